From an optimization exercise on the open Yosys and OpenROAD flow, aimed at small area; shortcuts taken in it are not production practice. Where RTL was checked, it was by simulation tests only, not by an equivalence proof against the original. The runs stand in the order in which they began. Some may have run side by side, so a run need not build on the results above it, and the first need not be the original design. Some runs may be left out. An edit can pass the tests and still lose a function that they never use. Only the layout flow was run in runs 2 to 5; the RTL was not checked for function there.

**config.mk**
```make
export PLATFORM = sky130hd
export DESIGN_NAME = hp_emc
export DESIGN_NICKNAME = hp_emc
export VERILOG_FILES = /design/flow/design.v
export SDC_FILE = /design/flow/constraint.sdc
export NUM_CORES = 4
export LEC_CHECK = 0
export CAP_MARGIN = 20
export CORE_MARGIN = 2
export CORE_UTILIZATION = 40
export SLEW_MARGIN = 20
```
**run.sh**
```bash
#!/bin/bash
# synth_recipe.tcl (not shown) runs the flow's synth.tcl, then flattens the netlist and writes it again
# the make line also repeats each setting of config.mk as NAME=value (left out here)
make -C /OpenROAD-flow-scripts/flow DESIGN_CONFIG=/design/flow/config.mk WORK_HOME=/design/flow/orfs CLKGATE_MAP_FILE= SYNTH_SCRIPT=/design/flow/synth_recipe.tcl finish
```
**design.v**
```verilog
module bcd_add12 (
    input  wire [47:0] x,
    input  wire [47:0] y,
    input  wire        cin,
    output reg  [47:0] s,
    output reg         cout
);
    integer i;
    reg [4:0] d;
    reg       c;
    always @* begin
        c = cin;
        s = 48'd0;
        for (i = 0; i < 12; i = i + 1) begin
            d = {1'b0, x[4*i +: 4]} + {1'b0, y[4*i +: 4]} + {4'd0, c};
            if (d > 5'd9) begin
                d = d + 5'd6;
                c = 1'b1;
            end else begin
                c = 1'b0;
            end
            s[4*i +: 4] = d[3:0];
        end
        cout = c;
    end
endmodule
module hp_emc (
    input  wire        clk,
    input  wire        rst,
    input  wire        start,
    input  wire [15:0] ir,
    input  wire [15:0] a_in,
    input  wire [15:0] b_in,
    input  wire [15:0] se_in,
    input  wire        dc_in,
    input  wire [47:0] ar1_in,
    input  wire [47:0] ar2_in,
    output wire        ready,
    output reg         done,
    output wire [1:0]  fail,
    output wire [15:0] a_out,
    output wire [15:0] b_out,
    output wire [15:0] se_out,
    output wire        dc_out,
    output wire [47:0] ar1_out,
    output wire [47:0] ar2_out
);
    localparam [3:0] O_OTH = 4'd0,  O_MWA = 4'd1,  O_CMY = 4'd2,  O_CMX = 4'd3,
                     O_FXA = 4'd4,  O_NRM = 4'd5,  O_CDC = 4'd6,  O_FMP = 4'd7,
                     O_FDV = 4'd8,  O_MRX = 4'd9,  O_DRS = 4'd10, O_MRY = 4'd11,
                     O_MLY = 4'd12, O_MPY = 4'd13;
    localparam [2:0] S_IDLE = 3'd0, S_CHK = 3'd1, S_MAIN = 3'd2, S_WB = 3'd3,
                     S_ABSA = 3'd4, S_ABSB = 3'd5;
    reg [47:0] r1, r2;
    reg [15:0] ra, rb, rs, rx;
    reg        dc;
    reg [2:0]  st;
    reg [3:0]  ph;       
    reg [4:0]  cnt;      
    reg [3:0]  op;
    reg        t;        
    reg        s;        
    reg        c;        
    reg        sc;       
    reg        f1, f2;   
    reg [3:0]  dly;      
    assign ready   = (st == S_IDLE);
    assign a_out   = ra;
    assign b_out   = rb;
    assign se_out  = rs;
    assign dc_out  = dc;
    assign ar1_out = r1;
    assign ar2_out = r2;
    wire ld = ready & start;
    reg [3:0] op_in;
    always @* begin
        case (ir)
            16'h7200: op_in = O_MWA;
            16'h7220: op_in = O_CMY;
            16'h7260: op_in = O_CMX;
            16'h7280: op_in = O_FXA;
            16'h7340: op_in = O_NRM;
            16'h73C0: op_in = O_CDC;
            16'h7A00: op_in = O_FMP;
            16'h7A21: op_in = O_FDV;
            16'h7B00: op_in = O_MRX;
            16'h7B21: op_in = O_DRS;
            16'h7B40: op_in = O_MRY;
            16'h7B61: op_in = O_MLY;
            16'h7B8F: op_in = O_MPY;
            default:  op_in = O_OTH;
        endcase
    end
    wire oMWA = (op == O_MWA), oCMY = (op == O_CMY), oCMX = (op == O_CMX),
         oFXA = (op == O_FXA), oNRM = (op == O_NRM), oCDC = (op == O_CDC),
         oFMP = (op == O_FMP), oFDV = (op == O_FDV), oMRX = (op == O_MRX),
         oDRS = (op == O_DRS), oMRY = (op == O_MRY), oMLY = (op == O_MLY),
         oMPY = (op == O_MPY);
    wire sCHK = (st == S_CHK), sMAIN = (st == S_MAIN), sWB = (st == S_WB),
         sABSA = (st == S_ABSA), sABSB = (st == S_ABSB);
    wire ph0  = (ph == 4'd0);
    wire ph11 = (ph == 4'd11);
    wire lo4  = (ph[3:2] == 2'b00);
    wire mid4 = (ph[3:2] == 2'b01);
    wire [3:0] t1 = r1[3:0], t2 = r2[3:0], tA = ra[3:0], tB = rb[3:0],
               tS = rs[3:0], tX = rx[3:0];
    wire isADD = sMAIN & (oFXA | oMWA | oFMP | oFDV);
    wire isCM  = sMAIN & (oCMX | oCMY);
    wire isSHL = sMAIN & (oNRM | oMLY);
    wire isSHR = sMAIN & (oMRX | oMRY | oDRS);
    wire isMUL = sMAIN & oMPY;
    wire isNEG = sWB & oMPY;
    reg [3:0] xr, x, y;
    reg       cin0;
    always @* begin
        if (isADD | (isCM & oCMY))                       xr = t2;
        else if (isCM)                                   xr = t1;
        else if (sABSB | ((isMUL | isNEG) & ph[2]))      xr = tB;
        else                                             xr = tA;
        if (isCM)
            x = {~(xr[3] | xr[2] | xr[1]), xr[2] ^ xr[1], xr[1], ~xr[0]};  
        else if (isMUL)
            x = {xr[2:0], sc & ~ph0};
        else if (sABSA | sABSB | isNEG)
            x = xr ^ {4{t}};
        else
            x = xr;
        if (isADD)
            y = oMWA ? (lo4 ? tB : 4'd0) : t1;
        else if (isMUL & lo4 & t)
            y = tX;
        else
            y = 4'd0;
        if (isADD)      cin0 = (cnt == 5'd0) & dc;
        else if (isCM)  cin0 = 1'b1;
        else if (isMUL) cin0 = 1'b0;
        else            cin0 = t;
    end
    wire       cin  = ph0 ? cin0 : c;
    wire [4:0] sum5 = {1'b0, x} + {1'b0, y} + {4'd0, cin};
    wire       dec  = isADD | isCM;
    wire       gt9  = sum5[4] | (sum5[3] & (sum5[2] | sum5[1]));
    wire [3:0] res  = (dec & gt9) ? (sum5[3:0] + 4'd6) : sum5[3:0];
    wire       co   = dec ? gt9 : sum5[4];
    wire [3:0] stuff = ((cnt == 5'd0) & ~oDRS) ? ra[7:4] : 4'd0;  
    wire       wrAS  = oMLY | oDRS | ((oMRX | oMRY) & (cnt != 5'd0));
    reg [3:0] e1, e2, eA, eB, eS, eX;
    always @* begin
        e1 = t1;
        if (isCM & oCMX)                 e1 = res;
        else if (isSHR & (oMRX | oDRS))  e1 = ph11 ? stuff : r1[7:4];
        e2 = t2;
        if (isADD | (isCM & oCMY))       e2 = res;
        else if (isSHL)                  e2 = ph0 ? (oMLY ? ra[3:0] : 4'd0) : dly;
        else if (isSHR & oMRY)           e2 = ph11 ? stuff : r2[7:4];
        eA = tA;
        if (sABSA & lo4)                 eA = 4'd0;
        else if ((isMUL | isNEG) & lo4)  eA = res;
        else if (sWB & lo4 & (oFMP | wrAS)) eA = ph0 ? dly : 4'd0;
        eB = tB;
        if (sABSB & lo4)                 eB = res;
        else if ((isMUL | isNEG) & mid4) eB = res;
        else if (sWB & lo4 & (oNRM | oFDV))
            eB = ph0 ? cnt[3:0] : ((ph == 4'd1) ? {3'd0, cnt[4]} : 4'd0);
        eS = tS;
        if (sWB & lo4 & wrAS)            eS = ph0 ? dly : 4'd0;
        eX = tX;
        if (sABSA & lo4)                 eX = res;
    end
    function bad;
        input [3:0] d;
        bad = d[3] & (d[2] | d[1]);
    endfunction
    wire chk1 = oFXA | oFMP | oFDV | oCMX;
    wire chk2 = oFXA | oFMP | oFDV | oCMY | oMWA;
    wire stf  = oMRX | oMRY | oMLY;
    wire f1n  = f1 | (chk1 & bad(t1)) | (chk2 & bad(t2)) | (oMWA & bad(tB));
    wire f2n  = f2 | (oFDV ? (|t1) : ((ph[1:0] == 2'b00) ? bad(tA) : (|tA)));
    wire failn = f1n | (oFDV & ~f2n) | (stf & f2n);
    assign fail = f1 ? 2'd1 : (oFDV & ~f2) ? 2'd2 : (stf & f2) ? 2'd3 : 2'd0;
    reg more;
    always @* begin
        more = 1'b0;
        if (sCHK) begin
            if (oNRM)                      more = (t2 == 4'd0);
            else if (oFMP | oMRX | oMRY)   more = (rb[7:4] != 4'd0);
            else                           more = 1'b1;
        end else begin
            if (oNRM)                      more = (dly == 4'd0) & (cnt != 5'd11);
            else if (oFMP | oMRX | oMRY)   more = ((cnt[3:0] + 4'd1) != rb[7:4]);
            else if (oFDV)                 more = ~co & (cnt != 5'd15);
            else if (oMPY)                 more = (cnt != 5'd15);
        end
    end
    always @(posedge clk) begin
        r1 <= {e1, r1[47:4]};
        r2 <= {e2, r2[47:4]};
        ra <= {eA, ra[15:4]};
        rb <= {eB, rb[15:4]};
        rs <= {eS, rs[15:4]};
        rx <= {eX, rx[15:4]};
        c  <= co;
        sc <= xr[3];
        ph <= ph11 ? 4'd0 : ph + 4'd1;
        if (sCHK) begin
            f1 <= f1n;
            f2 <= f2n;
        end
        if (isSHL)
            dly <= t2;
        else if (isSHR & ph0)
            dly <= oMRY ? t2 : t1;
        else if (isADD & oFMP & ph11)
            dly <= dly + {3'd0, co};
        if (sMAIN & ph11 & ~(oFDV & co))
            cnt <= cnt + 5'd1;
        if (isADD & ph11 & (oFXA | oMWA))
            dc <= co;
        else if (sWB & ph0) begin
            if (oNRM)
                dc <= (cnt == 5'd12);
            else if (~(oFXA | oMWA | oMPY | (op == O_OTH)))
                dc <= 1'b0;
        end
        if (ph11) begin
            if (sCHK) begin
                t <= ra[3];
                s <= ra[3];
            end else if (sABSA) begin
                t <= rb[3];
                s <= s ^ rb[3];
            end else begin
                t <= (sMAIN & ~more) ? s : rb[3];
            end
        end
        done <= 1'b0;
        if (ph11) begin
            case (st)
                S_CHK: begin
                    if (failn) begin
                        st   <= S_IDLE;
                        done <= 1'b1;
                    end else if (oMPY)
                        st <= S_ABSA;
                    else if (more & ~(oCDC | (op == O_OTH)))
                        st <= S_MAIN;
                    else
                        st <= S_WB;
                end
                S_MAIN: st <= more ? S_MAIN : S_WB;
                S_ABSA: st <= S_ABSB;
                S_ABSB: st <= S_MAIN;
                S_WB: begin
                    st   <= S_IDLE;
                    done <= 1'b1;
                end
                default: ;
            endcase
        end
        if (ld) begin
            r1  <= ar1_in;
            r2  <= ar2_in;
            ra  <= a_in;
            rb  <= b_in;
            rs  <= se_in;
            dc  <= dc_in;
            op  <= op_in;
            st  <= S_CHK;
            ph  <= 4'd0;
            cnt <= 5'd0;
            f1  <= 1'b0;
            f2  <= 1'b0;
            dly <= 4'd0;
        end
        if (rst) begin
            st   <= S_IDLE;
            done <= 1'b0;
        end
    end
endmodule
```
**constraint.sdc**
```tcl
create_clock -name core_clock -period 22.0 [get_ports {clk}]
set_input_delay 4.4000 -clock core_clock [delete_from_list [all_inputs] [get_ports {clk}]]
set_output_delay 4.4000 -clock core_clock [all_outputs]
set_load 0.01 [all_outputs]
```
==> metrics.csv, run 1 <==
metric;value;unit
Worst Setup SP;op[0];
Resize count post-CTS;0;
CTS Sinks;188;
endpoints failing setup;0;
Seq/Total Area, Yosys;44.6;%
critical path's most frequent cell;nand2_1;
initial DRC count;589;
synthesis-to-layout area growth;44.7;%
max-slew violation count;0;
Final Critical Period;7080;ps
skew final;11.6;ps
slowest stage delay, CP;720;ps
DR top layer;met5;
EDFF count, synth;7;
I/O pins;313;
Hold-fix buffers, CTS;0;
critical path peak fanout;22;
HP Class;register to register;
Synth area leader;dfxtp_1;
DRC errors left;0;
Crit path max-delay family;simple AND/OR/NAND/NOR gates;
crit path to;fail[1];
Slew @ Worst Pin;1170;ps
GPL Wtd Cong;0.888;
Clock Tree Root;clkbuf_16;
first-pass GRT wire length;47.5;mm
Avg Inst Size Synth;7.75;sq um
via-per-instance ratio;5.02;
maximum clock rate;141;MHz
Mapped Nets;1291;
worst reg2reg setup slack;15840;ps
Final Hold Fails;0;
via count;8411;
Async S/R FF share, synth;0;%
Area contributors post-synth;dfxtp_1 42%, nand2_1 20%, o21ai_0 3.3%;
CP cell instances;nor2_1, nand2_1, nand2_1, a21oi_1, nor3b_1, clkdlybuf4s50_1;
relative slew slack;20.9;%
max_cap viols;0;
CTS buffer count;17;
nets;1568;
drt pass-1 iters;5;
clock tree buffer depth;2;
Yosys top cell area share;42.1;%
crit path max-delay cell type;edfxtp_1;
Routed WL;31.7;mm
met2 routed WL;15.1;mm
# Post-CTS Setup Buffers;0;
gate count of the mapped netlist;1110;
DR WL met3;2.81;mm
Total Routing Usage GR;27.9;%
ys flop type;dfxtp_1;
reg-to-reg endpoint;dly[1];
htree depth;4;
Buf/Inv on CP;1;
initial core utilization;40.8;%
run status;no timing/DRC/antenna violations;
Reg2Reg Depth;22;
kind of end point of the critical path;output pin;
Mapped Area;8600;sq um
largest net degree at the start of global routing;91;
worst setup path class;register to output pin;
share of cells above drive strength 1;4.07;%
Cell variety after synth;76;
CTS tree;done;
die width;151;um
CP startpoint kind;register;
Setup TNS;0;ps
met1 WL;12.9;mm
wire per inst;18.9;um
die area;22700;sq um
Core Area;21100;sq um
Die Y;151;um
WP data arrival;2680;ps
synthesized flop and latch total;188;
site row count;53;
RR Startpoint;op[3];
clk slew on worst S/H paths;80;ps
Ys Warns;1;
required time worst endpoint;17600;ps
HPWL after detailed placement;24.2;mm
RSZ-0062 raised after global routing;false;
total gr overflow;0;
Tcrit/Tclk final;32.2;%
later-pin clock latency in the skew report;430;ps
critical path depth;6;
vias in the first global route;8130;
fill cell count;1978;
number of antenna violations at the first check in global routing;3;
antenna violation net count after detailed routing;0;
number of port buffers;312;
-- layout by cell type (no fill, tap or decap), drive strengths merged, types with 4 or more instances in the layout --
cell and count:
nor2 48, a311oi 5, edfxtp 7, nand2b 6
a21o 5, nand2 449, a31oi 6, nor3 15
mux2i 22, or3 5, nor4 7, o211ai 5
buf 6, clkbuf 18, nand3 14, inv 31
nand3b 5, clkdlybuf4s50 312, xor2 8, a22o 6
mux2 5, xnor2 17, and3 11, dfxtp 181
a211oi 12, nor3b 4, nor2b 8, a22oi 14
ha 15, o21ai 62, o31ai 6, a21oi 32
-- cells in the mapped netlist, drive strengths merged, types with 15 or more instances --
cell and n:
mux2i 22, o21ai 62, dfxtp 181, a21oi 32, nand2 449, nor3 15, xnor2 17, inv 22
ha 15, buf 17, clkbuf 43, nor2 48
-- layer usage --
layer / GRT usage, % / up-vias
met5: 0 / -
met4: 9.86 / 2
met3: 10.0 / 48
met2: 45.5 / 317
met1: 33.9 / 3786
li1: - / 4258
-- stage by stage --
| stage | cells | setup slack (ps) | hold slack, ps | utilization, % | cell area, sq um |
|---|---|---|---|---|---|
| floorplan | 1110 | 16070 | 310 | - | 8600 |
| global placement | 1643 | 14570 | 311 | 56.3 | 11900 |
| detailed placement | 1643 | 14540 | 312 | 56.3 | 11900 |
| CTS | 1675 | 14930 | 325 | 59.0 | 12400 |
| global route | 1675 | 14740 | 325 | 59.0 | 12400 |
| finish | 1677 | 14920 | 324 | 59.0 | 12400 |
-- cell families (layout without fill, tap and decap cells) --
family          after synthesis  count (layout)  share of synthesized area [%]
simple gates                589             589                           28.8
flops                       188             188                           44.6
fa+ha+maj                    17              17                           2.65
other cells                   0               2                              0
xor+xnor                     26              26                           2.81
compound gates              181             181                           13.9
mux                          27              27                           3.22
buf+inv                      82             372                           3.99
-- flip-flops by register name, indices dropped and copies added, names as in the netlist, 3 cells and up --
name / count
st: 3
rb: 16
cnt: 5
ph: 4
op: 4
rs: 16
dly: 4
r2: 48
ra: 16
rx: 16
r1: 48
-- layout make-up --
type	count	area, sq um	area share (%)
antenna	2	5.00	0.0402
clock buffer	18	429	3.45
clock inverter	14	144	1.16
inverter	22	87.6	0.704
multi-input combinational	840	4430	35.6
sequential	188	3830	30.8
tap	275	344	2.76
timing repair buffer	318	3170	25.5
-- worst min path at each step --
| stage | slack (ps) | startpoint | end | cells past startpoint |
|---|---|---|---|---|
| after floorplan | 310 | rx[4] | rx[0] | 0 |
| after global placement | 310 | rx[11] | rx[7] | 0 |
| after detailed placement | 310 | rx[15] | rx[11] | 0 |
| after CTS | 320 | rx[13] | rx[9] | 0 |
| after global routing | 330 | rx[13] | rx[9] | 0 |
| final | 320 | rx[13] | rx[9] | 0 |
Power of run 1 is not shown: the default activity estimate is doubtful for this run.
==> run 2: changes to the inputs <==
==> design.v (replaced) <==
module bcd_add12 (
    input  wire [47:0] x,
    input  wire [47:0] y,
    input  wire        cin,
    output reg  [47:0] s,
    output reg         cout
);
    integer i;
    reg [4:0] d;
    reg       c;
    always @* begin
        c = cin;
        s = 48'd0;
        for (i = 0; i < 12; i = i + 1) begin
            d = {1'b0, x[4*i +: 4]} + {1'b0, y[4*i +: 4]} + {4'd0, c};
            if (d > 5'd9) begin
                d = d + 5'd6;
                c = 1'b1;
            end else begin
                c = 1'b0;
            end
            s[4*i +: 4] = d[3:0];
        end
        cout = c;
    end
endmodule
module hp_emc (
    input  wire        clk,
    input  wire        rst,
    input  wire        start,
    input  wire [15:0] ir,
    input  wire [15:0] a_in,
    input  wire [15:0] b_in,
    input  wire [15:0] se_in,
    input  wire        dc_in,
    input  wire [47:0] ar1_in,
    input  wire [47:0] ar2_in,
    output wire        ready,
    output wire        done,
    output wire [1:0]  fail,
    output wire [15:0] a_out,
    output wire [15:0] b_out,
    output wire [15:0] se_out,
    output wire        dc_out,
    output wire [47:0] ar1_out,
    output wire [47:0] ar2_out
);
    localparam [3:0] O_MWA = 4'b0000, O_CMY = 4'b0001, O_NRM = 4'b0010,
                     O_CMX = 4'b0011, O_FXA = 4'b0100, O_OTH = 4'b0101,
                     O_CDC = 4'b0110, O_FMP = 4'b1000, O_FDV = 4'b1001,
                     O_MPY = 4'b1010, O_MRX = 4'b1100, O_DRS = 4'b1101,
                     O_MRY = 4'b1110, O_MLY = 4'b1111;
    localparam [2:0] S_IDLE = 3'd0, S_CHK = 3'd1, S_MAIN = 3'd2, S_WB = 3'd3,
                     S_DONE = 3'd4, S_CLR = 3'd5;
    reg [47:0] r1, r2;
    reg [15:0] ra, rb, rs, rx;
    reg        dc;
    reg [2:0]  st;
    reg [3:0]  ph;       
    reg [4:0]  cnt;      
    reg [3:0]  op;
    reg        t;        
    reg        c;        
    reg        f1, f2;   
    reg [3:0]  dly;      
    assign a_out   = ra;
    assign b_out   = rb;
    assign se_out  = rs;
    assign dc_out  = dc;
    assign ar1_out = r1;
    assign ar2_out = r2;
    wire ph0  = (ph == 4'd0);
    wire ph11 = (ph == 4'd11);
    wire lo4  = (ph[3:2] == 2'b00);
    wire mid4 = (ph[3:2] == 2'b01);
    assign ready = (st == S_IDLE);
    assign done  = (st == S_DONE) & ph0;
    wire   clr   = (st == S_DONE) | (st == S_CLR);
    wire   ld    = ready & start;
    wire g     = ir[11];
    wire cmn   = (ir[15:12] == 4'b0111) & ~ir[10] & ir[9] & ~ir[4];
    wire ok0   = (ir[8] == (ir[6] & ~ir[5])) & ~(ir[7] & ir[5]) & (ir[3:0] == 4'd0);
    wire ok1   = (ir[8] ? (~ir[7] | (~ir[6] & ~ir[5])) : (~ir[7] & ~ir[6])) &
                 (ir[3:1] == {3{ir[7]}}) & (ir[0] == (ir[5] | ir[7]));
    wire valid = cmn & (g ? ok1 : ok0);
    wire [3:0] op_in = valid ? {g, g ? (ir[8] & ~ir[7]) : ir[7], ir[6] | (g & ir[7]), ir[5]}
                             : O_OTH;
    wire oMWA = (op == O_MWA), oCMY = (op == O_CMY), oCMX = (op == O_CMX),
         oFXA = (op == O_FXA), oNRM = (op == O_NRM), oCDC = (op == O_CDC),
         oFMP = (op == O_FMP), oFDV = (op == O_FDV), oMRX = (op == O_MRX),
         oDRS = (op == O_DRS), oMRY = (op == O_MRY), oMLY = (op == O_MLY),
         oMPY = (op == O_MPY), oOTH = (op == O_OTH);
    wire sCHK = (st == S_CHK), sMAIN = (st == S_MAIN), sWB = (st == S_WB);
    wire [3:0] t1 = r1[3:0], t2 = r2[3:0], tA = ra[3:0], tB = rb[3:0],
               tS = rs[3:0], tX = rx[3:0];
    wire isADD = sMAIN & (oFXA | oMWA | oFMP | oFDV);
    wire isCM  = sMAIN & (oCMX | oCMY);
    wire isSHL = sMAIN & (oNRM | oMLY);
    wire isSHR = sMAIN & (oMRX | oMRY | oDRS);
    wire isMUL = sMAIN & oMPY;
    wire last  = (cnt[3:0] == 4'd15);
    reg [3:0] x, y;
    always @* begin
        if (isCM)
            x = oCMX ? {~(t1[3] | t1[2] | t1[1]), t1[2] ^ t1[1], t1[1], ~t1[0]}   
                     : {~(t2[3] | t2[2] | t2[1]), t2[2] ^ t2[1], t2[1], ~t2[0]};
        else if (isMUL)
            x = tB;
        else
            x = t2;
        if (isADD)
            y = oMWA ? (lo4 ? tB : 4'd0) : t1;
        else if (isMUL & t)
            y = tX ^ {4{last}};
        else
            y = 4'd0;
    end
    wire       cin0 = isCM | ((cnt == 5'd0) & dc);
    wire       cin  = ph0 ? cin0 : c;
    wire [4:0] sum5 = {1'b0, x} + {1'b0, y} + {4'd0, cin};
    wire       dec  = ~isMUL;
    wire       gt9  = sum5[4] | (sum5[3] & (sum5[2] | sum5[1]));
    wire [3:0] res  = (dec & gt9) ? (sum5[3:0] + 4'd6) : sum5[3:0];
    wire       co   = dec ? gt9 : sum5[4];
    wire ml = (ph == 4'd3) ? (rb[4] ^ (t & rx[4])) : ra[4];
    wire mh = (ph == 4'd7) ? (x[3] ^ y[3] ^ co) : (rb[4] ^ (t & (rx[4] ^ last)) ^ co);
    wire [3:0] stuff = ((cnt == 5'd0) & ~oDRS) ? ra[7:4] : 4'd0;  
    wire       wrAS  = oMLY | oDRS | ((oMRX | oMRY) & (cnt != 5'd0));
    wire       pre   = sCHK & oMPY & lo4;
    reg [3:0] e1, e2, eA, eB, eS, eX;
    always @* begin
        e1 = t1;
        if (isCM & oCMX)                 e1 = res;
        else if (isSHR & (oMRX | oDRS))  e1 = ph11 ? stuff : r1[7:4];
        e2 = t2;
        if (isADD | (isCM & oCMY))       e2 = res;
        else if (isSHL)                  e2 = ph0 ? (oMLY ? tA : 4'd0) : dly;
        else if (isSHR & oMRY)           e2 = ph11 ? stuff : r2[7:4];
        eA = tA;
        if (isMUL & lo4)            eA = {ml, tA[3:1]};
        else if (sWB & lo4 & (oFMP | wrAS)) eA = ph0 ? dly : 4'd0;
        eB = tB;
        if (pre)                         eB = 4'd0;
        else if (isMUL & mid4)           eB = {mh, res[3:1]};
        else if (sWB & lo4 & (oNRM | oFDV))
            eB = ph0 ? cnt[3:0] : ((ph == 4'd1) ? {3'd0, cnt[4]} : 4'd0);
        eS = tS;
        if (sWB & lo4 & wrAS)            eS = ph0 ? dly : 4'd0;
        eX = pre ? tB : tX;
        if (clr) begin
            e1 = 4'd0; e2 = 4'd0; eA = 4'd0; eB = 4'd0; eS = 4'd0;
        end
    end
    function bad;
        input [3:0] d;
        bad = d[3] & (d[2] | d[1]);
    endfunction
    wire chk1 = oFXA | oFMP | oFDV | oCMX;
    wire chk2 = oFXA | oFMP | oFDV | oCMY | oMWA;
    wire stf  = oMRX | oMRY | oMLY;
    wire f1n  = f1 | (chk1 & bad(t1)) | (chk2 & bad(t2)) | (oMWA & bad(tB));
    wire f2n  = f2 | (oFDV ? (|t1) : ((ph[1:0] == 2'b00) ? bad(tA) : (|tA)));
    wire failn = f1n | (oFDV & ~f2n) | (stf & f2n);
    assign fail = f1 ? 2'd1 : (oFDV & ~f2) ? 2'd2 : (stf & f2) ? 2'd3 : 2'd0;
    reg more;
    always @* begin
        more = 1'b0;
        if (sCHK) begin
            if (oNRM)                      more = (t2 == 4'd0);
            else if (oFMP | oMRX | oMRY)   more = (rb[7:4] != 4'd0);
            else                           more = ~(oCDC | oOTH);
        end else begin
            if (oNRM)                      more = (dly == 4'd0) & (cnt != 5'd11);
            else if (oFMP | oMRX | oMRY)   more = ((cnt[3:0] + 4'd1) != rb[7:4]);
            else if (oFDV)                 more = ~co & (cnt != 5'd15);
            else if (oMPY)                 more = ~last;
        end
    end
    always @(posedge clk) begin
        r1 <= ({48{ld}} & ar1_in) | {e1, r1[47:4]};
        r2 <= ({48{ld}} & ar2_in) | {e2, r2[47:4]};
        ra <= ({16{ld}} & a_in)   | {eA, ra[15:4]};
        rb <= ({16{ld}} & b_in)   | {eB, rb[15:4]};
        rs <= ({16{ld}} & se_in)  | {eS, rs[15:4]};
        rx <= {eX, rx[15:4]};
    end
    always @(posedge clk) begin
        c  <= (isMUL & (ph == 4'd3)) ? (t & last) : co;
        ph <= ph11 ? 4'd0 : ph + 4'd1;
        if (sCHK) begin
            f1 <= f1n;
            f2 <= f2n;
        end
        if (isSHL)
            dly <= t2;
        else if (isSHR & ph0)
            dly <= oMRY ? t2 : t1;
        else if (isADD & oFMP & ph11)
            dly <= dly + {3'd0, co};
        if (sMAIN & ph11 & ~(oFDV & co))
            cnt <= cnt + 5'd1;
        if (isADD & ph11 & (oFXA | oMWA))
            dc <= co;
        else if (sWB & ph0) begin
            if (oNRM)
                dc <= (cnt == 5'd12);
            else if (~(oFXA | oMWA | oMPY | oOTH))
                dc <= 1'b0;
        end
        if (ph11)
            t <= ra[4];      
        if (ph11) begin
            case (st)
                S_CHK:  st <= failn ? S_DONE : more ? S_MAIN : S_WB;
                S_MAIN: st <= more ? S_MAIN : S_WB;
                S_WB:   st <= S_DONE;
                S_DONE: st <= S_IDLE;
                S_CLR:  st <= S_IDLE;
                default: ;
            endcase
        end
        if (ld) begin
            dc  <= dc_in;
            op  <= op_in;
            st  <= S_CHK;
            ph  <= 4'd0;
            cnt <= 5'd0;
            f1  <= 1'b0;
            f2  <= 1'b0;
            dly <= 4'd0;
        end
        if (rst) begin
            st <= S_CLR;
            ph <= 4'd0;
        end
    end
endmodule
==> flow/run.sh (new file) <==
#!/bin/bash
# Layout: the standard flow (standard.sh), with
#  - synthesis: the standard script, with an area-oriented ABC mapping and
#    no hard-adder mapping (flow/synth.tcl);
#  - port buffers of the smallest buffer cell;
#  - a clock tree of small buffers without dummy loads;
# and config.mk's settings. Each step's output goes to its own log here.
set -euo pipefail
export FLOW_WORK=$PWD
bash standard.sh SYNTH_SCRIPT=$PWD/flow/synth.tcl ADDER_MAP_FILE= synth > synth.log 2>&1
bash standard.sh "BUFFER_PORTS_ARGS=-buffer_cell sky130_fd_sc_hd__buf_1" \
  "CTS_ARGS=-sink_clustering_enable -repair_clock_nets -sink_clustering_size 24 -buf_list sky130_fd_sc_hd__clkbuf_8 -dont_use_dummy_load" \
  finish > layout.log 2>&1
==> flow/area.abc (new file) <==
&get -n
&st
&dch
&nf -a
&st
&syn2
&dch
&nf -a
&st
&dch
&nf -a
&put
==> flow/synth.tcl (new file) <==
# The standard synthesis (synth_recipe.tcl: ORFS synthesis without the fsm
# and share passes, flattened, function nets renamed), with the technology
# mapping of the logic done by an area-oriented ABC script. Registers are
# mapped by dfflibmap before abc runs and are left as they are.
set my_abc_script [file join [file dirname [file normalize [info script]]] area.abc]
proc abc {args} {
  global my_abc_script
  set i [lsearch $args -script]
  if {$i >= 0} { set args [lreplace $args $i [expr {$i+1}]] }
  set j [lsearch $args -D]
  if {$j >= 0} { set args [lreplace $args $j [expr {$j+1}]] }
  lappend args -script $my_abc_script
  puts "area abc: $args"
  yosys abc {*}$args
}
source $::env(FLOW_WORK)/synth_recipe.tcl
==> standard.sh (new file) <==
#!/bin/bash
# synth_recipe.tcl (not shown) runs the flow's synth.tcl, then flattens the netlist and writes it again
# the make line also repeats each setting of config.mk as NAME=value (left out here)
make -C /OpenROAD-flow-scripts/flow DESIGN_CONFIG=/design/flow/config.mk WORK_HOME=/design/flow/orfs CLKGATE_MAP_FILE= SYNTH_SCRIPT=/design/flow/synth_recipe.tcl "${@:-finish}"
--- a/config.mk
+++ b/config.mk
@@ -7,5 +7,6 @@
 export LEC_CHECK = 0
 export CAP_MARGIN = 20
 export CORE_MARGIN = 2
-export CORE_UTILIZATION = 40
+export CORE_UTILIZATION = 65
+export PLACE_DENSITY = 0.75
 export SLEW_MARGIN = 20
removed: run.sh
==> run 2 against run 1 <==
  * Critical path depth fell by 2
  * Fmax increased by 6.1%
  * Highest routed layer is now met4
  * Register-to-register slack better by 1600 ps
  * Cell area down 29%
  * Final cell count fell by 29%
==> metrics.csv, run 2 <==
metric;value;unit;change
max_cap viols;0;;unchanged
most frequent cell after synthesis;dfxtp_1;;
Die Y;109;um;-28%
RSZ-0062 raised after global routing;false;;
RR Startpoint;op[1];;
max-slew violation count;0;;unchanged
Non-Filler Instances;1199;;-29%
initial core utilization;66.5;%;+26 points
site row count;38;;-28%
Synth area leader;dfxtp_1;;
via-per-instance ratio;5.98;;+19%
Total Routing Usage GR;36.1;%;+8.2 points
Tcrit/Tclk final;30.3;%;-1.8 points
required time worst endpoint;17600;ps;about the same
# Post-CTS Setup Buffers;0;;unchanged
Hold Path End;rx[9];;
commonest non-fill, non-tap cell in the layout;buf_1;;
Async S/R FF share, synth;0;%;unchanged
endpoints failing setup;0;;unchanged
Mapped Nets;892;;-31%
reg-to-reg endpoint;cnt[2];;
drt pass-1 iters;6;;+1
nets;1225;;-22%
later-pin clock latency in the skew report;460;ps;+30 ps
antenna violation net count after detailed routing;0;;unchanged
synthesized flop and latch total;185;;-1.6%
HPWL after detailed placement;16.7;mm;-31%
Setup TNS;0;ps;unchanged
worst hold stages;0;;unchanged
Hold-fix buffers, CTS;0;;unchanged
ys flop type;dfxtp_1;;
CTS tree;done;;
Reg2Reg Depth;11;;-50%
vias in the first global route;6578;;-19%
top flop regs;r1: 48 flops, r2: 48 flops;;
Resize count post-CTS;0;;unchanged
Routed WL;22.1;mm;-30%
Area contributors post-synth;dfxtp_1 50%, a21o_1 14%, o21ai_0 4.2%;;
Mapped Area;7170;sq um;-17%
most frequent cells in the layout;312 x buf_1, 179 x dfxtp_1, 131 x a21o_1;;
CP startpoint kind;register;;
Clock Tree Root;clkbuf_8;;
antenna cells;0;;-2
CTS Sinks;185;;-1.6%
fill cell count;719;;-64%
skew final;19.2;ps;+7.60 ps
worst reg2reg setup slack;17440;ps;+1600 ps
total gr overflow;0;;unchanged
number of antenna violations at the first check in global routing;0;;-3
run status;no timing/DRC/antenna violations;;
wire per inst;18.5;um;-2.2%
kind of end point of the critical path;output pin;;
commonest cells in the netlist;179 x dfxtp_1, 131 x a21o_1, 60 x o21ai_0, 58 x nand2_1, 44 x nor2_1;;
clock tree buffer depth;2;;unchanged
synthesis-to-layout area growth;22.4;%;
WP data arrival;2270;ps;-410 ps
CTS buffer count;17;;unchanged
die area;11900;sq um;-48%
share of cells above drive strength 1;2.08;%;-2.0 points
first-pass GRT wire length;32.7;mm;-31%
number of port buffers;312;;unchanged
initial DRC count;723;;+23%
htree depth;4;;unchanged
DRC errors left;0;;unchanged
Final Critical Period;6670;ps;-406 ps
via count;7166;;-15%
EDFF count, synth;6;;-1
worst setup path class;register to output pin;;
hold_sp;rx[13];;
I/O pins;313;;unchanged
GPL Wtd Cong;0.988;;+11%
Cells after DPL;1182;;-28%
Cell variety after synth;59;;-22%
Final Hold Fails;0;;unchanged
clk slew on worst S/H paths;90;ps;about the same
Avg Inst Size Synth;9.85;sq um;+27%
Yosys top cell area share;50.0;%;+7.8 points
relative slew slack;35.2;%;+14 points
maximum clock rate;150;MHz;+6.1%
HP Class;register to register;;
largest net degree at the start of global routing;100;;+9.9%
die width;109;um;-28%
Worst Setup SP;op[1];;
Core Area;10800;sq um;-49%
Ys Warns;1;;unchanged
Seq/Total Area, Yosys;52.5;%;+7.9 points
gate count of the mapped netlist;728;;-34%
Slew @ Worst Pin;972;ps;-198 ps
critical path peak fanout;26;;+18%
==> run 2: changes by cell type after synthesis, moves of 7 or more <==
cell and delta:
a221o_1 +7, a21oi_1 +8, a21o_1 +126, clkbuf_1 -43
clkinv_1 +7, nand2_1 -391, inv_1 -21, a211oi_1 -9
buf_2 -10, a22oi_1 -10, mux2i_1 -19, nand2b_1 +7
ha_1 -15
==> run 2: worst max-delay path: stages, from the launching register on <==
cell and delay [ps]:
edfxtp_1 720, nand2b_1 360, or3_1 390, a21oi_1 180, buf_1 170
==> run 2: layout make-up <==
class                           count  area, sq um  area share (%)
Sequential cell                   185         3760            42.9
Multi-Input combinational cell    536         3390            38.6
Timing Repair Buffer              314         1190            13.5
Clock buffer                       17          234            2.66
Tap cell                          140          175            1.99
Inverter                            7         28.8           0.328
==> run 2: worst max path at each step <==
stage | end | slack [ps] | cells past startpoint
3_3_place_gp | op[2] | 15600 | 4
3_5_place_dp | op[3] | 15550 | 4
5_1_grt | done | 15170 | 4
4_1_cts | fail[1] | 15340 | 4
6_report | fail[1] | 15330 | 4
2_1_floorplan | dc | 14180 | 4
==> run 2: routing by layer <==
| metal | vias to the layer above | part of all wire (%) | GRT usage, % |
|---|---|---|---|
| li1 | 3385 | - | - |
| met1 | 3336 | 40 | 44.8 |
| met2 | 403 | 49 | 61.1 |
| met3 | 42 | 8.9 | 8.79 |
| met4 | 0 | 2.1 | 12.6 |
| met5 | - | 0 | 0 |
==> run 2: kinds of logic after synthesis <==
group / count (synthesis) / synth area share (%)
AOI/OAI and AO/OA: 304 / 29.1
and+or+nand+nor: 206 / 14.7
DFF: 185 / 52.5
xor gates and xnor gates: 17 / 2.08
buffers and inverters: 7 / 0.366
muxes: 7 / 1.05
adders and majority gates: 2 / 0.279
==> run 2: stage by stage <==
stage	instance area (sq um)	setup slack (ps)	utilization (%)	hold slack, ps
after global placement	8540	15600	79.1	311
final	8780	15330	81.4	308
after CTS	8780	15340	81.4	308
after global routing	8780	15170	81.4	313
after floorplan	7170	14180	-	310
after detailed placement	8550	15550	79.2	314
Power of run 2 is not shown: the default activity estimate is doubtful for this run.
==> run 3: changes to the inputs <==
--- a/design.v
+++ b/design.v
@@ -74,8 +74,8 @@
     wire lo4  = (ph[3:2] == 2'b00);
     wire mid4 = (ph[3:2] == 2'b01);
     assign ready = (st == S_IDLE);
-    assign done  = (st == S_DONE) & ph0;
-    wire   clr   = (st == S_DONE) | (st == S_CLR);
+    assign done  = st[2] & ~st[0] & ph0;
+    wire   clr   = st[2];
     wire   ld    = ready & start;
     wire g     = ir[11];
     wire cmn   = (ir[15:12] == 4'b0111) & ~ir[10] & ir[9] & ~ir[4];
@@ -86,11 +86,13 @@
     wire [3:0] op_in = valid ? {g, g ? (ir[8] & ~ir[7]) : ir[7], ir[6] | (g & ir[7]), ir[5]}
                              : O_OTH;
     wire oMWA = (op == O_MWA), oCMY = (op == O_CMY), oCMX = (op == O_CMX),
-         oFXA = (op == O_FXA), oNRM = (op == O_NRM), oCDC = (op == O_CDC),
+         oFXA = (op == O_FXA), oNRM = (op == O_NRM),
          oFMP = (op == O_FMP), oFDV = (op == O_FDV), oMRX = (op == O_MRX),
          oDRS = (op == O_DRS), oMRY = (op == O_MRY), oMLY = (op == O_MLY),
-         oMPY = (op == O_MPY), oOTH = (op == O_OTH);
-    wire sCHK = (st == S_CHK), sMAIN = (st == S_MAIN), sWB = (st == S_WB);
+         oOTH = (op == O_OTH);
+    wire oCDC = ~op[3] & op[2] & op[1];
+    wire oMPY = op[3] & ~op[2] & op[1];
+    wire sCHK = ~st[2] & ~st[1] & st[0], sMAIN = st[1] & ~st[0], sWB = st[1] & st[0];
     wire [3:0] t1 = r1[3:0], t2 = r2[3:0], tA = ra[3:0], tB = rb[3:0],
                tS = rs[3:0], tX = rx[3:0];
     wire isADD = sMAIN & (oFXA | oMWA | oFMP | oFDV);
@@ -98,16 +100,12 @@
     wire isSHL = sMAIN & (oNRM | oMLY);
     wire isSHR = sMAIN & (oMRX | oMRY | oDRS);
     wire isMUL = sMAIN & oMPY;
-    wire last  = (cnt[3:0] == 4'd15);
-    reg [3:0] x, y;
-    always @* begin
-        if (isCM)
-            x = oCMX ? {~(t1[3] | t1[2] | t1[1]), t1[2] ^ t1[1], t1[1], ~t1[0]}   
-                     : {~(t2[3] | t2[2] | t2[1]), t2[2] ^ t2[1], t2[1], ~t2[0]};
-        else if (isMUL)
-            x = tB;
-        else
-            x = t2;
+    wire last  = cnt[4];      
+    reg [3:0] xs, x, y;
+    always @* begin
+        xs = isMUL ? tB : (isCM & oCMX) ? t1 : t2;
+        x  = isCM ? {~(xs[3] | xs[2] | xs[1]), xs[2] ^ xs[1], xs[1], ~xs[0]}   
+                  : xs;
         if (isADD)
             y = oMWA ? (lo4 ? tB : 4'd0) : t1;
         else if (isMUL & t)
@@ -124,7 +122,7 @@
     wire       co   = dec ? gt9 : sum5[4];
     wire ml = (ph == 4'd3) ? (rb[4] ^ (t & rx[4])) : ra[4];
     wire mh = (ph == 4'd7) ? (x[3] ^ y[3] ^ co) : (rb[4] ^ (t & (rx[4] ^ last)) ^ co);
-    wire [3:0] stuff = ((cnt == 5'd0) & ~oDRS) ? ra[7:4] : 4'd0;  
+    wire [3:0] stuff = ((cnt == 5'd1) & ~oDRS) ? ra[7:4] : 4'd0;  
     wire       wrAS  = oMLY | oDRS | ((oMRX | oMRY) & (cnt != 5'd0));
     wire       pre   = sCHK & oMPY & lo4;
     reg [3:0] e1, e2, eA, eB, eS, eX;
@@ -134,7 +132,7 @@
         else if (isSHR & (oMRX | oDRS))  e1 = ph11 ? stuff : r1[7:4];
         e2 = t2;
         if (isADD | (isCM & oCMY))       e2 = res;
-        else if (isSHL)                  e2 = ph0 ? (oMLY ? tA : 4'd0) : dly;
+        else if (isSHL)                  e2 = dly;
         else if (isSHR & oMRY)           e2 = ph11 ? stuff : r2[7:4];
         eA = tA;
         if (isMUL & lo4)            eA = {ml, tA[3:1]};
@@ -164,17 +162,11 @@
     assign fail = f1 ? 2'd1 : (oFDV & ~f2) ? 2'd2 : (stf & f2) ? 2'd3 : 2'd0;
     reg more;
     always @* begin
-        more = 1'b0;
-        if (sCHK) begin
-            if (oNRM)                      more = (t2 == 4'd0);
-            else if (oFMP | oMRX | oMRY)   more = (rb[7:4] != 4'd0);
-            else                           more = ~(oCDC | oOTH);
-        end else begin
-            if (oNRM)                      more = (dly == 4'd0) & (cnt != 5'd11);
-            else if (oFMP | oMRX | oMRY)   more = ((cnt[3:0] + 4'd1) != rb[7:4]);
-            else if (oFDV)                 more = ~co & (cnt != 5'd15);
-            else if (oMPY)                 more = ~last;
-        end
+        if (oNRM)                      more = (e2 == 4'd0) & (cnt != 5'd12);
+        else if (oFMP | oMRX | oMRY)   more = (cnt[3:0] != rb[7:4]);
+        else if (oFDV)                 more = sCHK | (~co & (cnt != 5'd15));
+        else if (oMPY)                 more = ~last;
+        else                           more = sCHK & ~(oCDC | oOTH);
     end
     always @(posedge clk) begin
         r1 <= ({48{ld}} & ar1_in) | {e1, r1[47:4]};
@@ -186,7 +178,7 @@
     end
     always @(posedge clk) begin
         c  <= (isMUL & (ph == 4'd3)) ? (t & last) : co;
-        ph <= ph11 ? 4'd0 : ph + 4'd1;
+        ph <= (ph11 | ready | rst) ? 4'd0 : ph + 4'd1;
         if (sCHK) begin
             f1 <= f1n;
             f2 <= f2n;
@@ -197,7 +189,9 @@
             dly <= oMRY ? t2 : t1;
         else if (isADD & oFMP & ph11)
             dly <= dly + {3'd0, co};
-        if (sMAIN & ph11 & ~(oFDV & co))
+        else if (sCHK & oMLY & ph11)
+            dly <= ra[7:4];      
+        if (sMAIN & (oFDV ? (ph11 & ~co) : ph0))
             cnt <= cnt + 5'd1;
         if (isADD & ph11 & (oFXA | oMWA))
             dc <= co;
@@ -223,15 +217,12 @@
             dc  <= dc_in;
             op  <= op_in;
             st  <= S_CHK;
-            ph  <= 4'd0;
             cnt <= 5'd0;
             f1  <= 1'b0;
             f2  <= 1'b0;
             dly <= 4'd0;
         end
-        if (rst) begin
+        if (rst)
             st <= S_CLR;
-            ph <= 4'd0;
-        end
     end
 endmodule
--- a/flow/run.sh
+++ b/flow/run.sh
@@ -9,5 +9,5 @@
 export FLOW_WORK=$PWD
 bash standard.sh SYNTH_SCRIPT=$PWD/flow/synth.tcl ADDER_MAP_FILE= synth > synth.log 2>&1
 bash standard.sh "BUFFER_PORTS_ARGS=-buffer_cell sky130_fd_sc_hd__buf_1" \
-  "CTS_ARGS=-sink_clustering_enable -repair_clock_nets -sink_clustering_size 24 -buf_list sky130_fd_sc_hd__clkbuf_8 -dont_use_dummy_load" \
+  "CTS_ARGS=-sink_clustering_enable -repair_clock_nets -sink_clustering_size 32 -sink_clustering_max_diameter 200 -buf_list sky130_fd_sc_hd__clkbuf_8 -root_buf sky130_fd_sc_hd__clkbuf_8 -dont_use_dummy_load" \
   finish > layout.log 2>&1
==> flow/area.abc (replaced) <==
strash
&get -n
&fraig -x
&put
scorr
dc2
dretime
strash
&get -n
&dch -f
&nf -a
&put
==> run 3 against run 2 <==
  * Still clean
  * Cell area down 0.97%
  * Hold slack better by 24 ps
  * Register-to-register slack worse by 950 ps
  * Count of clock-buffer cells in the layout unchanged
  * First-iteration DRC count up 15%
  * Via count up 0.57%
  * Core utilization down 0.43 points
  * Die area down 1.1%
  * Flip-flop and latch count unchanged
  * Setup slack worse by 220 ps
  * Clock skew up 11 ps
  * Largest cell class unchanged
  * Highest routed layer unchanged
==> metrics.csv, run 3 <==
metric;value;unit;change
number of port buffers;312;;unchanged
antenna cells;0;;unchanged
total gr overflow;0;;unchanged
crit path max-delay cell type;edfxtp_1;;
Total Routing Usage GR;37.3;%;+1.3 points
number of antenna violations at the first check in global routing;1;;+1
Final Critical Period;6890;ps;+223 ps
GPL Wtd Cong;1.01;;+2.6%
initial DRC count;831;;+15%
HPWL after detailed placement;16.9;mm;+1.2%
fill cell count;743;;+3.3%
Setup TNS;0;ps;unchanged
clock tree buffer depth;2;;unchanged
initial core utilization;66.0;%;-0.46 points
I/O pins;313;;unchanged
Synth area leader;dfxtp_1;;
max-slew violation count;0;;unchanged
Async S/R FF share, synth;0;%;unchanged
DRC errors left;0;;unchanged
Routed WL;22.1;mm;-0.16%
run status;no timing/DRC/antenna violations;;
via-per-instance ratio;5.94;;-0.67%
CTS tree;done;;
# Post-CTS Setup Buffers;0;;unchanged
via count;7207;;+0.57%
Seq/Total Area, Yosys;53.1;%;+0.60 points
worst setup path class;register to output pin;;
Die Y;108;um;-0.55%
CP cell instances;clkinv_1, nor3_1, nand2_1, o21a_1, nor2_1, buf_1;;
synthesis-to-layout area growth;22.6;%;
critical path peak fanout;15;;-42%
WHS;333;ps;+24.1 ps
Final Hold Fails;0;;unchanged
clk slew on worst S/H paths;90;ps;about the same
Tcrit/Tclk final;31.3;%;+1.0 points
later-pin clock latency in the skew report;460;ps;about the same
synthesized flop and latch total;185;;unchanged
Ys Warns;1;;unchanged
Area contributors post-synth;dfxtp_1 51%, a21o_1 14%, o21ai_0 3.9%;;
nets;1240;;+1.2%
CP startpoint kind;register;;
Clock Tree Root;clkbuf_8;;
maximum clock rate;145;MHz;-3.2%
Mapped Nets;906;;+1.6%
first-pass GRT wire length;33.8;mm;+3.3%
Yosys top cell area share;50.5;%;+0.57 points
Slew @ Worst Pin;1040;ps;+66.1 ps
most frequent cells in the layout;312 x buf_1, 179 x dfxtp_1, 128 x a21o_1;;
drt pass-1 iters;7;;+1
max_cap viols;0;;unchanged
relative slew slack;30.2;%;-5.0 points
final design utilization;80.9;%;-0.43 points
ys flop type;dfxtp_1;;
Cell variety after synth;50;;-15%
EDFF count, synth;6;;unchanged
Mapped Area;7090;sq um;-1.1%
RSZ-0062 raised after global routing;false;;
site row count;38;;unchanged
WP data arrival;2490;ps;+220 ps
share of cells above drive strength 1;1.96;%;-0.12 points
HP Class;register to register;;
CTS Sinks;185;;unchanged
endpoints failing setup;0;;unchanged
commonest non-fill, non-tap cell in the layout;buf_1;;
largest net degree at the start of global routing;100;;unchanged
Hold-fix buffers, CTS;0;;unchanged
vias in the first global route;6757;;+2.7%
die area;11800;sq um;-1.1%
wire per inst;18.2;um;-1.4%
CTS buffer count;17;;unchanged
commonest cells in the netlist;179 x dfxtp_1, 128 x a21o_1, 72 x nand2_1, 62 x nor2_1, 55 x o21ai_0;;
htree depth;4;;unchanged
Core Area;10700;sq um;-0.44%
die width;108;um;-0.55%
top flop regs;r1: 48 flops, r2: 48 flops;;
slowest stage delay, CP;660;ps;-60 ps
Resize count post-CTS;0;;unchanged
required time worst endpoint;17600;ps;about the same
gate count of the mapped netlist;742;;+1.9%
skew final;30.0;ps;+10.8 ps
kind of end point of the critical path;output pin;;
most frequent cell after synthesis;dfxtp_1;;
antenna violation net count after detailed routing;0;;unchanged
Avg Inst Size Synth;9.56;sq um;-3.0%
==> run 3: worst paths after layout <==
check / from / end / slack (ps) / cells after the start
max: op[3] / fail[1] / 15110 / 6
min: rx[5] / rx[1] / 330 / 0
max reg2reg: op[3] / st[0] / 16490 / 15
min reg2reg: rx[5] / rx[1] / 330 / 0
==> run 3: metal layers <==
metal	wire length, um	vias to the layer above	global-route usage (%)
li1	-	3368	-
met1	8490	3359	46.3
met5	0	-	0
met2	10800	429	62.6
met4	639	0	13.2
met3	2180	51	10.0
==> run 3: per-stage QoR <==
| stage | cells | setup slack [ps] | instance area, sq um |
|---|---|---|---|
| after global routing | 1214 | 14930 | 8700 |
| after CTS | 1214 | 15190 | 8700 |
| final | 1214 | 15110 | 8700 |
| after floorplan | 742 | 14290 | 7090 |
| after detailed placement | 1197 | 15280 | 8460 |
| after global placement | 1197 | 15350 | 8460 |
==> run 3: area by class of cell <==
| type | instances | area, sq um | share of cell area, % |
|---|---|---|---|
| multi-input cells | 545 | 3280 | 37.7 |
| clock buffers | 17 | 234 | 2.69 |
| flip-flops and latches | 185 | 3760 | 43.3 |
| well taps | 140 | 175 | 2.01 |
| inverters | 12 | 47.5 | 0.547 |
| repair buffers | 315 | 1190 | 13.7 |
==> run 3: cells by family (layout without fill, tap and decap cells) <==
logic type / Yosys count / in the layout / synth area share (%)
simple gates: 217 / 217 / 14.2
mux: 10 / 10 / 1.48
xor+xnor: 28 / 28 / 3.46
flops: 185 / 185 / 53.1
fa+ha+maj: 2 / 2 / 0.282
buf+inv: 12 / 344 / 0.635
compound gates: 288 / 288 / 26.9
==> run 3: critical path, delay by kind of cell, from the launching register on <==
family	cells	cell delay, ps
flops	1	660
compound gates	1	240
buf+inv	2	470
simple gates	3	680
Power of run 3 is not shown: the default activity estimate is doubtful for this run.
==> run 4: changes to the inputs <==
--- a/flow/run.sh
+++ b/flow/run.sh
@@ -9,5 +9,5 @@
 export FLOW_WORK=$PWD
 bash standard.sh SYNTH_SCRIPT=$PWD/flow/synth.tcl ADDER_MAP_FILE= synth > synth.log 2>&1
 bash standard.sh "BUFFER_PORTS_ARGS=-buffer_cell sky130_fd_sc_hd__buf_1" \
-  "CTS_ARGS=-sink_clustering_enable -repair_clock_nets -sink_clustering_size 32 -sink_clustering_max_diameter 200 -buf_list sky130_fd_sc_hd__clkbuf_8 -root_buf sky130_fd_sc_hd__clkbuf_8 -dont_use_dummy_load" \
+  "CTS_ARGS=-sink_clustering_enable -repair_clock_nets -sink_clustering_size 48 -sink_clustering_max_diameter 200 -buf_list sky130_fd_sc_hd__clkbuf_16 -root_buf sky130_fd_sc_hd__clkbuf_16 -dont_use_dummy_load" \
   finish > layout.log 2>&1
==> run 4 against run 3 <==
  * Still clean on timing, DRC and antenna
  * Non-clock buffer count unchanged
  * First-iteration DRC count is 1.6% higher
  * Cell area is 2.2% higher
  * Fmax shrank 0.47%
  * Final cell count did not move
  * Sequential share of layout area decreased by 0.93 points
  * Register-to-register slack lost 60 ps
  * Flip-flop and latch count is the same
  * Setup slack got worse by 32 ps
  * Synthesized cell count stayed put
  * Global-route usage is 0.63 points higher
  * Count of clock-buffer cells in the layout did not move
  * Critical path type unchanged
  * Critical endpoint unchanged
==> metrics.csv, run 4 <==
metric;value;unit;change
via-per-instance ratio;6.01;;+1.2%
die width;108;um;unchanged
die area;11800;sq um;unchanged
nets;1240;;unchanged
met2 routed WL;11.2;mm;+4.0%
htree depth;4;;unchanged
top flop regs;r1: 48 flops, r2: 48 flops;;
critical path peak fanout;15;;unchanged
WP data arrival;2530;ps;+40 ps
site row count;38;;unchanged
most frequent cells in the layout;312 x buf_1, 179 x dfxtp_1, 128 x a21o_1;;
maximum clock rate;144;MHz;-0.47%
Resize count post-CTS;0;;unchanged
first-pass GRT wire length;34.3;mm;+1.5%
HPWL after detailed placement;16.9;mm;unchanged
Final Critical Period;6930;ps;+32.3 ps
ys flop type;dfxtp_1;;
synthesis-to-layout area growth;25.3;%;
CTS Sinks;185;;unchanged
CTS tree;done;;
clock tree buffer depth;2;;unchanged
relative slew slack;29.2;%;-0.96 points
CP startpoint kind;register;;
Setup TNS;0;ps;unchanged
worst setup path class;register to output pin;;
Hold-fix buffers, CTS;0;;unchanged
DR top layer;met4;;
met1 WL;8.68;mm;+2.2%
# Post-CTS Setup Buffers;0;;unchanged
Area contributors post-synth;dfxtp_1 51%, a21o_1 14%, o21ai_0 3.9%;;
Tcrit/Tclk final;31.5;%;+0.15 points
clk slew on worst S/H paths;60;ps;-30 ps
RSZ-0062 raised after global routing;false;;
Die Y;108;um;unchanged
Cell variety after synth;50;;unchanged
Routed WL;22.7;mm;+2.6%
Avg Inst Size Synth;9.56;sq um;unchanged
register area;3760;sq um;unchanged
run status;no timing/DRC/antenna violations;;
endpoints failing setup;0;;unchanged
number of port buffers;312;;unchanged
multi-input logic area;3280;sq um;unchanged
largest net degree at the start of global routing;100;;unchanged
most frequent cell after synthesis;dfxtp_1;;
antenna cells;0;;unchanged
number of antenna violations at the first check in global routing;0;;-1
skew final;24.3;ps;-5.68 ps
GPL Wtd Cong;1.01;;unchanged
total gr overflow;0;;unchanged
share of cells above drive strength 1;1.96;%;unchanged
Clock Tree Root;clkbuf_16;;
HP Class;register to register;;
Final Hold Fails;0;;unchanged
Mapped Nets;906;;unchanged
CTS buffer count;17;;unchanged
gate count of the mapped netlist;742;;unchanged
Slew @ Worst Pin;1050;ps;+14.3 ps
commonest non-fill, non-tap cell in the layout;buf_1;;
commonest cells in the netlist;179 x dfxtp_1, 128 x a21o_1, 72 x nand2_1, 62 x nor2_1, 55 x o21ai_0;;
initial core utilization;66.0;%;unchanged
Synth area leader;dfxtp_1;;
fill cell count;691;;-7.0%
Seq/Total Area, Yosys;53.1;%;unchanged
vias in the first global route;6818;;+0.90%
required time worst endpoint;17600;ps;about the same
antenna violation net count after detailed routing;0;;unchanged
max_cap viols;0;;unchanged
Mapped Area;7090;sq um;unchanged
Total Routing Usage GR;38.0;%;+0.63 points
DR WL met3;2.15;mm;-1.4%
kind of end point of the critical path;output pin;;
max-slew violation count;0;;unchanged
I/O pins;313;;unchanged
synthesized flop and latch total;185;;unchanged
drt pass-1 iters;6;;-1
Ys Warns;1;;unchanged
Yosys top cell area share;50.5;%;unchanged
Async S/R FF share, synth;0;%;unchanged
later-pin clock latency in the skew report;430;ps;-30 ps
via count;7293;;+1.2%
DRC errors left;0;;unchanged
Core Area;10700;sq um;unchanged
initial DRC count;844;;+1.6%
wire per inst;18.7;um;+2.6%
EDFF count, synth;6;;unchanged
-- run 4: cell counts after synthesis --
Identical to the previous run, type by type.
-- run 4: worst paths after layout --
path,slack (ps),to,depth (start not counted),from
setup / recovery,15070,fail[1],6,op[3]
hold / removal,330,rx[11],0,rx[15]
setup reg to reg,16430,st[0],15,op[3]
hold reg to reg,330,rx[11],0,rx[15]
-- run 4: worst max-delay path, stage by stage, from the launching register on --
cell and delay (ps):
edfxtp_1 650, clkinv_1 300, nor3_1 370, nand2_1 230
o21a_1 250, nor2_1 110, buf_1 200
-- run 4: logic make-up (layout without fill, tap and decap cells) --
logic type	after synthesis	after routing	synth area share, %
adders and majority gates	2	2	0.282
xor gates and xnor gates	28	28	3.46
AOI/OAI and AO/OA	288	288	26.9
DFF	185	185	53.1
muxes	10	10	1.48
buffers and inverters	12	344	0.635
and+or+nand+nor	217	217	14.2
-- run 4: metal layers --
layer / vias to the layer above / global-route usage (%)
met5: - / 0
met4: 0 / 13.9
met3: 66 / 9.10
met2: 455 / 64.4
met1: 3412 / 47.0
li1: 3360 / -
-- run 4: layout make-up --
| class | count | share of cell area (%) |
|---|---|---|
| clock buffer | 17 | 4.79 |
| sequential | 185 | 42.3 |
| timing repair buffer | 315 | 13.4 |
| tap | 140 | 1.97 |
| multi-input combinational | 545 | 36.9 |
| inverter | 12 | 0.535 |
-- run 4: per-stage QoR --
step	utilization (%)	worst slack, ps	instances	hold slack, ps	cell area (sq um)
final	82.7	15070	1214	328	8890
after global routing	82.7	14930	1214	335	8890
after CTS	82.7	15190	1214	328	8890
after detailed placement	78.7	15280	1197	314	8460
after global placement	78.7	15350	1197	311	8460
after floorplan	-	14290	742	310	7090
Power of run 4 is not shown: the default activity estimate is doubtful for this run.
==> run 5: changes to the inputs <==
--- a/design.v
+++ b/design.v
@@ -103,13 +103,17 @@
     wire last  = cnt[4];      
     reg [3:0] xs, x, y;
     always @* begin
-        xs = isMUL ? tB : (isCM & oCMX) ? t1 : t2;
-        x  = isCM ? {~(xs[3] | xs[2] | xs[1]), xs[2] ^ xs[1], xs[1], ~xs[0]}   
-                  : xs;
-        if (isADD)
-            y = oMWA ? (lo4 ? tB : 4'd0) : t1;
-        else if (isMUL & t)
-            y = tX ^ {4{last}};
+        xs = ((isCM & oCMX) | (isSHR & ~oMRY)) ? t1 : t2;
+        if (isCM)
+            x = {~(xs[3] | xs[2] | xs[1]), xs[2] ^ xs[1], xs[1], ~xs[0]};   
+        else if (isMUL)
+            x = t ? (tX ^ {4{last}}) : 4'd0;
+        else
+            x = xs;
+        if (isADD & ~oMWA)
+            y = t1;
+        else if ((isADD & lo4) | isMUL)
+            y = tB;
         else
             y = 4'd0;
     end
@@ -183,10 +187,8 @@
             f1 <= f1n;
             f2 <= f2n;
         end
-        if (isSHL)
-            dly <= t2;
-        else if (isSHR & ph0)
-            dly <= oMRY ? t2 : t1;
+        if (isSHL | (isSHR & ph0))
+            dly <= xs;
         else if (isADD & oFMP & ph11)
             dly <= dly + {3'd0, co};
         else if (sCHK & oMLY & ph11)
--- a/flow/run.sh
+++ b/flow/run.sh
@@ -9,5 +9,5 @@
 export FLOW_WORK=$PWD
 bash standard.sh SYNTH_SCRIPT=$PWD/flow/synth.tcl ADDER_MAP_FILE= synth > synth.log 2>&1
 bash standard.sh "BUFFER_PORTS_ARGS=-buffer_cell sky130_fd_sc_hd__buf_1" \
-  "CTS_ARGS=-sink_clustering_enable -repair_clock_nets -sink_clustering_size 48 -sink_clustering_max_diameter 200 -buf_list sky130_fd_sc_hd__clkbuf_16 -root_buf sky130_fd_sc_hd__clkbuf_16 -dont_use_dummy_load" \
+  "CTS_ARGS=-sink_clustering_enable -repair_clock_nets -sink_clustering_size 24 -buf_list sky130_fd_sc_hd__clkbuf_8 -dont_use_dummy_load" \
   finish > layout.log 2>&1
==> flow/area.abc (replaced) <==
strash
&get -n
&fraig -x
&put
dc2
strash
&get -n
&dch -f
&nf -a
&put
--- a/config.mk
+++ b/config.mk
@@ -7,6 +7,6 @@
 export LEC_CHECK = 0
 export CAP_MARGIN = 20
 export CORE_MARGIN = 2
-export CORE_UTILIZATION = 65
-export PLACE_DENSITY = 0.75
+export CORE_UTILIZATION = 78
+export PLACE_DENSITY = 0.85
 export SLEW_MARGIN = 20
==> run 5 against run 4 <==
  * The run now fails in 3_3_place_gp
  * Synthesized area is 1.2% lower
  * Synthesized cell count is 3.6% lower
==> metrics.csv, run 5 <==
metric;value;unit;change
I/O pins;313;;unchanged
Synth area leader;dfxtp_1;;
commonest cells in the netlist;179 x dfxtp_1, 127 x a21o_1, 69 x nand2_1, 52 x a21oi_1, 51 x o21ai_0;;
Error;[ERROR GPL-0301] Utilization 103.993 % exceeds 100%.;;
initial core utilization;80.4;%;+14 points
Mapped Nets;879;;-3.0%
site row count;34;;-11%
failing step;3_3_place_gp;;
Cell variety after synth;52;;+4.0%
Die Y;98.8;um;-8.9%
Area contributors post-synth;dfxtp_1 51%, a21o_1 14%, a21oi_1 3.7%;;
most frequent cell after synthesis;dfxtp_1;;
EDFF count, synth;6;;unchanged
ys flop type;dfxtp_1;;
Avg Inst Size Synth;9.80;sq um;+2.6%
Mapped Area;7010;sq um;-1.2%
Yosys top cell area share;51.1;%;+0.60 points
Ys Warns;1;;unchanged
synthesized flop and latch total;185;;unchanged
run status;stopped before the end;;
Async S/R FF share, synth;0;%;unchanged
gate count of the mapped netlist;715;;-3.6%
die width;98.8;um;-8.9%
number of port buffers;312;;unchanged
Seq/Total Area, Yosys;53.7;%;+0.63 points
run 5: changes by cell type after synthesis, moves of 6 or more:
cell and delta:
xor2_1 +7, a31oi_1 -7, nor3b_1 +6, xnor2_1 -9, nor2_1 -14
run 5: logic make-up after synthesis:
family,share of synthesized area [%]
AO/OA/AOI/OAI,27.5
AND/OR/NAND/NOR,13.5
flip-flops,53.7
XOR/XNOR,3.25
buffers and inverters,0.429
multiplexers,1.21
adder cells (fa/ha/maj),0.429
==> run 6: changes to the inputs <==
--- a/design.v
+++ b/design.v
@@ -62,7 +62,6 @@
     reg        t;        
     reg        c;        
     reg        f1, f2;   
-    reg [3:0]  dly;      
     assign a_out   = ra;
     assign b_out   = rb;
     assign se_out  = rs;
@@ -129,6 +128,8 @@
     wire [3:0] stuff = ((cnt == 5'd1) & ~oDRS) ? ra[7:4] : 4'd0;  
     wire       wrAS  = oMLY | oDRS | ((oMRX | oMRY) & (cnt != 5'd0));
     wire       pre   = sCHK & oMPY & lo4;
+    wire [3:0] dly = rx[15:12];
+    wire [3:0] dout = (oMRX | oMRY | oDRS) ? tX : dly;
     reg [3:0] e1, e2, eA, eB, eS, eX;
     always @* begin
         e1 = t1;
@@ -140,15 +141,19 @@
         else if (isSHR & oMRY)           e2 = ph11 ? stuff : r2[7:4];
         eA = tA;
         if (isMUL & lo4)            eA = {ml, tA[3:1]};
-        else if (sWB & lo4 & (oFMP | wrAS)) eA = ph0 ? dly : 4'd0;
+        else if (sWB & lo4 & (oFMP | wrAS)) eA = ph0 ? dout : 4'd0;
         eB = tB;
         if (pre)                         eB = 4'd0;
         else if (isMUL & mid4)           eB = {mh, res[3:1]};
         else if (sWB & lo4 & (oNRM | oFDV))
             eB = ph0 ? cnt[3:0] : ((ph == 4'd1) ? {3'd0, cnt[4]} : 4'd0);
         eS = tS;
-        if (sWB & lo4 & wrAS)            eS = ph0 ? dly : 4'd0;
-        eX = pre ? tB : tX;
+        if (sWB & lo4 & wrAS)            eS = ph0 ? dout : 4'd0;
+        eX = tX;
+        if (pre)                         eX = tB;
+        else if (isSHL | (isSHR & ph0))  eX = xs;
+        else if (isADD & oFMP & ph11)    eX = tX + {3'd0, co};
+        else if (sCHK & ph11 & ~oMPY)    eX = oMLY ? ra[7:4] : 4'd0;  
         if (clr) begin
             e1 = 4'd0; e2 = 4'd0; eA = 4'd0; eB = 4'd0; eS = 4'd0;
         end
@@ -187,12 +192,6 @@
             f1 <= f1n;
             f2 <= f2n;
         end
-        if (isSHL | (isSHR & ph0))
-            dly <= xs;
-        else if (isADD & oFMP & ph11)
-            dly <= dly + {3'd0, co};
-        else if (sCHK & oMLY & ph11)
-            dly <= ra[7:4];      
         if (sMAIN & (oFDV ? (ph11 & ~co) : ph0))
             cnt <= cnt + 5'd1;
         if (isADD & ph11 & (oFXA | oMWA))
@@ -222,7 +221,6 @@
             cnt <= 5'd0;
             f1  <= 1'b0;
             f2  <= 1'b0;
-            dly <= 4'd0;
         end
         if (rst)
             st <= S_CLR;
--- a/config.mk
+++ b/config.mk
@@ -7,6 +7,6 @@
 export LEC_CHECK = 0
 export CAP_MARGIN = 20
 export CORE_MARGIN = 2
-export CORE_UTILIZATION = 78
-export PLACE_DENSITY = 0.85
+export CORE_UTILIZATION = 55
+export PLACE_DENSITY = 0.65
 export SLEW_MARGIN = 20
==> run 6 against run 5 <==
  * Now clean on timing, DRC and antenna
  * Synthesized area is 0.50% lower
  * Synthesized cell count is 1.1% higher
==> metrics.csv, run 6 <==
metric;value;unit;change
Mapped Nets;887;;+0.91%
largest net degree at the start of global routing;113;;
Area contributors post-synth;dfxtp_1 50%, a21o_1 14%, a21oi_1 4.7%;;
initial core utilization;55.7;%;-25 points
CP cell instances;nor3b_1, nand2_1, or2_0, a21oi_1, buf_1;;
via-per-instance ratio;5.56;;
die area;13600;sq um;
htree depth;4;;
fill cell count;1104;;
required time worst endpoint;17600;ps;
Final Critical Period;6620;ps;
CP startpoint kind;register;;
later-pin clock latency in the skew report;460;ps;
Cells after DPL;1210;;
clock tree buffer depth;2;;
multi-input logic area;3260;sq um;
Synth area leader;dfxtp_1;;
wire per inst;16.5;um;
Avg Inst Size Synth;9.64;sq um;-1.6%
Slew @ Worst Pin;820;ps;
Hold-fix buffers, CTS;0;;
Clock Tree Root;clkbuf_8;;
gate count of the mapped netlist;723;;+1.1%
share of cells above drive strength 1;2.09;%;
Core Area;12500;sq um;
ys flop type;dfxtp_1;;
Cell variety after synth;50;;-3.8%
drt pass-1 iters;5;;
most frequent cell after synthesis;dfxtp_1;;
kind of end point of the critical path;output pin;;
HPWL after detailed placement;15.3;mm;
Buf/Inv on CP;1;;
Mapped Area;6970;sq um;-0.50%
site row count;41;;+21%
CTS tree;done;;
endpoints failing setup;0;;
run status;no timing/DRC/antenna violations;;
critical path peak fanout;15;;
Yosys top cell area share;50.2;%;-0.89 points
Tcrit/Tclk final;30.1;%;
EDFF count, synth;6;;unchanged
RSZ-0062 raised after global routing;false;;
Async S/R FF share, synth;0;%;unchanged
Total Routing Usage GR;29.1;%;
most frequent cells in the layout;312 x buf_1, 174 x dfxtp_1, 134 x a21o_1;;
commonest non-fill, non-tap cell in the layout;buf_1;;
Setup TNS;0;ps;
HP Class;register to register;;
vias in the first global route;5934;;
Die Y;117;um;+18%
CTS Sinks;181;;
WP data arrival;2220;ps;
# Post-CTS Setup Buffers;0;;
relative slew slack;45.3;%;
I/O pins;313;;unchanged
first-pass GRT wire length;30.2;mm;
max_cap viols;0;;
slowest stage delay, CP;600;ps;
CTS buffer count;17;;
Crit path max-delay family;simple AND/OR/NAND/NOR gates;;
register area;3680;sq um;
die width;117;um;+18%
commonest cells in the netlist;175 x dfxtp_1, 134 x a21o_1, 65 x a21oi_1, 55 x nand2_1, 54 x nor2_1;;
antenna cells;0;;
Resize count post-CTS;0;;
number of port buffers;312;;unchanged
number of antenna violations at the first check in global routing;0;;
Final Hold Fails;0;;
top flop regs;r1: 48 flops, r2: 48 flops;;
Seq/Total Area, Yosys;52.8;%;-0.88 points
synthesized flop and latch total;181;;-2.2%
via count;6818;;
antenna violation net count after detailed routing;0;;
initial DRC count;579;;
Routed WL;20.2;mm;
skew final;27.1;ps;
crit path max-delay cell type;edfxtp_1;;
Ys Warns;1;;unchanged
max-slew violation count;0;;
synthesis-to-layout area growth;23.7;%;
DRC errors left;0;;
nets;1221;;
Non-Filler Instances;1227;;
worst setup path class;register to output pin;;
total gr overflow;0;;
clk slew on worst S/H paths;90;ps;
GPL Wtd Cong;0.970;;
maximum clock rate;151;MHz;
[run 6: cell types whose count changed after synthesis, sizes merged, moves of 5 or more]
cell and delta:
a21o +7, a21oi +13, mux2i +5, nand2 -14, nand3 -5, nor2 +6
nor3 +8, xnor2 +5, xor2 -9
[run 6: path summary, 6_finish.rpt]
| path | startpoint | endpoint | slack [ps] | depth (start not counted) |
|---|---|---|---|---|
| worst min register to register | rx[5] | rx[1] | 300 | 0 |
| worst min-delay path | rx[5] | rx[1] | 300 | 0 |
| worst max register to register | op[1] | st[0] | 16320 | 15 |
| worst max-delay path | op[1] | fail[1] | 15380 | 5 |
[run 6: cell type report]
| class | instances | share of cell area [%] |
|---|---|---|
| Sequential cell | 181 | 42.7 |
| Multi-Input combinational cell | 534 | 37.8 |
| Timing Repair Buffer | 315 | 13.9 |
| Clock buffer | 17 | 2.71 |
| Tap cell | 172 | 2.50 |
| Inverter | 8 | 0.377 |
[run 6: stage by stage]
stage | utilization, % | setup WS [ps] | instance area [sq um] | hold slack (ps)
floorplan | - | 14370 | 6970 | 310
global placement | 67.0 | 15420 | 8380 | 310
detailed placement | 67.0 | 15400 | 8380 | 312
CTS | 68.9 | 15410 | 8620 | 306
global route | 68.9 | 15250 | 8620 | 318
finish | 68.9 | 15380 | 8620 | 304
[run 6: kinds of logic after synthesis]
family	count (synthesis)	share of synthesized area, %
and+or+nand+nor	202	13.8
xor gates and xnor gates	22	2.76
DFF	181	52.8
adders and majority gates	2	0.287
AOI/OAI and AO/OA	299	28.6
buffers and inverters	8	0.431
muxes	9	1.29
[run 6: layer usage]
metal | up-vias | wire [um] | GRT usage (%) | part of all wire (%)
li1 | 3317 | - | - | -
met1 | 3138 | 8230 | 36.4 | 41
met2 | 328 | 9670 | 47.4 | 48
met3 | 35 | 1810 | 8.87 | 8.9
met4 | 0 | 510 | 11.2 | 2.5
met5 | - | 0 | 0 | 0
[run 6: worst register-to-register path: stages (launching register included)]
cell      delay [ps]
edfxtp_1         660
clkinv_1         300
or4_1            750
and3b_1          300
o31a_1           260
nor3b_1          240
a21oi_1          130
maj3_1           430
maj3_1           390
xnor2_1          430
a22oi_1          200
nor2_1           160
xnor2_1          270
a311oi_1         250
nor4_1           600
o311ai_0         200
Power of run 6 is not shown: the default activity estimate is doubtful for this run.
==> run 7: changes to the inputs <==
==> flow/area.abc (replaced) <==
strash
&get -n
&fraig -x
&put
dc2
strash
&get -n
&dch -f
&nf -a -R 1000 -C 32
&put
--- a/config.mk
+++ b/config.mk
@@ -5,8 +5,8 @@
 export SDC_FILE = /design/flow/constraint.sdc
 export NUM_CORES = 4
 export LEC_CHECK = 0
-export CAP_MARGIN = 20
+export CAP_MARGIN = 0
 export CORE_MARGIN = 2
 export CORE_UTILIZATION = 55
 export PLACE_DENSITY = 0.65
-export SLEW_MARGIN = 20
+export SLEW_MARGIN = 0
==> run 7 against run 6 <==
  * Largest cell class unchanged
  * Highest routed layer unchanged
  * Synthesized area decreased by 0.68%
  * Still clean
  * Flip-flop and latch count unchanged
  * Non-clock buffer count down 1
  * Clock skew fell by 5.5 ps
==> metrics.csv, run 7 <==
metric;value;unit;change
dpl ws;15300;ps;-105 ps
wire per inst;16.5;um;+0.31%
worst setup path class;register to output pin;;
drt pass-1 iters;6;;+1
initial DRC count;625;;+7.9%
nets;1218;;-0.25%
Resize count post-CTS;0;;unchanged
# Post-CTS Setup Buffers;0;;unchanged
post-synthesis xor/xnor area fraction;2.78;%;+0.019 points
largest net degree at the start of global routing;101;;-11%
final design utilization;70.4;%;+1.5 points
CTS Sinks;181;;unchanged
Cell variety after synth;42;;-16%
Synth area leader;dfxtp_1;;
via count;6758;;-0.88%
CTS tree;done;;
relative slew slack;33.7;%;-12 points
antenna violation net count after detailed routing;0;;unchanged
I/O pins;313;;unchanged
skew final;21.6;ps;-5.48 ps
clk slew on worst S/H paths;70;ps;-20 ps
number of antenna violations at the first check in global routing;0;;unchanged
RSZ-0062 raised after global routing;false;;
EDFF count, synth;6;;unchanged
Yosys top cell area share;50.6;%;+0.34 points
Tcrit/Tclk final;30.0;%;-0.13 points
WP data arrival;2190;ps;-30 ps
site row count;40;;-2.4%
simple-gate area share of the yosys netlist;13.6;%;-0.25 points
Avg Inst Size Synth;9.61;sq um;-0.41%
die width;116;um;-0.33%
Routed WL;20.2;mm;-0.26%
DRC errors left;0;;unchanged
Clock Tree Root;clkbuf_8;;
CTS buffer count;17;;unchanged
Async S/R FF share, synth;0;%;unchanged
top flop regs;r1: 48 flops, r2: 48 flops;;
commonest non-fill, non-tap cell in the layout;buf_1;;
gate count of the mapped netlist;721;;-0.28%
later-pin clock latency in the skew report;460;ps;about the same
post-synthesis mux area share;2.31;%;+1.0 points
die area;13500;sq um;-0.66%
compound-gate portion of the synthesized area;27.2;%;-1.4 points
fill cell count;1082;;-2.0%
HPWL after detailed placement;15.5;mm;+1.4%
CP startpoint kind;register;;
run status;no timing/DRC/antenna violations;;
register area;3680;sq um;about the same
kind of end point of the critical path;output pin;;
largest family of logic cells by synthesized area;compound AO/OA/AOI/OAI gates;;
htree depth;4;;unchanged
Area contributors post-synth;dfxtp_1 51%, a21o_1 14%, a21oi_1 4.4%;;
clock tree buffer depth;2;;unchanged
most frequent cell after synthesis;dfxtp_1;;
Mapped Nets;885;;-0.23%
Hold-fix buffers, CTS;0;;unchanged
total gr overflow;0;;unchanged
first-pass GRT wire length;31.0;mm;+2.4%
synthesized flop and latch total;181;;unchanged
Mapped Area;6930;sq um;-0.68%
WHS;317;ps;+13.2 ps
Setup TNS;0;ps;unchanged
GPL Wtd Cong;0.981;;+1.1%
Worst Setup SP;st[2];;
most frequent cells in the layout;312 x buf_1, 175 x dfxtp_1, 128 x a21o_1;;
share of cells above drive strength 1;1.90;%;-0.18 points
vias in the first global route;6278;;+5.8%
max-slew violation count;0;;unchanged
endpoints failing setup;0;;unchanged
Final Hold Fails;0;;unchanged
final worst slack;15410;ps;+28.5 ps
ys flop type;dfxtp_1;;
maximum clock rate;152;MHz;+0.43%
adder-cell share of the synthesized area;0.434;%;+0.15 points
Final Critical Period;6590;ps;-28.5 ps
max_cap viols;0;;unchanged
critical path peak fanout;24;;+9
via-per-instance ratio;5.54;;-0.31%
Core Area;12200;sq um;-2.8%
multi-input logic area;3200;sq um;-1.7%
Die Y;116;um;-0.33%
HP Class;register to register;;
Seq/Total Area, Yosys;53.2;%;+0.36 points
Total Routing Usage GR;29.8;%;+0.70 points
required time worst endpoint;17600;ps;about the same
antenna cells;0;;unchanged
Ys Warns;1;;unchanged
initial core utilization;56.9;%;+1.2 points
hold_sp;rx[5];;
RR Startpoint;st[1];;
synthesis-to-layout area growth;23.6;%;about the same
commonest cells in the netlist;175 x dfxtp_1, 128 x a21o_1, 69 x nand2_1, 61 x a21oi_1, 60 x nor2_1;;
number of port buffers;312;;unchanged
Slew @ Worst Pin;985;ps;+165 ps
[run 7: cell count changes in the layout (fill, tap and decap cells not counted), sizes merged, moves of 4 or more]
| cell | previous run | this run |
|---|---|---|
| a21o | 134 | 128 |
| a21oi | 65 | 61 |
| a221o | 0 | 4 |
| a32o | 0 | 4 |
| mux2i | 9 | 16 |
| nand2 | 55 | 69 |
| nand2b | 10 | 6 |
| nor2 | 54 | 60 |
| nor2b | 4 | 8 |
| nor3 | 29 | 23 |
[run 7: layout make-up]
class / count / area share, %
multi-input cells: 530 / 37.4
repair buffers: 314 / 13.9
inverters: 10 / 0.468
well taps: 168 / 2.46
clock buffers: 17 / 2.73
flip-flops and latches: 181 / 43.0
[run 7: final timing paths]
kind                               end  slack, ps  cells after the start
worst max register to register  cnt[4]      15930                     19
worst max-delay path             ready      15410                      2
worst min-delay path             rx[1]        320                      0
worst min register to register   rx[1]        320                      0
[run 7: stage by stage]
stage / std cells / instance area (sq um)
2_1_floorplan: 721 / 6930
3_3_place_gp: 1203 / 8320
3_5_place_dp: 1203 / 8320
4_1_cts: 1220 / 8560
5_1_grt: 1220 / 8560
6_report: 1220 / 8560
[run 7: per-layer routing]
metal / routed length (um) / share of wire, % / track usage, % / vias up
met2: 9740 / 48 / 49.6 / 339
met1: 8040 / 40 / 36.5 / 3090
met5: 0 / 0 / 0 / -
li1: - / - / - / 3277
met4: 544 / 2.7 / 12.9 / 0
met3: 1850 / 9.2 / 8.10 / 52
[run 7: logic make-up after synthesis]
family,after synthesis
and+or+nand+nor,207
DFF,181
xor gates and xnor gates,22
buffers and inverters,10
adders and majority gates,3
muxes,16
AOI/OAI and AO/OA,282
[run 7: critical path: stages, from the launching register on]
cell and delay (ps):
dfxtp_1 620, nor3_1 880, buf_1 240
Power of run 7 is not shown: the default activity estimate is doubtful for this run.
==> run 8: changes to the inputs <==
--- a/config.mk
+++ b/config.mk
@@ -5,8 +5,8 @@
 export SDC_FILE = /design/flow/constraint.sdc
 export NUM_CORES = 4
 export LEC_CHECK = 0
-export CAP_MARGIN = 0
+export CAP_MARGIN = 20
 export CORE_MARGIN = 2
 export CORE_UTILIZATION = 55
 export PLACE_DENSITY = 0.65
-export SLEW_MARGIN = 0
+export SLEW_MARGIN = 20
==> run 8 against run 7 <==
  * Still clean
  * Sequential share of layout area unchanged
  * Cell area unchanged
  * Final cell count unchanged
  * Critical endpoint unchanged
  * Largest cell class unchanged
==> metrics.csv, run 8 <==
metric;value;unit;change
vias in the first global route;6278;;unchanged
synthesis-to-layout area growth;23.6;%;unchanged
Async S/R FF share, synth;0;%;unchanged
Resize count post-CTS;0;;unchanged
later-pin clock latency in the skew report;460;ps;about the same
GPL Wtd Cong;0.981;;unchanged
CTS tree;done;;
CP startpoint kind;register;;
number of antenna violations at the first check in global routing;0;;unchanged
Final Hold Fails;0;;unchanged
CTS Sinks;181;;unchanged
Cell variety after synth;42;;unchanged
Seq/Total Area, Yosys;53.2;%;unchanged
I/O pins;313;;unchanged
Ys Warns;1;;unchanged
antenna cells;0;;unchanged
wire per inst;16.5;um;unchanged
share of cells above drive strength 1;1.90;%;unchanged
Avg Inst Size Synth;9.61;sq um;unchanged
nets;1218;;unchanged
ys flop type;dfxtp_1;;
WP data arrival;2190;ps;about the same
Tcrit/Tclk final;30.0;%;unchanged
total gr overflow;0;;unchanged
htree depth;4;;unchanged
post-route cell area;8560;sq um;unchanged
worst setup path class;register to output pin;;
most frequent cell after synthesis;dfxtp_1;;
gate count of the mapped netlist;721;;unchanged
run status;no timing/DRC/antenna violations;;
commonest non-fill, non-tap cell in the layout;buf_1;;
final worst slack;15410;ps;unchanged
skew final;21.6;ps;unchanged
Yosys top cell area share;50.6;%;unchanged
Clock Tree Root;clkbuf_8;;
Mapped Area;6930;sq um;unchanged
first-pass GRT wire length;31.0;mm;unchanged
max-slew violation count;0;;unchanged
kind of end point of the critical path;output pin;;
relative slew slack;33.7;%;unchanged
RR Startpoint;st[1];;
endpoints failing setup;0;;unchanged
most frequent cells in the layout;312 x buf_1, 175 x dfxtp_1, 128 x a21o_1;;
Mapped Nets;885;;unchanged
# Post-CTS Setup Buffers;0;;unchanged
EDFF count, synth;6;;unchanged
site row count;40;;unchanged
Core Area;12200;sq um;unchanged
maximum clock rate;152;MHz;unchanged
RSZ-0062 raised after global routing;false;;
via count;6758;;unchanged
synthesized flop and latch total;181;;unchanged
reg-to-reg endpoint;cnt[4];;
initial core utilization;56.9;%;unchanged
Placement Cell Area;8320;sq um;unchanged
HP Class;register to register;;
dpl ws;15300;ps;unchanged
Synth area leader;dfxtp_1;;
Area contributors post-synth;dfxtp_1 51%, a21o_1 14%, a21oi_1 4.4%;;
die width;116;um;unchanged
CTS buffer count;17;;unchanged
DRC errors left;0;;unchanged
worst hold stages;0;;unchanged
clock tree buffer depth;2;;unchanged
top flop regs;r1: 48 flops, r2: 48 flops;;
largest net degree at the start of global routing;101;;unchanged
die area;13500;sq um;unchanged
Hold Path End;rx[1];;
hold_sp;rx[5];;
antenna violation net count after detailed routing;0;;unchanged
HPWL after detailed placement;15.5;mm;unchanged
Routed WL;20.2;mm;unchanged
Total Routing Usage GR;29.8;%;unchanged
required time worst endpoint;17600;ps;about the same
initial DRC count;625;;unchanged
Die Y;116;um;unchanged
number of port buffers;312;;unchanged
clk slew on worst S/H paths;70;ps;about the same
Reg2Reg Depth;19;;unchanged
critical path peak fanout;24;;unchanged
Setup TNS;0;ps;unchanged
commonest cells in the netlist;175 x dfxtp_1, 128 x a21o_1, 69 x nand2_1, 61 x a21oi_1, 60 x nor2_1;;
Final Critical Period;6590;ps;unchanged
Slew @ Worst Pin;985;ps;unchanged
max_cap viols;0;;unchanged
via-per-instance ratio;5.54;;unchanged
worst reg2reg setup slack;15930;ps;about the same
Hold-fix buffers, CTS;0;;unchanged
drt pass-1 iters;6;;unchanged
==> run 8: through the flow <==
stage                     utilization (%)  instances  hold slack [ps]
after floorplan                         -        721              310
after global placement               68.4       1203              310
after detailed placement             68.4       1203              313
after CTS                            70.4       1220              323
after global routing                 70.4       1220              328
final                                70.4       1220              317
==> run 8: metal layers <==
layer | up-vias | part of all wire (%) | wire length (um) | GRT usage, %
met5 | - | 0 | 0 | 0
met4 | 0 | 2.7 | 544 | 12.9
met1 | 3090 | 40 | 8040 | 36.5
met2 | 339 | 48 | 9740 | 49.6
li1 | 3277 | - | - | -
met3 | 52 | 9.2 | 1850 | 8.10
==> run 8: cell type report <==
class / count / area, sq um
well taps: 168 / 210
repair buffers: 314 / 1190
clock buffers: 17 / 234
inverters: 10 / 40.0
fillers: 1082 / 3600
flip-flops and latches: 181 / 3680
multi-input cells: 530 / 3200
==> run 8: worst max-delay path, cell delays in order, from the launching register on <==
cell and delay, ps:
dfxtp_1 620, nor3_1 880, buf_1 240
==> run 8: how the worst max path moves through the flow <==
stage / from / endpoint / slack [ps] / cells past startpoint
floorplan: start / dc / 14170 / 5
global route: st[2] / ready / 15290 / 2
global placement: ir[0] / op[0] / 15370 / 8
detailed placement: ir[0] / op[0] / 15300 / 8
CTS: st[2] / ready / 15440 / 2
finish: st[2] / ready / 15410 / 2
==> run 8: cells by family (layout without fill, tap and decap cells) <==
| group | after synthesis | after routing | synth area share, % |
|---|---|---|---|
| flops | 181 | 181 | 53.2 |
| buf+inv | 10 | 341 | 0.542 |
| xor+xnor | 22 | 22 | 2.78 |
| compound gates | 282 | 282 | 27.2 |
| simple gates | 207 | 207 | 13.6 |
| fa+ha+maj | 3 | 3 | 0.434 |
| mux | 16 | 16 | 2.31 |
Power of run 8 is not shown: the default activity estimate is doubtful for this run.
==> run 9: changes to the inputs <==
--- a/config.mk
+++ b/config.mk
@@ -8,5 +8,6 @@
 export CAP_MARGIN = 20
 export CORE_MARGIN = 2
 export CORE_UTILIZATION = 55
+export GPL_TIMING_DRIVEN = 0
 export PLACE_DENSITY = 0.65
 export SLEW_MARGIN = 20
==> run 9 against run 8 <==
  * Still clean
  * Clock skew is 1.0 ps higher
  * Die area stayed put
  * Fmax is 0.39% higher
  * Synthesized cell count stayed put
  * Largest cell class unchanged
==> metrics.csv, run 9 <==
metric;value;unit;change
run status;no timing/DRC/antenna violations;;
Slew @ Worst Pin;1070;ps;+89.5 ps
critical path peak fanout;7;;-71%
Core Area;12200;sq um;unchanged
antenna cells;0;;unchanged
antenna violation net count after detailed routing;0;;unchanged
max-slew violation count;0;;unchanged
final design utilization;70.5;%;+0.12 points
number of port buffers;312;;unchanged
Setup TNS;0;ps;unchanged
kind of end point of the critical path;output pin;;
gate count of the mapped netlist;721;;unchanged
via-per-instance ratio;5.55;;+0.22%
Total Routing Usage GR;29.2;%;-0.57 points
Yosys top cell area share;50.6;%;unchanged
initial core utilization;56.9;%;unchanged
HPWL after detailed placement;15.3;mm;-1.2%
synthesized flop and latch total;181;;unchanged
most frequent cell after synthesis;dfxtp_1;;
most frequent cells in the layout;312 x buf_1, 175 x dfxtp_1, 128 x a21o_1;;
wire per inst;16.5;um;-0.24%
DRC errors left;0;;unchanged
Mapped Nets;885;;unchanged
fill cell count;1038;;-4.1%
Final Critical Period;6570;ps;-25.6 ps
Clock Tree Root;clkbuf_8;;
first-pass GRT wire length;30.6;mm;-1.2%
Routed WL;20.1;mm;-0.32%
clk slew on worst S/H paths;70;ps;about the same
drt pass-1 iters;5;;-1
ys flop type;dfxtp_1;;
htree depth;4;;unchanged
CP startpoint kind;register;;
site row count;40;;unchanged
GPL Wtd Cong;1.01;;+3.4%
vias in the first global route;6063;;-3.4%
later-pin clock latency in the skew report;460;ps;about the same
EDFF count, synth;6;;unchanged
Final Hold Fails;0;;unchanged
commonest non-fill, non-tap cell in the layout;buf_1;;
Cell variety after synth;42;;unchanged
relative slew slack;27.7;%;-5.9 points
WP data arrival;2170;ps;-20 ps
worst setup path class;register to output pin;;
HP Class;register to register;;
nets;1217;;-0.082%
die width;116;um;unchanged
top flop regs;r1: 48 flops, r2: 48 flops;;
Synth area leader;dfxtp_1;;
share of cells above drive strength 1;1.81;%;-0.093 points
WHS;329;ps;+11.6 ps
Resize count post-CTS;0;;unchanged
# Post-CTS Setup Buffers;0;;unchanged
initial DRC count;457;;-27%
RSZ-0062 raised after global routing;false;;
Avg Inst Size Synth;9.61;sq um;unchanged
Seq/Total Area, Yosys;53.2;%;unchanged
Tcrit/Tclk final;29.9;%;-0.12 points
final worst slack;15430;ps;+25.6 ps
Async S/R FF share, synth;0;%;unchanged
CTS buffer count;17;;unchanged
Mapped Area;6930;sq um;unchanged
CTS tree;done;;
commonest cells in the netlist;175 x dfxtp_1, 128 x a21o_1, 69 x nand2_1, 61 x a21oi_1, 60 x nor2_1;;
endpoints failing setup;0;;unchanged
skew final;22.7;ps;+1.04 ps
maximum clock rate;152;MHz;+0.39%
via count;6767;;+0.13%
clock tree buffer depth;2;;unchanged
number of antenna violations at the first check in global routing;0;;unchanged
Hold-fix buffers, CTS;0;;unchanged
max_cap viols;0;;unchanged
total gr overflow;0;;unchanged
CTS Sinks;181;;unchanged
Area contributors post-synth;dfxtp_1 51%, a21o_1 14%, a21oi_1 4.4%;;
Die Y;116;um;unchanged
largest net degree at the start of global routing;97;;-4.0%
dpl ws;15150;ps;-149 ps
synthesis-to-layout area growth;23.8;%;
required time worst endpoint;17600;ps;about the same
Ys Warns;1;;unchanged
I/O pins;313;;unchanged
die area;13500;sq um;unchanged
[run 9: worst paths after layout]
kind / start / depth (start not counted) / to / slack, ps
max reg2reg: st[1] / 19 / cnt[4] / 15870
min reg2reg: rx[10] / 0 / rx[6] / 330
min: rx[10] / 0 / rx[6] / 330
max: ph[0] / 4 / done / 15430
[run 9: routing by layer]
metal | share of wire [%] | global-route usage [%]
met5 | 0 | 0
met3 | 9.3 | 7.32
met1 | 40 | 36.4
met4 | 1.6 | 9.05
met2 | 49 | 50.2
[run 9: layout make-up]
cell class	instances	area, sq um	share of cell area (%)
flip-flops and latches	181	3680	43.0
multi-input cells	530	3200	37.4
repair buffers	313	1200	14.0
clock buffers	17	234	2.73
well taps	168	210	2.45
inverters	10	42.5	0.496
[run 9: worst max-delay path, stage by stage, from the launching register on]
cell and delay (ps):
dfxtp_1 370, nor4_1 940, nand2_1 110, nor2_1 130, buf_1 190
[run 9: kinds of logic (layout without fill, tap and decap cells)]
logic type                 count (synthesis)  count (layout)  share of synthesized area (%)
muxes                                     16              16                           2.31
xor gates and xnor gates                  22              22                           2.78
and+or+nand+nor                          207             207                           13.6
adders and majority gates                  3               3                          0.434
DFF                                      181             181                           53.2
buffers and inverters                     10             340                          0.542
AOI/OAI and AO/OA                        282             282                           27.2
[run 9: stage by stage]
stage / cell area [sq um] / instances
final: 8570 / 1219
after global routing: 8570 / 1219
after CTS: 8570 / 1219
after detailed placement: 8340 / 1202
after global placement: 8310 / 1201
after floorplan: 6930 / 721
Power of run 9 is not shown: the default activity estimate is doubtful for this run.

[port drivers added, routing unchanged]
The results above use ideal ports. As a check the final layouts listed here were re-extracted and re-timed, cells and wires unchanged. Step 1 (the two cells are an assumption about what drives the block):
set clk [get_ports {clk}]
set_driving_cell -lib_cell sky130_fd_sc_hd__clkbuf_16 $clk
set_driving_cell -lib_cell sky130_fd_sc_hd__buf_2 [delete_from_list [all_inputs] $clk]
Step 2 times the ports against the registers' clock, not the clock port: input delays grow and output delays shrink by t, the midpoint of the rising clock arrivals with the driver on. a / b / c = no drivers / after step 1 / after step 2; a / b = the first two.
| run | shift t [ns] | slack for setup (ns) | worst setup path after step 2 | slew at the worst register clock pin (ns) | worst slew at a driven data input, ns |
|---|---|---|---|---|---|
| run 1 | 0.477 | 14.923 / 14.875 / 14.511 | input to register | 0.08 / 0.08 | 0.11 |
| run 2 | 0.488 | 15.329 / 15.292 / 15.563 | input to register | 0.09 / 0.09 | 0.07 |
| run 3 | 0.473 | 15.106 / 15.076 / 15.244 | input to register | 0.10 / 0.10 | 0.07 |
| run 4 | 0.454 | 15.074 / 15.036 / 15.214 | input to register | 0.07 / 0.07 | 0.07 |
| run 6 | 0.482 | 15.377 / 15.342 / 15.542 | input to register | 0.09 / 0.09 | 0.06 |
| run 7 | 0.484 | 15.406 / 15.372 / 15.314 | input to register | 0.09 / 0.09 | 0.06 |
| run 8 | 0.484 | 15.406 / 15.372 / 15.314 | input to register | 0.09 / 0.09 | 0.06 |
| run 9 | 0.476 | 15.431 / 15.400 / 15.172 | input to register | 0.09 / 0.09 | 0.06 |
After both steps every run listed still meets setup and hold. The setup slack of run 1, which loses most, moves by -0.048 ns with the drivers and by -0.412 ns with both steps.
